Source: an optimization exercise on an open RTL-to-GDS flow (aim: small area). Production flows keep margins and buffers that such runs may drop.
Where RTL was checked, it was by simulation tests only, not by an equivalence proof against the original.
Runs are listed by start time; runs that overlapped did not see each other's results, and the first one shown may already differ from the original design.
Some runs may be left out. An edit can pass the tests and still lose a function that they never use.
The RTL of run 1 was laid out without a check of its function.
No activity file was given, so power comes from the tool's default toggle rates.

--- config.mk ---
export PLATFORM = sky130hd
export DESIGN_NAME = pte_top
export DESIGN_NICKNAME = pte_top
export VERILOG_FILES = /design/flow/design.v
export SDC_FILE = /design/flow/constraint.sdc
export NUM_CORES = 4
export LEC_CHECK = 0
export CAP_MARGIN = 20
export CORE_MARGIN = 2
export CORE_UTILIZATION = 40
export SLEW_MARGIN = 20
--- design.v ---
module pte_top (
    input             clk,
    input             rst,
    input      [1:0]  cfg_addr_width_m1,    
    input      [4:0]  cfg_page_log2,        
    input      [32:0] cfg_total_size,       
    input      [1:0]  cfg_cs_addr_bits,     
    input             cfg_bus_spi,          
    input      [7:0]  cfg_bus_selector,
    input      [7:0]  cfg_op_read,
    input      [7:0]  cfg_op_write,
    input      [7:0]  cfg_op_sread,
    input      [7:0]  cfg_op_swrite,
    input      [7:0]  cfg_op_read_status,
    input             cfg_secure_supported,
    input      [31:0] cfg_page_write_ms,
    input      [2:0]  cfg_cs_shift,
    input      [7:0]  cfg_cs_addr_mask,
    input      [7:0]  cfg_status_selector,
    input      [7:0]  cfg_status_busy_mask,
    input      [7:0]  cfg_status_fail_mask,
    input      [7:0]  cfg_dummy_byte,
    input      [31:0] now_ms,
    input             reg_we,
    input      [4:0]  reg_addr,
    input      [31:0] reg_wdata,
    output reg [31:0] reg_rdata,
    output            pkt_valid,
    input             pkt_ready,
    output reg [7:0]  pkt_sel,
    output reg        pkt_rx,
    output reg [31:0] pkt_len,
    output reg        pkt_start,
    output reg        pkt_stop,
    output     [7:0]  pkt_dummy,
    output            tx_valid,
    input             tx_ready,
    output     [7:0]  tx_data,
    input             rx_valid,
    output            rx_ready,
    input      [7:0]  rx_data,
    input             rsp_valid,
    output            rsp_ready,
    input      [7:0]  rsp_code,
    output            buf_req,
    output            buf_we,
    output     [31:0] buf_addr,
    output     [7:0]  buf_wdata,
    input             buf_gnt,
    input      [7:0]  buf_rdata
);
    localparam [7:0] R_OK        = 8'h00;
    localparam [7:0] R_PARAM     = 8'h01;
    localparam [7:0] R_RANGE     = 8'h02;
    localparam [7:0] R_ALIGN     = 8'h03;
    localparam [7:0] R_SIZE      = 8'h04;
    localparam [7:0] R_NOTREADY  = 8'h05;
    localparam [7:0] R_TIMEOUT   = 8'h06;
    localparam [7:0] R_INV_ADDR  = 8'h07;
    localparam [7:0] R_INV_CMD   = 8'h08;
    localparam [7:0] R_CRC       = 8'h09;
    localparam [7:0] R_NACK_ADDR = 8'h10;
    localparam [7:0] R_NACK_DATA = 8'h11;
    localparam [31:0] CMD_READ   = 32'h1;
    localparam [31:0] CMD_WRITE  = 32'h2;
    localparam [31:0] CMD_SREAD  = 32'h5;
    localparam [31:0] CMD_SWRITE = 32'h6;
    localparam [3:0] PH_IDLE     = 4'd0;
    localparam [3:0] PH_POLL_HDR = 4'd1;
    localparam [3:0] PH_POLL_RX  = 4'd2;
    localparam [3:0] PH_ADDR     = 4'd3;
    localparam [3:0] PH_DATA     = 4'd4;
    localparam [3:0] PH_CRC      = 4'd5;
    localparam [3:0] PH_CHK_HDR  = 4'd6;
    localparam [3:0] PH_CHK_RX   = 4'd7;
    localparam [3:0] ST_IDLE   = 4'd0;
    localparam [3:0] ST_VALID  = 4'd1;
    localparam [3:0] ST_SLICE  = 4'd2;
    localparam [3:0] ST_MAIN   = 4'd3;
    localparam [3:0] ST_PKT    = 4'd4;
    localparam [3:0] ST_TXLOAD = 4'd5;
    localparam [3:0] ST_TX     = 4'd6;
    localparam [3:0] ST_RSP    = 4'd7;
    localparam [3:0] ST_RX     = 4'd8;
    localparam [3:0] ST_RXWR   = 4'd9;
    localparam [3:0] ST_SUCC   = 4'd10;
    localparam [3:0] ST_NR     = 4'd11;
    reg [31:0] cmd_q;
    reg [31:0] offset_q;
    reg [31:0] length_q;
    reg        busy, done, ovr, islast;
    reg [3:0]  phase;
    reg [7:0]  result;
    reg [31:0] cur_offset;
    reg [31:0] remain;
    reg [31:0] buf_index;
    reg [31:0] slice_len;
    reg [31:0] txn_count;
    reg [31:0] pkt_count;
    reg [31:0] retry_count;
    reg [5:0]  trans_id;
    reg [31:0] start_time;
    reg [15:0] crc_q;
    reg [15:0] rx_crc;
    reg [7:0]  dev_status;
    reg [31:0] wire_addr;
    reg [7:0]  eff_sel;
    reg [3:0]  state;
    reg [31:0] byte_cnt;
    reg [7:0]  byte_q;
    reg [15:0] crc_acc;
    wire [2:0]  aw        = {1'b0, cfg_addr_width_m1} + 3'd1;
    wire [31:0] page_size = 32'd1 << cfg_page_log2;
    wire [31:0] page_mask = page_size - 32'd1;
    wire        poll_first = cfg_bus_spi && (cfg_status_busy_mask != 8'd0);
    wire is_secure = cmd_q[2];
    wire is_read   = (cmd_q[1:0] == 2'b01);
    function [15:0] crc16_byte(input [15:0] c, input [7:0] b);
        integer i;
        reg [15:0] r;
        reg        fb;
        begin
            r = c;
            for (i = 7; i >= 0; i = i - 1) begin
                fb = r[15] ^ b[i];
                r  = {r[14:0], 1'b0};
                if (fb) r = r ^ 16'h1021;
            end
            crc16_byte = r;
        end
    endfunction
    reg [31:0] comp_addr;
    reg [7:0]  comp_sel;
    reg [31:0] comp_hi;
    reg [15:0] comp_fold;
    always @(*) begin
        case (cfg_addr_width_m1)
            2'd0: comp_addr = cur_offset & 32'h000000FF;
            2'd1: comp_addr = cur_offset & 32'h0000FFFF;
            2'd2: comp_addr = cur_offset & 32'h00FFFFFF;
            default: comp_addr = cur_offset;
        endcase
        case (cfg_addr_width_m1)
            2'd0: comp_hi = cur_offset >> 8;
            2'd1: comp_hi = cur_offset >> 16;
            2'd2: comp_hi = cur_offset >> 24;
            default: comp_hi = 32'd0;
        endcase
        comp_hi   = comp_hi & ((32'd1 << cfg_cs_addr_bits) - 32'd1);
        comp_fold = comp_hi[15:0] << cfg_cs_shift;
        if (cfg_cs_addr_bits == 2'd0)
            comp_sel = cfg_bus_selector;
        else
            comp_sel = cfg_bus_selector | (comp_fold[7:0] & cfg_cs_addr_mask);
    end
    wire [31:0] in_page     = cur_offset & page_mask;
    wire [31:0] rem_in_page = page_size - in_page;
    wire [31:0] next_slice  = (rem_in_page < remain) ? rem_in_page : remain;
    wire [32:0] req_end     = {1'b0, cur_offset} + {1'b0, remain};
    reg [7:0] valid_err;
    always @(*) begin
        valid_err = R_OK;
        if (cmd_q[31:3] != 29'd0 || cmd_q[1:0] == 2'b00 || cmd_q[1:0] == 2'b11)
            valid_err = R_PARAM;
        else if (cmd_q[2] && !cfg_secure_supported)
            valid_err = R_PARAM;
        else if (req_end > cfg_total_size)
            valid_err = R_RANGE;
        else if (cmd_q[2] && (cur_offset & page_mask) != 32'd0)
            valid_err = R_ALIGN;
        else if (cmd_q[2] && (remain & page_mask) != 32'd0)
            valid_err = R_SIZE;
    end
    wire [31:0] elapsed   = now_ms - start_time;
    wire        timed_out = {1'b0, elapsed} > ({1'b0, cfg_page_write_ms} + 33'd1);
    wire rsp_success  = (rsp_code == R_OK);
    wire rsp_notready = (rsp_code == R_NACK_ADDR) || (rsp_code == R_NOTREADY);
    wire [7:0] rsp_fatal = (rsp_code == R_NACK_DATA) ?
                           ((phase == PH_ADDR) ? R_INV_ADDR : R_INV_CMD) : rsp_code;
    always @(*) begin
        pkt_sel   = eff_sel;
        pkt_rx    = 1'b0;
        pkt_len   = 32'd1;
        pkt_start = 1'b0;
        pkt_stop  = 1'b0;
        case (phase)
            PH_POLL_HDR, PH_CHK_HDR: begin
                pkt_sel   = cfg_status_selector;
                pkt_start = 1'b1;
            end
            PH_POLL_RX, PH_CHK_RX: begin
                pkt_sel   = cfg_status_selector;
                pkt_rx    = 1'b1;
                pkt_start = !cfg_bus_spi;
                pkt_stop  = 1'b1;
            end
            PH_ADDR: begin
                pkt_len   = {29'd0, aw} + {31'd0, cfg_bus_spi};
                pkt_start = 1'b1;
            end
            PH_DATA: begin
                pkt_rx    = is_read;
                pkt_len   = slice_len;
                pkt_start = is_read && !cfg_bus_spi;
                pkt_stop  = !is_secure;
            end
            PH_CRC: begin
                pkt_rx    = is_read;
                pkt_len   = 32'd2;
                pkt_stop  = 1'b1;
            end
            default: ;
        endcase
    end
    assign pkt_dummy = cfg_dummy_byte;
    assign pkt_valid = (state == ST_PKT);
    reg [7:0]  opcode;
    always @(*) begin
        case (cmd_q)
            CMD_READ:   opcode = cfg_op_read;
            CMD_WRITE:  opcode = cfg_op_write;
            CMD_SREAD:  opcode = cfg_op_sread;
            CMD_SWRITE: opcode = cfg_op_swrite;
            default:    opcode = 8'd0;
        endcase
    end
    reg [7:0]  hdr_byte;
    reg        hdr_is_addr;
    reg [2:0]  addr_idx;
    reg [2:0]  addr_pos;
    reg [4:0]  addr_shift;
    always @(*) begin
        hdr_is_addr = !(cfg_bus_spi && byte_cnt == 32'd0);
        addr_idx    = cfg_bus_spi ? (byte_cnt[2:0] - 3'd1) : byte_cnt[2:0];
        addr_pos    = aw - 3'd1 - addr_idx;
        addr_shift  = {addr_pos[1:0], 3'b000};
        if (hdr_is_addr)
            hdr_byte = wire_addr[addr_shift +: 8];
        else
            hdr_byte = opcode;
    end
    reg [7:0] load_byte;
    always @(*) begin
        case (phase)
            PH_POLL_HDR, PH_CHK_HDR: load_byte = cfg_op_read_status;
            PH_ADDR:                 load_byte = hdr_byte;
            PH_CRC:                  load_byte = (byte_cnt == 32'd0) ? crc_q[15:8] : crc_q[7:0];
            default:                 load_byte = buf_rdata;
        endcase
    end
    assign tx_valid  = (state == ST_TX);
    assign tx_data   = byte_q;
    assign rx_ready  = (state == ST_RX);
    assign rsp_ready = (state == ST_RSP);
    wire buf_rd_cycle = (state == ST_TXLOAD) && (phase == PH_DATA);
    assign buf_req   = buf_rd_cycle || (state == ST_RXWR);
    assign buf_we    = (state == ST_RXWR);
    assign buf_addr  = buf_index + byte_cnt;
    assign buf_wdata = byte_q;
    wire last_byte = (byte_cnt + 32'd1 == pkt_len);
    always @(*) begin
        case (reg_addr)
            5'd0:  reg_rdata = cmd_q;
            5'd1:  reg_rdata = offset_q;
            5'd2:  reg_rdata = length_q;
            5'd3:  reg_rdata = {16'd0, result, phase, islast, ovr, done, busy};
            5'd4:  reg_rdata = cur_offset;
            5'd5:  reg_rdata = remain;
            5'd6:  reg_rdata = buf_index;
            5'd7:  reg_rdata = slice_len;
            5'd8:  reg_rdata = txn_count;
            5'd9:  reg_rdata = pkt_count;
            5'd10: reg_rdata = retry_count;
            5'd11: reg_rdata = {24'd0, trans_id, 1'b0, busy};
            5'd12: reg_rdata = start_time;
            5'd13: reg_rdata = {16'd0, crc_q};
            5'd14: reg_rdata = {16'd0, rx_crc};
            5'd15: reg_rdata = {24'd0, dev_status};
            5'd16: reg_rdata = wire_addr;
            5'd17: reg_rdata = {24'd0, eff_sel};
            default: reg_rdata = 32'd0;
        endcase
    end
    task finish(input [7:0] code);
        begin
            result <= code;
            busy   <= 1'b0;
            done   <= 1'b1;
            phase  <= PH_IDLE;
            state  <= ST_IDLE;
        end
    endtask
    task issue_status(input check);
        begin
            trans_id <= trans_id + 6'd1;
            if (cfg_bus_spi)
                phase <= check ? PH_CHK_HDR : PH_POLL_HDR;
            else
                phase <= check ? PH_CHK_RX : PH_POLL_RX;
            state <= ST_PKT;
        end
    endtask
    task issue_addr;
        begin
            txn_count <= txn_count + 32'd1;
            trans_id  <= trans_id + 6'd1;
            crc_acc   <= 16'hFFFF;
            phase     <= PH_ADDR;
            state     <= ST_PKT;
        end
    endtask
    task slice_done;
        begin
            cur_offset <= cur_offset + slice_len;
            buf_index  <= buf_index + slice_len;
            remain     <= remain - slice_len;
            if (remain == slice_len)
                finish(R_OK);
            else
                state <= ST_SLICE;
        end
    endtask
    always @(posedge clk) begin
        if (rst) begin
            cmd_q       <= 32'd0;
            offset_q    <= 32'd0;
            length_q    <= 32'd0;
            busy        <= 1'b0;
            done        <= 1'b0;
            ovr         <= 1'b0;
            islast      <= 1'b0;
            phase       <= PH_IDLE;
            result      <= R_OK;
            cur_offset  <= 32'd0;
            remain      <= 32'd0;
            buf_index   <= 32'd0;
            slice_len   <= 32'd0;
            txn_count   <= 32'd0;
            pkt_count   <= 32'd0;
            retry_count <= 32'd0;
            trans_id    <= 6'd0;
            start_time  <= 32'd0;
            crc_q       <= 16'd0;
            rx_crc      <= 16'd0;
            dev_status  <= 8'd0;
            wire_addr   <= 32'd0;
            eff_sel     <= 8'd0;
            state       <= ST_IDLE;
            byte_cnt    <= 32'd0;
            byte_q      <= 8'd0;
            crc_acc     <= 16'd0;
        end else begin
            if (reg_we) begin
                case (reg_addr)
                    5'd0: begin
                        if (busy) begin
                            ovr <= 1'b1;
                        end else begin
                            cmd_q       <= reg_wdata;
                            ovr         <= 1'b0;
                            done        <= 1'b0;
                            result      <= R_OK;
                            islast      <= 1'b0;
                            busy        <= 1'b1;
                            cur_offset  <= offset_q;
                            remain      <= length_q;
                            buf_index   <= 32'd0;
                            slice_len   <= 32'd0;
                            txn_count   <= 32'd0;
                            pkt_count   <= 32'd0;
                            retry_count <= 32'd0;
                            state       <= ST_VALID;
                        end
                    end
                    5'd1: offset_q <= reg_wdata;
                    5'd2: length_q <= reg_wdata;
                    default: ;
                endcase
            end
            case (state)
                ST_VALID: begin
                    if (valid_err != R_OK)
                        finish(valid_err);
                    else if (remain == 32'd0)
                        finish(R_OK);
                    else
                        state <= ST_SLICE;
                end
                ST_SLICE: begin
                    slice_len  <= next_slice;
                    islast     <= (next_slice == remain);
                    wire_addr  <= comp_addr;
                    eff_sel    <= comp_sel;
                    start_time <= now_ms;
                    state      <= ST_MAIN;
                end
                ST_MAIN: begin
                    if (poll_first)
                        issue_status(1'b0);
                    else
                        issue_addr;
                end
                ST_PKT: begin
                    if (pkt_ready) begin
                        pkt_count <= pkt_count + 32'd1;
                        byte_cnt  <= 32'd0;
                        state     <= pkt_rx ? ST_RSP : ST_TXLOAD;
                    end
                end
                ST_TXLOAD: begin
                    if (phase != PH_DATA || buf_gnt) begin
                        byte_q <= load_byte;
                        state  <= ST_TX;
                    end
                end
                ST_TX: begin
                    if (tx_ready) begin
                        if ((phase == PH_ADDR && hdr_is_addr) || phase == PH_DATA)
                            crc_acc <= crc16_byte(crc_acc, byte_q);
                        if (phase == PH_DATA && is_secure && last_byte)
                            crc_q <= crc16_byte(crc_acc, byte_q);
                        byte_cnt <= byte_cnt + 32'd1;
                        state    <= last_byte ? ST_RSP : ST_TXLOAD;
                    end
                end
                ST_RSP: begin
                    if (rsp_valid) begin
                        if (rsp_success)
                            state <= pkt_rx ? ST_RX : ST_SUCC;
                        else if (rsp_notready)
                            state <= ST_NR;
                        else
                            finish(rsp_fatal);
                    end
                end
                ST_RX: begin
                    if (rx_valid) begin
                        byte_q <= rx_data;
                        case (phase)
                            PH_DATA: state <= ST_RXWR;
                            PH_CRC: begin
                                rx_crc   <= {rx_crc[7:0], rx_data};
                                byte_cnt <= byte_cnt + 32'd1;
                                if (last_byte) state <= ST_SUCC;
                            end
                            default: begin
                                dev_status <= rx_data;
                                state      <= ST_SUCC;
                            end
                        endcase
                    end
                end
                ST_RXWR: begin
                    if (buf_gnt) begin
                        crc_acc  <= crc16_byte(crc_acc, byte_q);
                        byte_cnt <= byte_cnt + 32'd1;
                        if (last_byte) begin
                            if (is_secure)
                                crc_q <= crc16_byte(crc_acc, byte_q);
                            state <= ST_SUCC;
                        end else begin
                            state <= ST_RX;
                        end
                    end
                end
                ST_SUCC: begin
                    case (phase)
                        PH_POLL_HDR: begin
                            phase <= PH_POLL_RX;
                            state <= ST_PKT;
                        end
                        PH_POLL_RX: begin
                            if ((dev_status & cfg_status_busy_mask) != 8'd0)
                                state <= ST_NR;
                            else
                                issue_addr;
                        end
                        PH_ADDR: begin
                            phase <= PH_DATA;
                            state <= ST_PKT;
                        end
                        PH_DATA: begin
                            if (is_secure) begin
                                phase <= PH_CRC;
                                state <= ST_PKT;
                            end else begin
                                slice_done;
                            end
                        end
                        PH_CRC: begin
                            if (is_read) begin
                                if (crc_q != rx_crc)
                                    finish(R_CRC);
                                else
                                    slice_done;
                            end else begin
                                start_time <= now_ms;
                                issue_status(1'b1);
                            end
                        end
                        PH_CHK_HDR: begin
                            phase <= PH_CHK_RX;
                            state <= ST_PKT;
                        end
                        PH_CHK_RX: begin
                            if ((dev_status & cfg_status_busy_mask) != 8'd0)
                                state <= ST_NR;
                            else if ((dev_status & cfg_status_fail_mask) != 8'd0)
                                finish(R_CRC);
                            else
                                slice_done;
                        end
                        default: finish(R_OK);
                    endcase
                end
                ST_NR: begin
                    if (timed_out) begin
                        finish(R_TIMEOUT);
                    end else begin
                        retry_count <= retry_count + 32'd1;
                        if (phase == PH_CHK_HDR || phase == PH_CHK_RX)
                            issue_status(1'b1);
                        else
                            state <= ST_MAIN;
                    end
                end
                default: ;
            endcase
        end
    end
endmodule
--- run.sh ---
#!/bin/bash
# synth_recipe.tcl (not shown) runs the flow's synth.tcl, then flattens the netlist and writes it again
# the make line also repeats each setting of config.mk as NAME=value (left out here)
make -C /OpenROAD-flow-scripts/flow DESIGN_CONFIG=/design/flow/config.mk WORK_HOME=/design/flow/orfs CLKGATE_MAP_FILE= SYNTH_SCRIPT=/design/flow/synth_recipe.tcl finish
--- constraint.sdc ---
create_clock -name core_clock -period 10.0 [get_ports {clk}]
set_input_delay 2.0000 -clock core_clock [delete_from_list [all_inputs] [get_ports {clk}]]
set_output_delay 2.0000 -clock core_clock [all_outputs]
set_load 0.01 [all_outputs]
==> results by group, run 1 <==
Status
  • Outcome: timing/DRC/antenna clean

Timing
  • Setup violators final: 0
  • Final hold violations: 0
  • Final period utilization: between 80% and 90%
  • Clock skew: 0.0321 ns
  • Slew Limit Fails: 0
  • Relative slew slack: about a tenth
  • Worst Tran Pin Value: between 1 and 1.5 ns
  • Fmax: approximately 0.11 GHz
  • Min cycle time layout: slightly below 9 ns
  • RSZ-0062 raised after global routing: no
  • Setup total negative slack: 0 ns

Yosys
  • Yosys Warn Count: 1
  • Synthesized cell area: 43300 sq um
  • Area share of the largest cell type after synthesis: 23.8%
  • Ys flop type: dfxtp_1
  • Area leader, netlist: dfxtp_1
  • Register area share after synthesis: 23.8%
  • Synth Net Count: approximately 6500
  • Synth Area per Inst: 7.30 sq um
  • Async S/R FF share, synth: 0%
  • Top post-synthesis cells by area: dfxtp_1, ha_1, nand2_1
  • Yosys cell types: 107
  • #FFs+latches synth: 514
  • Cell count after synthesis: 5934
  • Post-synth EDFFs: 0

Setup path
  • Critical path endpoint category: flip-flop
  • CP Data Required Time: 10.59 ns
  • WP data arrival: 9.29 ns
  • Bufs and invs on worst path: 5
  • Max FO, Critical Path: 30
  • Max stage delay cell, worst path: ha_1
  • Slowest Stage Delay on Critical Path: 0.51 ns
  • CP Launch Type: input pin
  • Setup CP Type: input pin to flip-flop
  • CP delay by family, top: compound AO/OA/AOI/OAI gates

Routing
  • Detailed-route DRC error count: 0
  • Wire per inst: 28.0 um
  • First-pass DRT Iterations: 8
  • Iter 0 DRT Violations: 6879
  • Via count: 48439
  • Final ANT Viol Nets: 0
  • Total Routed Length: ~210000 um
  • Vias/cell: 6.36

Pwr
  • Worst ir drop on vdd: ~0.14 mV
  • Lkg Pwr: 0.0198 uW
  • Pwr/cell area: 135 nW/um^2
  • Register share of total power: around 34%
  • Clk pwr share: approximately 37%
  • Logic pwr share: approximately 29%
  • Cell Int Power: ~4500 uW
  • Sw Ratio: 34.8%
  • Net switching power: 2380 uW

Global route
  • Pin count of the biggest net entering global routing: 109
  • Total Routing Usage GR: ~37%
  • Initial antenna violation count: 13
  • GRT overflow: 0
  • Vias in the first global route: 44037
  • Global-route wire length before repair: around 300000 um

Clock network
  • Clk sinks: 514
  • Clock latency (worst-skew pair): 0.70 ns
  • Clock root buffer: clkbuf_16
  • Clk buf depth: 3
  • Hold_buf cts: 0
  • Cts bufs inserted: 61
  • H-tree depth: 2
  • Clock Pin Slew Worst Setup and Hold Paths: 0.07 ns
  • PostCTS Resize Cnt: 0
  • TritonCTS clock tree: built
  • Postcts setup bufs: 0

Flow run
  • Max-cap viol count: 0

Floorplanning
  • Initial core utilization: roughly 40%
  • Full die area: 111000 sq um
  • Core Area: 107000 sq um
  • Die Ht: 333 um
  • Die width: between 300 and 400 um
  • Top-Level Pins: 405
  • FP Rows: 120

Finish
  • Non-Filler Instances: 7620
  • # fillers: 10917
  • Fraction of layout instances using a drive strength above 1: 5.68%
  • Area of the multi-input gates: 30800 sq um
  • Area delta synth->final: 17.4%
  • Seq. cell area: 10300 sq um
  • Nets: 6757

Placement
  • DP HPWL: 164000 um
  • Placed cell count: between 7000 and 8000
  • GPL Wtd Cong: 1.06
  • # port buffers: 388

Min path
  • HP Class: flip-flop to flip-flop
==> flip-flops by register name (all words and copies together), names as in the netlist, 8 cells and up <==
name and count:
crc_acc 16, remain 32, result 8, retry_count 32, length_q 32, dev_status 8, byte_cnt 32, cmd_q 32
byte_q 8, start_time 32, buf_index 32, offset_q 32, rx_crc 16, eff_sel 8, crc_q 16, pkt_count 32
cur_offset 32, txn_count 32, slice_len 32, wire_addr 32
==> layout by cell type, fill, tap and decap left out, types with 18 or more instances in the layout <==
cell and instances:
nand2_1 795, nor2_1 588, a21oi_1 584, dfxtp_1 514
clkdlybuf4s50_1 384, ha_1 317, o21ai_0 262, xnor2_1 236
inv_1 226, nand3_1 205, a21o_1 137, buf_4 136
xor2_1 108, a22oi_1 108, nor3_1 104, nand4_1 87
mux2i_1 83, and3_1 78, a31oi_1 73, a221oi_1 66
a311oi_1 66, clkbuf_16 62, a211oi_1 61, nand2b_1 59
o21a_1 56, nor2b_1 54, nor4_1 50, a22o_1 48
and2_1 41, or3_1 39, o21bai_1 38, o31ai_1 28
a222oi_1 28, nand3b_1 26, mux2_2 26, o211ai_1 21
nor3b_1 20, o22ai_1 20, o2111ai_1 19, and4_1 18
==> cell type report <==
cell class,instances,area share (%)
tap,1403,3.45
timing repair buffer,526,9.65
multi-input combinational,4831,60.6
clock inverter,25,0.943
antenna,6,0.0295
sequential,514,20.2
clock buffer,84,3.39
inverter,231,1.71
==> Yosys cell counts, types with 56 or more instances <==
library cell / number
nor3_1: 108
a311oi_1: 66
mux2i_1: 83
nand4_1: 87
nand3_1: 205
and3_1: 78
ha_1: 317
inv_1: 226
dfxtp_1: 514
nand2_1: 798
xnor2_1: 236
o21a_1: 56
a22oi_1: 108
xor2_1: 108
o21ai_0: 265
a221oi_1: 66
clkbuf_1: 283
a211oi_1: 62
a31oi_1: 73
a21o_1: 137
nand2b_1: 59
a21oi_1: 584
nor2_1: 598
==> worst reg2reg max path, delay by kind of cell (launching register included) <==
family | cells | cell delay [ns]
fa+ha+maj | 3 | 0.94
compound gates | 10 | 3.15
simple gates | 8 | 2.56
flops | 1 | 0.30
mux | 1 | 0.26
buf+inv | 1 | 0.21
xor+xnor | 1 | 0.17
==> power groups by stage <==
stage | Combinational (uW) | Sequential, uW | Clock [uW]
after floorplan | 1320 | 2240 | 0
after global placement | 1950 | 2330 | 0
after detailed placement | 1950 | 2330 | 0
after CTS | 1970 | 2280 | 2540
after global routing | 2170 | 2290 | 2610
final | 2010 | 2290 | 2540
==> final timing paths <==
check,endpoint,cells after the start,slack [ns],start
setup reg to reg,phase[2],24,2.34,cur_offset[0]
hold / removal,start_time[15],2,0.45,start_time[15]
setup / recovery,islast,33,1.30,cfg_page_log2[1]
hold reg to reg,start_time[15],2,0.45,start_time[15]
==> routing by layer <==
metal  vias to the layer above  GRT usage, %  routed length [um]
li1                      22062             -                   -
met2                      2948          54.7               89400
met5                         -             0                  96
met3                       559          10.5               25800
met4                        14          19.7               13500
met1                     22856          47.6               84500
==> logic make-up after synthesis <==
family | Yosys count | share of synthesized area [%]
AND/OR/NAND/NOR | 2255 | 24.2
buffers and inverters | 589 | 5.41
XOR/XNOR | 346 | 7.06
AO/OA/AOI/OAI | 1787 | 27.1
flip-flops | 514 | 23.8
multiplexers | 118 | 3.04
adder cells (fa/ha/maj) | 325 | 9.50
==> stage by stage <==
stage	setup slack (ns)	hold slack (ns)	total power, uW	cell area [sq um]	utilization (%)
after floorplan	1.44	0.432	3560	43300	-
after global placement	1.08	0.439	4280	48600	45.3
after detailed placement	0.810	0.444	4280	48600	45.4
after CTS	1.46	0.453	6790	50800	47.4
after global routing	0.831	0.474	7070	50800	47.4
final	1.30	0.452	6840	50800	47.4
==> inputs of run 2 (changes only) <==
==> design.v (replaced) <==
module pte_top (
    input             clk,
    input             rst,
    input      [1:0]  cfg_addr_width_m1,    
    input      [4:0]  cfg_page_log2,        
    input      [32:0] cfg_total_size,       
    input      [1:0]  cfg_cs_addr_bits,     
    input             cfg_bus_spi,          
    input      [7:0]  cfg_bus_selector,
    input      [7:0]  cfg_op_read,
    input      [7:0]  cfg_op_write,
    input      [7:0]  cfg_op_sread,
    input      [7:0]  cfg_op_swrite,
    input      [7:0]  cfg_op_read_status,
    input             cfg_secure_supported,
    input      [31:0] cfg_page_write_ms,
    input      [2:0]  cfg_cs_shift,
    input      [7:0]  cfg_cs_addr_mask,
    input      [7:0]  cfg_status_selector,
    input      [7:0]  cfg_status_busy_mask,
    input      [7:0]  cfg_status_fail_mask,
    input      [7:0]  cfg_dummy_byte,
    input      [31:0] now_ms,
    input             reg_we,
    input      [4:0]  reg_addr,
    input      [31:0] reg_wdata,
    output reg [31:0] reg_rdata,
    output            pkt_valid,
    input             pkt_ready,
    output reg [7:0]  pkt_sel,
    output reg        pkt_rx,
    output reg [31:0] pkt_len,
    output reg        pkt_start,
    output reg        pkt_stop,
    output     [7:0]  pkt_dummy,
    output            tx_valid,
    input             tx_ready,
    output     [7:0]  tx_data,
    input             rx_valid,
    output            rx_ready,
    input      [7:0]  rx_data,
    input             rsp_valid,
    output            rsp_ready,
    input      [7:0]  rsp_code,
    output            buf_req,
    output            buf_we,
    output     [31:0] buf_addr,
    output     [7:0]  buf_wdata,
    input             buf_gnt,
    input      [7:0]  buf_rdata
);
    localparam [7:0] R_PARAM     = 8'h01;
    localparam [7:0] R_RANGE     = 8'h02;
    localparam [7:0] R_ALIGN     = 8'h03;
    localparam [7:0] R_SIZE      = 8'h04;
    localparam [7:0] R_NOTREADY  = 8'h05;
    localparam [7:0] R_TIMEOUT   = 8'h06;
    localparam [7:0] R_INV_ADDR  = 8'h07;
    localparam [7:0] R_INV_CMD   = 8'h08;
    localparam [7:0] R_CRC       = 8'h09;
    localparam [7:0] R_NACK_ADDR = 8'h10;
    localparam [7:0] R_NACK_DATA = 8'h11;
    localparam [2:0] PH_STH  = 3'd0;    
    localparam [2:0] PH_STR  = 3'd1;    
    localparam [2:0] PH_ADDR = 3'd2;
    localparam [2:0] PH_DATA = 3'd3;
    localparam [2:0] PH_CRC  = 3'd4;
    localparam [4:0] S_IDLE  = 5'd0;
    localparam [4:0] S_VAL   = 5'd1;    
    localparam [4:0] S_VDEC  = 5'd2;
    localparam [4:0] S_SLA   = 5'd3;    
    localparam [4:0] S_SLB   = 5'd4;    
    localparam [4:0] S_ATT   = 5'd5;
    localparam [4:0] S_PKT   = 5'd6;
    localparam [4:0] S_TXLD  = 5'd7;
    localparam [4:0] S_TX    = 5'd8;
    localparam [4:0] S_RSP   = 5'd9;
    localparam [4:0] S_RX    = 5'd10;
    localparam [4:0] S_BUFRD = 5'd11;
    localparam [4:0] S_BUFWR = 5'd12;
    localparam [4:0] S_ACRC  = 5'd13;
    localparam [4:0] S_WRAP  = 5'd14;   
    localparam [4:0] S_SUCC  = 5'd15;
    localparam [4:0] S_NEXT  = 5'd16;
    localparam [4:0] S_TMR   = 5'd17;   
    localparam [4:0] S_TDEC  = 5'd18;
    localparam [4:0] S_FAIL  = 5'd19;
    localparam [4:0] S_RB    = 5'd20;   
    localparam [4:0] S_LDST  = 5'd21;   
    localparam [4:0] S_DONE  = 5'd22;
    reg [31:0] cmd_q, offset_q, length_q;
    reg        busy, done, ovr, islast;
    reg [7:0]  result;
    reg [31:0] cur_offset, remain, buf_index, slice_len;
    reg [31:0] txn_count, pkt_count, retry_count, start_time, wire_addr;
    reg [5:0]  trans_id;
    reg [15:0] crc_q, rx_crc;
    reg [7:0]  dev_status;
    reg        sel_valid;
    reg [2:0]  hi;           
    reg [4:0]  state;
    reg [2:0]  phase;
    reg [1:0]  dc;           
    reg [2:0]  bn;           
    reg [7:0]  byte_q;
    reg [4:0]  f;            
    reg        chk, nr, adv, rz, eflag;
    reg        cnt_busy, cnt_txn, cnt_rty;
    reg [1:0]  cdc;
    reg [2:0]  cc;
    wire is_secure = cmd_q[2];
    wire is_read   = cmd_q[0];
    wire cmd_bad   = (cmd_q[31:3] != 29'd0) || (cmd_q[1:0] == 2'b00) || (cmd_q[1:0] == 2'b11);
    wire poll_first = cfg_bus_spi && (cfg_status_busy_mask != 8'd0);
    wire [2:0]  nmask = {cfg_cs_addr_bits == 2'd3, cfg_cs_addr_bits[1], cfg_cs_addr_bits != 2'd0};
    wire [2:0]  fold  = hi & nmask & {3{cfg_addr_width_m1 != 2'd3}};
    wire [7:0]  fold_sh = {5'd0, fold} << cfg_cs_shift;
    wire [7:0]  eff_sel = sel_valid ? (cfg_bus_selector | (fold_sh & cfg_cs_addr_mask)) : 8'd0;
    wire d0 = (dc == 2'd0);
    wire d3 = (dc == 2'd3);
    reg [7:0] pm8;
    integer j;
    always @(*) begin
        for (j = 0; j < 8; j = j + 1)
            pm8[j] = ({dc, j[2:0]} < cfg_page_log2);
    end
    wire [7:0] cur_d = cur_offset[7:0];
    wire [7:0] rem_d = remain[7:0];
    wire [7:0] buf_d = buf_index[7:0];
    wire [7:0] sl_d  = slice_len[7:0];
    wire [7:0] st_d  = start_time[7:0];
    wire [7:0] now_d = now_ms[{dc, 3'b000} +: 8];
    wire [7:0] pwt_d = cfg_page_write_ms[{dc, 3'b000} +: 8];
    wire [7:0] tot_d = cfg_total_size[{dc, 3'b000} +: 8];
    reg [4:0] fi;
    always @(*) begin
        fi = f;
        if (state == S_TX || state == S_BUFWR)
            fi = {f[4:3], 3'b011};
        if (d0) begin
            case (state)
                S_VAL:  fi = 5'b00000;
                S_SLA:  fi = 5'b00001;
                S_SLB:  fi = {f[4:1], 1'b1};
                S_RB:   fi = 5'b00011;
                S_TMR:  fi = 5'b00010;
                default: ;
            endcase
        end
    end
    wire [8:0] v_sum = {1'b0, cur_d} + {1'b0, rem_d} + {8'd0, fi[0]};
    wire [8:0] v_dif = {1'b0, tot_d} - {1'b0, v_sum[7:0]} - {8'd0, fi[1]};
    wire [8:0] rip   = {1'b0, ~cur_d & pm8} + {8'd0, fi[0]};
    wire [8:0] sl_cmp = {1'b0, rem_d} - {1'b0, rip[7:0]} - {8'd0, fi[1]};
    wire [8:0] t_d = {1'b0, now_d} - {1'b0, st_d} - {8'd0, fi[0]};
    wire [8:0] t_s = {1'b0, t_d[7:0]} - {1'b0, pwt_d} - {8'd0, fi[1]};
    wire       is_rb  = (state == S_RB);
    wire       unit_hold = (state == S_WRAP) && d0;
    wire [7:0] ub = is_rb ? sl_d : 8'd0;
    wire [8:0] cur_s = {1'b0, cur_d} + {1'b0, is_rb ? ~ub : ub} + {8'd0, fi[0]};
    wire [8:0] buf_s = {1'b0, buf_d} + {1'b0, is_rb ? ~ub : ub} + {8'd0, fi[1]};
    wire [8:0] rem_s = {1'b0, rem_d} + {1'b0, is_rb ? ub : ~ub} + {8'd0, fi[2]};
    reg [31:0] pmask;
    always @(*) begin
        for (j = 0; j < 32; j = j + 1)
            pmask[j] = (j < cfg_page_log2);
    end
    wire last_byte = ((cur_offset & pmask) == pmask) || (remain == 32'd1);
    always @(*) begin
        pkt_sel   = eff_sel;
        pkt_rx    = 1'b0;
        pkt_len   = 32'd1;
        pkt_start = 1'b0;
        pkt_stop  = 1'b0;
        case (phase)
            PH_STH: begin
                pkt_sel   = cfg_status_selector;
                pkt_start = 1'b1;
            end
            PH_STR: begin
                pkt_sel   = cfg_status_selector;
                pkt_rx    = 1'b1;
                pkt_start = !cfg_bus_spi;
                pkt_stop  = 1'b1;
            end
            PH_ADDR: begin
                pkt_len   = {29'd0, {1'b0, cfg_addr_width_m1} + 3'd1 + {2'd0, cfg_bus_spi}};
                pkt_start = 1'b1;
            end
            PH_DATA: begin
                pkt_rx    = is_read;
                pkt_len   = slice_len;
                pkt_start = is_read && !cfg_bus_spi;
                pkt_stop  = !is_secure;
            end
            default: begin
                pkt_rx    = is_read;
                pkt_len   = 32'd2;
                pkt_stop  = 1'b1;
            end
        endcase
    end
    assign pkt_dummy = cfg_dummy_byte;
    assign pkt_valid = (state == S_PKT) && !cnt_busy;
    assign tx_valid  = (state == S_TX);
    assign tx_data   = byte_q;
    assign rx_ready  = (state == S_RX);
    assign rsp_ready = (state == S_RSP);
    assign buf_req   = (state == S_BUFRD) || (state == S_BUFWR);
    assign buf_we    = (state == S_BUFWR);
    assign buf_addr  = buf_index;
    assign buf_wdata = byte_q;
    reg [7:0] opcode;
    always @(*) begin
        case ({cmd_q[2], cmd_q[0]})
            2'b01:   opcode = cfg_op_read;
            2'b00:   opcode = cfg_op_write;
            2'b11:   opcode = cfg_op_sread;
            default: opcode = cfg_op_swrite;
        endcase
    end
    wire       hdr_op    = (phase == PH_ADDR) && cfg_bus_spi && (bn == 3'd0);
    wire [1:0] ai        = bn[1:0] - {1'b0, (phase == PH_ADDR) && cfg_bus_spi};
    wire [1:0] apos      = cfg_addr_width_m1 - ai;
    wire [7:0] addr_byte = wire_addr[{apos, 3'b000} +: 8];
    reg [7:0] load_byte;
    always @(*) begin
        case (phase)
            PH_STH:  load_byte = cfg_op_read_status;
            PH_CRC:  load_byte = bn[0] ? crc_q[7:0] : crc_q[15:8];
            default: load_byte = hdr_op ? opcode : addr_byte;
        endcase
    end
    wire [2:0] hdr_len = (phase == PH_ADDR) ? ({1'b0, cfg_addr_width_m1} + 3'd1 + {2'd0, cfg_bus_spi}) :
                         (phase == PH_CRC) ? 3'd2 : 3'd1;
    wire hdr_last = (bn + 3'd1 == hdr_len);
    function [15:0] crc16_byte(input [15:0] c, input [7:0] b);
        integer i;
        reg [15:0] r;
        reg        fb;
        begin
            r = c;
            for (i = 7; i >= 0; i = i - 1) begin
                fb = r[15] ^ b[i];
                r  = {r[14:0], 1'b0};
                if (fb) r = r ^ 16'h1021;
            end
            crc16_byte = r;
        end
    endfunction
    wire [15:0] crc_base = (state == S_ACRC && bn == 3'd0) ? 16'hFFFF : crc_q;
    wire [7:0]  crc_in   = (state == S_ACRC) ? addr_byte : byte_q;
    wire [15:0] crc_nxt  = crc16_byte(crc_base, crc_in);
    wire rsp_ok = (rsp_code == 8'h00);
    wire rsp_nr = (rsp_code == R_NACK_ADDR) || (rsp_code == R_NOTREADY);
    wire [7:0] rsp_fatal = (rsp_code == R_NACK_DATA) ?
                           ((phase == PH_ADDR) ? R_INV_ADDR : R_INV_CMD) : rsp_code;
    wire st_busy = (dev_status & cfg_status_busy_mask) != 8'd0;
    wire st_fail = (dev_status & cfg_status_fail_mask) != 8'd0;
    always @(*) begin
        case (reg_addr)
            5'd0:  reg_rdata = cmd_q;
            5'd1:  reg_rdata = offset_q;
            5'd2:  reg_rdata = length_q;
            5'd3:  reg_rdata = {16'd0, result, 4'd0, islast, ovr, done, busy};
            5'd4:  reg_rdata = cur_offset;
            5'd5:  reg_rdata = remain;
            5'd6:  reg_rdata = buf_index;
            5'd7:  reg_rdata = slice_len;
            5'd8:  reg_rdata = txn_count;
            5'd9:  reg_rdata = pkt_count;
            5'd10: reg_rdata = retry_count;
            5'd11: reg_rdata = {24'd0, trans_id, 1'b0, busy};
            5'd12: reg_rdata = start_time;
            5'd13: reg_rdata = {16'd0, crc_q};
            5'd14: reg_rdata = {16'd0, rx_crc};
            5'd15: reg_rdata = {24'd0, dev_status};
            5'd16: reg_rdata = wire_addr;
            5'd17: reg_rdata = {24'd0, eff_sel};
            default: reg_rdata = 32'd0;
        endcase
    end
    wire [1:0] ccarry = 2'b00;
    wire [2:0] cci = (cdc == 2'd0) ? 3'b111 : cc;
    wire [8:0] pk_s = {1'b0, pkt_count[7:0]}   + {8'd0, cci[0]};
    wire [8:0] tx_s = {1'b0, txn_count[7:0]}   + {8'd0, cci[1]};
    wire [8:0] rt_s = {1'b0, retry_count[7:0]} + {8'd0, cci[2]};
    task byte_step(input [4:0] nxt_more, input [4:0] nxt_end);
        begin
            cur_offset[7:0] <= cur_s[7:0];
            buf_index[7:0]  <= buf_s[7:0];
            remain[7:0]     <= rem_s[7:0];
            f[2:0]          <= {rem_s[8], buf_s[8], cur_s[8]};
            adv             <= 1'b1;
            rz              <= (remain == 32'd1);
            eflag           <= last_byte;
            if (cur_s[8] | buf_s[8] | ~rem_s[8])
                state <= S_WRAP;
            else
                state <= last_byte ? nxt_end : nxt_more;
        end
    endtask
    always @(posedge clk) begin
        if (rst) begin
            cmd_q       <= 32'd0;
            offset_q    <= 32'd0;
            length_q    <= 32'd0;
            busy        <= 1'b0;
            done        <= 1'b0;
            ovr         <= 1'b0;
            islast      <= 1'b0;
            result      <= 8'd0;
            cur_offset  <= 32'd0;
            remain      <= 32'd0;
            buf_index   <= 32'd0;
            slice_len   <= 32'd0;
            txn_count   <= 32'd0;
            pkt_count   <= 32'd0;
            retry_count <= 32'd0;
            start_time  <= 32'd0;
            wire_addr   <= 32'd0;
            trans_id    <= 6'd0;
            crc_q       <= 16'd0;
            rx_crc      <= 16'd0;
            dev_status  <= 8'd0;
            sel_valid   <= 1'b0;
            cnt_busy    <= 1'b0;
            state       <= S_IDLE;
        end else begin
            if (reg_we) begin
                case (reg_addr)
                    5'd0: begin
                        if (busy) begin
                            ovr <= 1'b1;
                        end else begin
                            cmd_q       <= reg_wdata;
                            ovr         <= 1'b0;
                            done        <= 1'b0;
                            result      <= 8'd0;
                            islast      <= 1'b0;
                            busy        <= 1'b1;
                            cur_offset  <= offset_q;
                            remain      <= length_q;
                            buf_index   <= 32'd0;
                            slice_len   <= 32'd0;
                            txn_count   <= 32'd0;
                            pkt_count   <= 32'd0;
                            retry_count <= 32'd0;
                            dc          <= 2'd0;
                            nr          <= 1'b0;
                            adv         <= 1'b0;
                            state       <= S_VAL;
                        end
                    end
                    5'd1: offset_q <= reg_wdata;
                    5'd2: length_q <= reg_wdata;
                    default: ;
                endcase
            end
            if (cnt_busy) begin
                pkt_count <= {pk_s[7:0], pkt_count[31:8]};
                cc[0] <= pk_s[8];
                if (cnt_txn) begin
                    txn_count <= {tx_s[7:0], txn_count[31:8]};
                    cc[1] <= tx_s[8];
                end
                if (cnt_rty) begin
                    retry_count <= {rt_s[7:0], retry_count[31:8]};
                    cc[2] <= rt_s[8];
                end
                cdc <= cdc + 2'd1;
                if (cdc == 2'd3) cnt_busy <= 1'b0;
            end
            case (state)
                S_VAL: begin
                    cur_offset <= {cur_d, cur_offset[31:8]};
                    remain     <= {rem_d, remain[31:8]};
                    f  <= {fi[4] | (rem_d != 8'd0), fi[3] | ((rem_d & pm8) != 8'd0),
                           fi[2] | ((cur_d & pm8) != 8'd0), v_dif[8], v_sum[8]};
                    dc <= dc + 2'd1;
                    if (d3) state <= S_VDEC;
                end
                S_VDEC: begin
                    if (cmd_bad || (is_secure && !cfg_secure_supported)) begin
                        result <= R_PARAM;
                        state  <= S_DONE;
                    end else if ((f[0] & f[1]) | ((f[0] | f[1]) & ~cfg_total_size[32])) begin
                        result <= R_RANGE;
                        state  <= S_DONE;
                    end else if (is_secure && f[2]) begin
                        result <= R_ALIGN;
                        state  <= S_DONE;
                    end else if (is_secure && f[3]) begin
                        result <= R_SIZE;
                        state  <= S_DONE;
                    end else if (!f[4]) begin
                        state <= S_DONE;
                    end else begin
                        state <= S_SLA;
                    end
                end
                S_SLA: begin
                    cur_offset <= {cur_d, cur_offset[31:8]};
                    remain     <= {rem_d, remain[31:8]};
                    wire_addr  <= {(dc <= cfg_addr_width_m1) ? cur_d : 8'd0, wire_addr[31:8]};
                    start_time <= {now_d, start_time[31:8]};
                    if (dc == cfg_addr_width_m1 + 2'd1)
                        hi <= cur_d[2:0];
                    f  <= {fi[4:3], fi[2] | (rem_d != rip[7:0]), sl_cmp[8], rip[8]};
                    sel_valid <= 1'b1;
                    dc <= dc + 2'd1;
                    if (d3) state <= S_SLB;
                end
                S_SLB: begin
                    cur_offset <= {cur_d, cur_offset[31:8]};
                    remain     <= {rem_d, remain[31:8]};
                    slice_len  <= {f[1] ? rem_d : rip[7:0], slice_len[31:8]};
                    f[0] <= rip[8];
                    dc <= dc + 2'd1;
                    if (d3) begin
                        islast <= f[1] | ~f[2];
                        adv    <= 1'b0;
                        state  <= S_ATT;
                    end
                end
                S_ATT: begin
                    chk   <= 1'b0;
                    phase <= poll_first ? PH_STH : PH_ADDR;
                    state <= S_PKT;
                end
                S_PKT: begin
                    if (pkt_ready && !cnt_busy) begin
                        cnt_busy <= 1'b1;
                        cdc      <= 2'd0;
                        cnt_txn  <= (phase == PH_ADDR);
                        cnt_rty  <= nr;
                        nr       <= 1'b0;
                        if (phase == PH_ADDR || phase == PH_STH || (phase == PH_STR && !cfg_bus_spi))
                            trans_id <= trans_id + 6'd1;
                        bn <= 3'd0;
                        if (pkt_rx)
                            state <= S_RSP;
                        else if (phase == PH_DATA)
                            state <= is_secure ? S_ACRC : S_BUFRD;
                        else
                            state <= S_TXLD;
                    end
                end
                S_TXLD: begin
                    byte_q <= load_byte;
                    state  <= S_TX;
                end
                S_BUFRD: begin
                    if (buf_gnt) begin
                        byte_q <= buf_rdata;
                        state  <= S_TX;
                    end
                end
                S_TX: begin
                    if (tx_ready) begin
                        if (phase == PH_DATA) begin
                            if (is_secure) crc_q <= crc_nxt;
                            byte_step(S_BUFRD, S_RSP);
                        end else begin
                            bn    <= bn + 3'd1;
                            state <= hdr_last ? S_RSP : S_TXLD;
                        end
                    end
                end
                S_ACRC: begin
                    crc_q <= crc_nxt;
                    bn    <= bn + 3'd1;
                    if (bn[1:0] == cfg_addr_width_m1)
                        state <= is_read ? S_RX : S_BUFRD;
                end
                S_RSP: begin
                    if (rsp_valid) begin
                        if (rsp_ok) begin
                            if (!pkt_rx)
                                state <= S_SUCC;
                            else if (phase == PH_DATA && is_secure)
                                state <= S_ACRC;
                            else
                                state <= S_RX;
                        end else if (rsp_nr) begin
                            dc    <= 2'd0;
                            state <= S_TMR;
                        end else begin
                            result <= rsp_fatal;
                            state  <= S_FAIL;
                        end
                    end
                end
                S_RX: begin
                    if (rx_valid) begin
                        byte_q <= rx_data;
                        case (phase)
                            PH_DATA: state <= S_BUFWR;
                            PH_CRC: begin
                                rx_crc <= {rx_crc[7:0], rx_data};
                                bn     <= bn + 3'd1;
                                if (bn[0]) state <= S_SUCC;
                            end
                            default: begin
                                dev_status <= rx_data;
                                state      <= S_SUCC;
                            end
                        endcase
                    end
                end
                S_BUFWR: begin
                    if (buf_gnt) begin
                        if (is_secure) crc_q <= crc_nxt;
                        byte_step(S_RX, S_SUCC);
                    end
                end
                S_WRAP: begin
                    if (d0) begin
                        cur_offset <= {cur_d, cur_offset[31:8]};
                        buf_index  <= {buf_d, buf_index[31:8]};
                        remain     <= {rem_d, remain[31:8]};
                    end else begin
                        cur_offset <= {cur_s[7:0], cur_offset[31:8]};
                        buf_index  <= {buf_s[7:0], buf_index[31:8]};
                        remain     <= {rem_s[7:0], remain[31:8]};
                        f[2:0]     <= {rem_s[8], buf_s[8], cur_s[8]};
                    end
                    dc <= dc + 2'd1;
                    if (d3) begin
                        if (eflag) state <= is_read ? S_SUCC : S_RSP;
                        else       state <= is_read ? S_RX : S_BUFRD;
                    end
                end
                S_SUCC: begin
                    case (phase)
                        PH_STH: begin
                            phase <= PH_STR;
                            state <= S_PKT;
                        end
                        PH_STR: begin
                            if (st_busy) begin
                                dc    <= 2'd0;
                                state <= S_TMR;
                            end else if (chk) begin
                                if (st_fail) begin
                                    result <= R_CRC;
                                    state  <= S_FAIL;
                                end else begin
                                    state <= S_NEXT;
                                end
                            end else begin
                                phase <= PH_ADDR;
                                state <= S_PKT;
                            end
                        end
                        PH_ADDR: begin
                            phase <= PH_DATA;
                            state <= S_PKT;
                        end
                        PH_DATA: begin
                            if (is_secure) begin
                                phase <= PH_CRC;
                                state <= S_PKT;
                            end else begin
                                state <= S_NEXT;
                            end
                        end
                        default: begin
                            if (is_read) begin
                                if (crc_q != rx_crc) begin
                                    result <= R_CRC;
                                    state  <= S_FAIL;
                                end else begin
                                    state <= S_NEXT;
                                end
                            end else begin
                                chk   <= 1'b1;
                                phase <= cfg_bus_spi ? PH_STH : PH_STR;
                                dc    <= 2'd0;
                                state <= S_LDST;
                            end
                        end
                    endcase
                end
                S_LDST: begin
                    start_time <= {now_d, start_time[31:8]};
                    dc <= dc + 2'd1;
                    if (d3) state <= S_PKT;
                end
                S_NEXT: begin
                    if (rz) state <= S_DONE;
                    else    state <= S_SLA;
                end
                S_TMR: begin
                    start_time <= {st_d, start_time[31:8]};
                    f[2:0] <= {fi[2] | (t_s[7:0] != 8'd0), t_s[8], t_d[8]};
                    dc <= dc + 2'd1;
                    if (d3) state <= S_TDEC;
                end
                S_TDEC: begin
                    if (~f[1] & f[2]) begin
                        result <= R_TIMEOUT;
                        state  <= S_FAIL;
                    end else begin
                        nr <= 1'b1;
                        if (chk) begin
                            phase <= cfg_bus_spi ? PH_STH : PH_STR;
                            state <= S_PKT;
                        end else begin
                            state <= adv ? S_RB : S_ATT;
                        end
                    end
                end
                S_FAIL: begin
                    if (adv) state <= S_RB;
                    else     state <= S_DONE;
                end
                S_RB: begin
                    cur_offset <= {cur_s[7:0], cur_offset[31:8]};
                    buf_index  <= {buf_s[7:0], buf_index[31:8]};
                    remain     <= {rem_s[7:0], remain[31:8]};
                    slice_len  <= {sl_d, slice_len[31:8]};
                    f[2:0]     <= {rem_s[8], buf_s[8], cur_s[8]};
                    dc <= dc + 2'd1;
                    if (d3) begin
                        adv <= 1'b0;
                        if (result != 8'd0) state <= S_DONE;
                        else                state <= S_ATT;
                    end
                end
                S_DONE: begin
                    if (!cnt_busy) begin
                        busy  <= 1'b0;
                        done  <= 1'b1;
                        state <= S_IDLE;
                    end
                end
                default: ;
            endcase
        end
    end
endmodule
==> results by group, run 2 <==
Status
  • Outcome: timing/DRC/antenna clean

Finish
  • # fillers: 7202 (-34%)
  • Area delta synth->final: 22.3%
  • Fraction of layout instances using a drive strength above 1: 6.56% (+0.87 points)
  • Commonest non-fill, non-tap cell in the layout: nand2_1
  • Nets: 4290 (-37%)
  • Commonest cells after routing, fill and taps aside: nand2_1, dfxtp_1, clkdlybuf4s50_1

Timing
  • Setup total negative slack: 0 ns (unchanged)
  • Relative slew slack: 26.3% (+17 points)
  • Final period utilization: 72.8% (-14 points)
  • RSZ-0062 raised after global routing: no
  • Worst Tran Pin Value: 1.09 ns (-0.261 ns)
  • Min cycle time layout: 7.28 ns (-1.42 ns)
  • Setup violators final: 0 (unchanged)
  • Clock skew: 0.0234 ns (-0.00862 ns)
  • Final hold violations: 0 (unchanged)
  • Slew Limit Fails: 0 (unchanged)
  • PnR worst setup slack: 2.72 ns (+1.42 ns)
  • Fmax: 0.137 GHz (+19%)

Placement
  • DP HPWL: 116000 um (-29%)
  • GPL Wtd Cong: 1.07 (+1.1%)
  • Setup WS pre-CTS: 2.85 ns (+2.04 ns)
  • # port buffers: 388 (unchanged)

Setup path
  • WP data arrival: 5.28 ns (-4.01 ns)
  • Slowest Stage Delay on Critical Path: 0.77 ns (+0.26 ns)
  • CP Data Required Time: 8.00 ns (-2.59 ns)
  • Most used cell, CP: clkdlybuf4s50_1
  • CP Launch Type: input pin
  • Cell-by-cell listing of the critical path: clkdlybuf4s50_1 > nand2b_1 > nor2_2 > buf_4 > a221oi_1 > and3_1 > nand4_1 > clkdlybuf4s50_1
  • Bufs and invs on worst path: 3 (-2)
  • Max stage delay cell, worst path: clkdlybuf4s50_1
  • Critical path endpoint category: output port
  • CP delay by family, top: buffers and inverters
  • Setup CP Type: input pin to output port
  • R2R Setup Slk: 4.52 ns (+2.18 ns)
  • Max FO, Critical Path: 24 (-20%)

Pwr
  • Pwr/cell area: 193 nW/um^2 (+43%)
  • Worst ir drop on vdd: 0.199 mV (+46%)
  • Lkg Pwr: 0.0130 uW (-34%)
  • Pwr Total: 6880 uW (+0.54%)

Clock network
  • Postcts setup bufs: 0 (unchanged)
  • H-tree depth: 2 (unchanged)
  • Clock Pin Slew Worst Setup and Hold Paths: 0.06 ns (about the same)
  • TritonCTS clock tree: built
  • Clk sinks: 485 (-5.6%)
  • Clk buf depth: 3 (unchanged)
  • Clock root buffer: clkbuf_16
  • PostCTS Resize Cnt: 0 (unchanged)
  • Cts bufs inserted: 54 (-11%)
  • Hold_buf cts: 0 (unchanged)
  • Clock latency (worst-skew pair): 0.65 ns (-0.05 ns)

Global route
  • Pin count of the biggest net entering global routing: 84 (-23%)
  • Total Routing Usage GR: 39.9% (+3.3 points)
  • Vias in the first global route: 29163 (-34%)
  • Global-route wire length before repair: 217000 um (-29%)
  • Initial antenna violation count: 12 (-1)
  • GRT overflow: 0 (unchanged)

Floorplanning
  • Die width: 274 um (-18%)
  • Die Ht: 274 um (-18%)
  • Initial core utilization: 40.5% (+0.13 points)
  • Top-Level Pins: 405 (unchanged)
  • Core Area: 71900 sq um (-33%)
  • FP Rows: 98 (-18%)
  • Full die area: 75000 sq um (-32%)

Yosys
  • Area leader, netlist: dfxtp_1
  • Ys flop type: dfxtp_1
  • Most frequent cell after synthesis: nand2_1
  • Synth Area per Inst: 7.93 sq um (+8.6%)
  • Synthesized cell area: 29100 sq um (-33%)
  • Yosys Warn Count: 1 (unchanged)
  • Async S/R FF share, synth: 0% (unchanged)
  • Area share of the largest cell type after synthesis: 30.9% (+7.1 points)
  • Register area share after synthesis: 34.6% (+11 points)
  • Post-synth EDFFs: 36 (+36)
  • Yosys cell types: 88 (-18%)
  • #FFs+latches synth: 485 (-5.6%)
  • Synth Net Count: 4059 (-38%)
  • Top post-synthesis cells by area: dfxtp_1, nand2_1, a21oi_1
  • Cell count after synthesis: 3676 (-38%)
  • Post-synth top cells: nand2_1, dfxtp_1, a21oi_1, nor2_1, clkbuf_1

Routing
  • Detailed-route DRC error count: 0 (unchanged)
  • Total Routed Length: 155000 um (-27%)
  • Wire per inst: 31.6 um (+13%)
  • Via count: 32114 (-34%)
  • Final ANT Viol Nets: 0 (unchanged)
  • Iter 0 DRT Violations: 4677 (-32%)
  • First-pass DRT Iterations: 9 (+1)
  • Vias/cell: 6.55 (+3.0%)

Flow run
  • Max-cap viol count: 0 (unchanged)

Min path
  • HP Class: flip-flop to flip-flop
==> run 2: per-stage QoR <==
stage	cells	hold WS, ns	cell area (sq um)	util (%)
global route	4902	0.480	35600	49.6
CTS	4901	0.464	35600	49.6
global placement	4801	0.455	33700	47.0
floorplan	3676	0.427	29100	-
finish	4906	0.468	35600	49.6
detailed placement	4801	0.457	33700	47.0
==> run 2: area by class of cell <==
cell class,instances,area [sq um],area share [%]
Sequential cell,485,10100,28.3
Clock buffer,81,1620,4.56
Multi-Input combinational cell,2755,17500,49.0
Clock inverter,19,250,0.702
Timing Repair Buffer,466,4470,12.6
Antenna cell,5,12.5,0.0351
Inverter,145,544,1.53
Tap cell,950,1190,3.34
==> run 2: path summary, 6_finish.rpt <==
| check | startpoint | to | cells past startpoint |
|---|---|---|---|
| max | reg_addr[1] | reg_rdata[12] | 8 |
| min | wire_addr[1] | wire_addr[1] | 2 |
| max reg2reg | state[4] | f[2] | 21 |
| min reg2reg | wire_addr[1] | wire_addr[1] | 2 |
==> run 2: cells by family after synthesis <==
group	Yosys count	share of synthesized area [%]
simple gates	1361	20.5
compound gates	1092	25.8
flops	485	34.6
buf+inv	436	5.98
fa+ha+maj	115	5.27
xor+xnor	105	3.23
mux	82	4.63
==> run 2: worst min-delay path, cell delays in order (launching register included) <==
cell and delay [ns]:
dfxtp_1 0.32, nand2_1 0.05, a21oi_1 0.05
==> run 2: routing by layer <==
layer	part of all wire [%]	routed length [um]	global-route usage (%)
met1	38	58400	51.9
met2	40	62700	57.5
met3	13	20800	10.7
met4	8.4	13100	27.4
met5	0.035	55	0
==> run 2: power by group <==
group | switching, uW | internal (uW) | total [uW]
sequential | 190 | 2050 | 2230
clock | 896 | 1230 | 2130
combinational | 1540 | 973 | 2510
==> inputs of run 3 (changes only) <==
--- a/design.v
+++ b/design.v
@@ -70,7 +70,7 @@
     localparam [4:0] S_VDEC  = 5'd2;
     localparam [4:0] S_SLA   = 5'd3;    
     localparam [4:0] S_SLB   = 5'd4;    
-    localparam [4:0] S_ATT   = 5'd5;
+    localparam [4:0] S_CRCL  = 5'd5;    
     localparam [4:0] S_PKT   = 5'd6;
     localparam [4:0] S_TXLD  = 5'd7;
     localparam [4:0] S_TX    = 5'd8;
@@ -83,7 +83,6 @@
     localparam [4:0] S_SUCC  = 5'd15;
     localparam [4:0] S_NEXT  = 5'd16;
     localparam [4:0] S_TMR   = 5'd17;   
-    localparam [4:0] S_TDEC  = 5'd18;
     localparam [4:0] S_FAIL  = 5'd19;
     localparam [4:0] S_RB    = 5'd20;   
     localparam [4:0] S_LDST  = 5'd21;   
@@ -100,11 +99,12 @@
     reg [2:0]  hi;           
     reg [4:0]  state;
     reg [2:0]  phase;
-    reg [1:0]  dc;           
+    reg [2:0]  dc;           
     reg [2:0]  bn;           
     reg [7:0]  byte_q;
     reg [4:0]  f;            
-    reg        chk, nr, adv, rz, eflag;
+    reg        chk, nr, adv, rz, rhz;
+    reg [1:0]  cn;           
     reg        cnt_busy, cnt_txn, cnt_rty;
     reg [1:0]  cdc;
     reg [2:0]  cc;
@@ -116,56 +116,60 @@
     wire [2:0]  fold  = hi & nmask & {3{cfg_addr_width_m1 != 2'd3}};
     wire [7:0]  fold_sh = {5'd0, fold} << cfg_cs_shift;
     wire [7:0]  eff_sel = sel_valid ? (cfg_bus_selector | (fold_sh & cfg_cs_addr_mask)) : 8'd0;
-    wire d0 = (dc == 2'd0);
-    wire d3 = (dc == 2'd3);
-    reg [7:0] pm8;
+    wire d0 = (dc == 3'd0);
+    wire d7 = (dc == 3'd7);
+    reg [3:0] pm4;
     integer j;
     always @(*) begin
-        for (j = 0; j < 8; j = j + 1)
-            pm8[j] = ({dc, j[2:0]} < cfg_page_log2);
+        for (j = 0; j < 4; j = j + 1)
+            pm4[j] = ({dc, j[1:0]} < cfg_page_log2);
     end
-    wire [7:0] cur_d = cur_offset[7:0];
-    wire [7:0] rem_d = remain[7:0];
-    wire [7:0] buf_d = buf_index[7:0];
-    wire [7:0] sl_d  = slice_len[7:0];
-    wire [7:0] st_d  = start_time[7:0];
-    wire [7:0] now_d = now_ms[{dc, 3'b000} +: 8];
-    wire [7:0] pwt_d = cfg_page_write_ms[{dc, 3'b000} +: 8];
-    wire [7:0] tot_d = cfg_total_size[{dc, 3'b000} +: 8];
+    wire [3:0] cur_d = cur_offset[3:0];
+    wire [3:0] rem_d = remain[3:0];
+    wire [3:0] buf_d = buf_index[3:0];
+    wire [3:0] sl_d  = slice_len[3:0];
+    wire [3:0] st_d  = start_time[3:0];
+    wire [3:0] now_d = now_ms[{dc, 2'b00} +: 4];
+    wire [3:0] pwt_d = cfg_page_write_ms[{dc, 2'b00} +: 4];
+    wire [3:0] tot_d = cfg_total_size[{dc, 2'b00} +: 4];
+    wire st_val  = (state == S_VAL);
+    wire st_sl   = (state == S_SLA) || (state == S_SLB);
+    wire st_tmr  = (state == S_TMR);
+    wire st_rb   = (state == S_RB);
+    wire st_step = (state == S_TX) || (state == S_BUFWR) || (state == S_CRCL);
     reg [4:0] fi;
     always @(*) begin
         fi = f;
-        if (state == S_TX || state == S_BUFWR)
-            fi = {f[4:3], 3'b011};
+        if (st_step)
+            fi = {f[4:3], 3'b101};
         if (d0) begin
             case (state)
-                S_VAL:  fi = 5'b00000;
-                S_SLA:  fi = 5'b00001;
+                S_VAL:  fi = 5'b00010;
+                S_SLA:  fi = 5'b00011;
                 S_SLB:  fi = {f[4:1], 1'b1};
-                S_RB:   fi = 5'b00011;
-                S_TMR:  fi = 5'b00010;
+                S_RB:   fi = 5'b00101;
+                S_TMR:  fi = 5'b00001;
                 default: ;
             endcase
         end
     end
-    wire [8:0] v_sum = {1'b0, cur_d} + {1'b0, rem_d} + {8'd0, fi[0]};
-    wire [8:0] v_dif = {1'b0, tot_d} - {1'b0, v_sum[7:0]} - {8'd0, fi[1]};
-    wire [8:0] rip   = {1'b0, ~cur_d & pm8} + {8'd0, fi[0]};
-    wire [8:0] sl_cmp = {1'b0, rem_d} - {1'b0, rip[7:0]} - {8'd0, fi[1]};
-    wire [8:0] t_d = {1'b0, now_d} - {1'b0, st_d} - {8'd0, fi[0]};
-    wire [8:0] t_s = {1'b0, t_d[7:0]} - {1'b0, pwt_d} - {8'd0, fi[1]};
-    wire       is_rb  = (state == S_RB);
-    wire       unit_hold = (state == S_WRAP) && d0;
-    wire [7:0] ub = is_rb ? sl_d : 8'd0;
-    wire [8:0] cur_s = {1'b0, cur_d} + {1'b0, is_rb ? ~ub : ub} + {8'd0, fi[0]};
-    wire [8:0] buf_s = {1'b0, buf_d} + {1'b0, is_rb ? ~ub : ub} + {8'd0, fi[1]};
-    wire [8:0] rem_s = {1'b0, rem_d} + {1'b0, is_rb ? ub : ~ub} + {8'd0, fi[2]};
-    reg [31:0] pmask;
-    always @(*) begin
-        for (j = 0; j < 32; j = j + 1)
-            pmask[j] = (j < cfg_page_log2);
-    end
-    wire last_byte = ((cur_offset & pmask) == pmask) || (remain == 32'd1);
+    wire [3:0] xa = st_sl ? (~cur_d & pm4) : st_tmr ? now_d : cur_d;
+    wire [3:0] xb = st_rb ? ~sl_d : st_val ? rem_d : st_tmr ? ~st_d : 4'd0;
+    wire [5:0] xs_x = {1'b0, xa, 1'b1} + {1'b0, xb, fi[0]};
+    wire [4:0] xs = xs_x[5:1];
+    wire [3:0] ya = st_val ? tot_d : st_tmr ? xs[3:0] : rem_d;
+    wire [3:0] yb = st_rb ? sl_d : (st_val || st_sl) ? ~xs[3:0] : st_tmr ? ~pwt_d : 4'hF;
+    wire [5:0] ys_x = {1'b0, ya, 1'b1} + {1'b0, yb, fi[1]};
+    wire [4:0] ys = ys_x[5:1];
+    wire [3:0] zb = st_rb ? ~sl_d : 4'd0;
+    wire [5:0] zs_x = {1'b0, buf_d, 1'b1} + {1'b0, zb, fi[2]};
+    wire [4:0] zs = zs_x[5:1];
+    wire step_ec = (xs[3:0] & pm4) == 4'd0;
+    wire step_er = (ys[3:0] == 4'd0) && rhz;
+    wire [3:0] w_cur = d0 ? cur_d : xs[3:0];
+    wire [3:0] w_rem = d0 ? rem_d : ys[3:0];
+    wire w_ec = (d0 ? 1'b1 : f[3]) && ((w_cur & pm4) == 4'd0);
+    wire w_er = (d0 ? 1'b1 : f[4]) && (w_rem == 4'd0);
     always @(*) begin
         pkt_sel   = eff_sel;
         pkt_rx    = 1'b0;
@@ -220,7 +224,7 @@
         endcase
     end
     wire       hdr_op    = (phase == PH_ADDR) && cfg_bus_spi && (bn == 3'd0);
-    wire [1:0] ai        = bn[1:0] - {1'b0, (phase == PH_ADDR) && cfg_bus_spi};
+    wire [1:0] ai        = st_acrc ? bn[2:1] : (bn[1:0] - {1'b0, (phase == PH_ADDR) && cfg_bus_spi});
     wire [1:0] apos      = cfg_addr_width_m1 - ai;
     wire [7:0] addr_byte = wire_addr[{apos, 3'b000} +: 8];
     reg [7:0] load_byte;
@@ -248,9 +252,12 @@
             crc16_byte = r;
         end
     endfunction
-    wire [15:0] crc_base = (state == S_ACRC && bn == 3'd0) ? 16'hFFFF : crc_q;
-    wire [7:0]  crc_in   = (state == S_ACRC) ? addr_byte : byte_q;
-    wire [15:0] crc_nxt  = crc16_byte(crc_base, crc_in);
+    wire        st_acrc  = (state == S_ACRC);
+    wire [15:0] crc_base = (st_acrc && bn == 3'd0) ? 16'hFFFF : crc_q;
+    wire [7:0]  crc_in   = st_acrc ? addr_byte : byte_q;
+    wire [3:0]  crc_nib  = (st_acrc ? bn[0] : cn[0]) ? crc_in[3:0] : crc_in[7:4];
+    wire [3:0]  crc_x    = crc_base[15:12] ^ crc_nib;
+    wire [15:0] crc_nxt  = {crc_base[11:0], 4'd0} ^ {crc_x, 12'd0} ^ {7'd0, crc_x, 5'd0} ^ {12'd0, crc_x};
     wire rsp_ok = (rsp_code == 8'h00);
     wire rsp_nr = (rsp_code == R_NACK_ADDR) || (rsp_code == R_NOTREADY);
     wire [7:0] rsp_fatal = (rsp_code == R_NACK_DATA) ?
@@ -287,17 +294,23 @@
     wire [8:0] rt_s = {1'b0, retry_count[7:0]} + {8'd0, cci[2]};
     task byte_step(input [4:0] nxt_more, input [4:0] nxt_end);
         begin
-            cur_offset[7:0] <= cur_s[7:0];
-            buf_index[7:0]  <= buf_s[7:0];
-            remain[7:0]     <= rem_s[7:0];
-            f[2:0]          <= {rem_s[8], buf_s[8], cur_s[8]};
+            cur_offset[3:0] <= xs[3:0];
+            remain[3:0]     <= ys[3:0];
+            buf_index[3:0]  <= zs[3:0];
+            f[2:0]          <= {zs[4], ys[4], xs[4]};
             adv             <= 1'b1;
-            rz              <= (remain == 32'd1);
-            eflag           <= last_byte;
-            if (cur_s[8] | buf_s[8] | ~rem_s[8])
+            rz              <= step_er;
+            if (xs[4] | zs[4] | ~ys[4])
                 state <= S_WRAP;
             else
-                state <= last_byte ? nxt_end : nxt_more;
+                state <= (step_ec | step_er) ? nxt_end : nxt_more;
+        end
+    endtask
+    task attempt;
+        begin
+            chk   <= 1'b0;
+            phase <= poll_first ? PH_STH : PH_ADDR;
+            state <= S_PKT;
         end
     endtask
     always @(posedge clk) begin
@@ -346,7 +359,7 @@
                             txn_count   <= 32'd0;
                             pkt_count   <= 32'd0;
                             retry_count <= 32'd0;
-                            dc          <= 2'd0;
+                            dc          <= 3'd0;
                             nr          <= 1'b0;
                             adv         <= 1'b0;
                             state       <= S_VAL;
@@ -373,18 +386,19 @@
             end
             case (state)
                 S_VAL: begin
-                    cur_offset <= {cur_d, cur_offset[31:8]};
-                    remain     <= {rem_d, remain[31:8]};
-                    f  <= {fi[4] | (rem_d != 8'd0), fi[3] | ((rem_d & pm8) != 8'd0),
-                           fi[2] | ((cur_d & pm8) != 8'd0), v_dif[8], v_sum[8]};
-                    dc <= dc + 2'd1;
-                    if (d3) state <= S_VDEC;
+                    cur_offset <= {cur_d, cur_offset[31:4]};
+                    remain     <= {rem_d, remain[31:4]};
+                    f  <= {fi[4] | (rem_d != 4'd0), fi[3] | ((rem_d & pm4) != 4'd0),
+                           fi[2] | ((cur_d & pm4) != 4'd0), ys[4], xs[4]};
+                    rhz <= d0 | (rhz & (rem_d == 4'd0));
+                    dc <= dc + 3'd1;
+                    if (d7) state <= S_VDEC;
                 end
                 S_VDEC: begin
                     if (cmd_bad || (is_secure && !cfg_secure_supported)) begin
                         result <= R_PARAM;
                         state  <= S_DONE;
-                    end else if ((f[0] & f[1]) | ((f[0] | f[1]) & ~cfg_total_size[32])) begin
+                    end else if ((f[0] & ~f[1]) | ((f[0] | ~f[1]) & ~cfg_total_size[32])) begin
                         result <= R_RANGE;
                         state  <= S_DONE;
                     end else if (is_secure && f[2]) begin
@@ -400,34 +414,29 @@
                     end
                 end
                 S_SLA: begin
-                    cur_offset <= {cur_d, cur_offset[31:8]};
-                    remain     <= {rem_d, remain[31:8]};
-                    wire_addr  <= {(dc <= cfg_addr_width_m1) ? cur_d : 8'd0, wire_addr[31:8]};
-                    start_time <= {now_d, start_time[31:8]};
-                    if (dc == cfg_addr_width_m1 + 2'd1)
+                    cur_offset <= {cur_d, cur_offset[31:4]};
+                    remain     <= {rem_d, remain[31:4]};
+                    wire_addr  <= {(dc[2:1] <= cfg_addr_width_m1) ? cur_d : 4'd0, wire_addr[31:4]};
+                    start_time <= {now_d, start_time[31:4]};
+                    if (dc == {cfg_addr_width_m1 + 2'd1, 1'b0})
                         hi <= cur_d[2:0];
-                    f  <= {fi[4:3], fi[2] | (rem_d != rip[7:0]), sl_cmp[8], rip[8]};
+                    f  <= {fi[4:3], fi[2] | (rem_d != xs[3:0]), ys[4], xs[4]};
                     sel_valid <= 1'b1;
-                    dc <= dc + 2'd1;
-                    if (d3) state <= S_SLB;
+                    dc <= dc + 3'd1;
+                    if (d7) state <= S_SLB;
                 end
                 S_SLB: begin
-                    cur_offset <= {cur_d, cur_offset[31:8]};
-                    remain     <= {rem_d, remain[31:8]};
-                    slice_len  <= {f[1] ? rem_d : rip[7:0], slice_len[31:8]};
-                    f[0] <= rip[8];
-                    dc <= dc + 2'd1;
-                    if (d3) begin
-                        islast <= f[1] | ~f[2];
+                    cur_offset <= {cur_d, cur_offset[31:4]};
+                    remain     <= {rem_d, remain[31:4]};
+                    slice_len  <= {f[1] ? xs[3:0] : rem_d, slice_len[31:4]};
+                    f[0] <= xs[4];
+                    dc <= dc + 3'd1;
+                    if (d7) begin
+                        islast <= ~f[1] | ~f[2];
                         adv    <= 1'b0;
-                        state  <= S_ATT;
+                        attempt;
                     end
                 end
-                S_ATT: begin
-                    chk   <= 1'b0;
-                    phase <= poll_first ? PH_STH : PH_ADDR;
-                    state <= S_PKT;
-                end
                 S_PKT: begin
                     if (pkt_ready && !cnt_busy) begin
                         cnt_busy <= 1'b1;
@@ -451,16 +460,23 @@
                     state  <= S_TX;
                 end
                 S_BUFRD: begin
+                    cn <= 2'd0;
                     if (buf_gnt) begin
                         byte_q <= buf_rdata;
                         state  <= S_TX;
                     end
                 end
                 S_TX: begin
+                    if (phase == PH_DATA && is_secure && !cn[1]) begin
+                        crc_q <= crc_nxt;
+                        cn    <= cn + 2'd1;
+                    end
                     if (tx_ready) begin
                         if (phase == PH_DATA) begin
-                            if (is_secure) crc_q <= crc_nxt;
-                            byte_step(S_BUFRD, S_RSP);
+                            if (is_secure && cn == 2'd0)
+                                state <= S_CRCL;
+                            else
+                                byte_step(S_BUFRD, S_RSP);
                         end else begin
                             bn    <= bn + 3'd1;
                             state <= hdr_last ? S_RSP : S_TXLD;
@@ -470,9 +486,14 @@
                 S_ACRC: begin
                     crc_q <= crc_nxt;
                     bn    <= bn + 3'd1;
-                    if (bn[1:0] == cfg_addr_width_m1)
+                    if (bn == {cfg_addr_width_m1, 1'b1})
                         state <= is_read ? S_RX : S_BUFRD;
                 end
+                S_CRCL: begin
+                    crc_q <= crc_nxt;
+                    if (is_read) byte_step(S_RX, S_SUCC);
+                    else         byte_step(S_BUFRD, S_RSP);
+                end
                 S_RSP: begin
                     if (rsp_valid) begin
                         if (rsp_ok) begin
@@ -483,7 +504,7 @@
                             else
                                 state <= S_RX;
                         end else if (rsp_nr) begin
-                            dc    <= 2'd0;
+                            dc    <= 3'd0;
                             state <= S_TMR;
                         end else begin
                             result <= rsp_fatal;
@@ -492,6 +513,7 @@
                     end
                 end
                 S_RX: begin
+                    cn <= 2'd0;
                     if (rx_valid) begin
                         byte_q <= rx_data;
                         case (phase)
@@ -509,26 +531,35 @@
                     end
                 end
                 S_BUFWR: begin
+                    if (is_secure && !cn[1]) begin
+                        crc_q <= crc_nxt;
+                        cn    <= cn + 2'd1;
+                    end
                     if (buf_gnt) begin
-                        if (is_secure) crc_q <= crc_nxt;
-                        byte_step(S_RX, S_SUCC);
+                        if (is_secure && cn == 2'd0)
+                            state <= S_CRCL;
+                        else
+                            byte_step(S_RX, S_SUCC);
                     end
                 end
                 S_WRAP: begin
                     if (d0) begin
-                        cur_offset <= {cur_d, cur_offset[31:8]};
-                        buf_index  <= {buf_d, buf_index[31:8]};
-                        remain     <= {rem_d, remain[31:8]};
+                        cur_offset <= {cur_d, cur_offset[31:4]};
+                        buf_index  <= {buf_d, buf_index[31:4]};
+                        remain     <= {rem_d, remain[31:4]};
                     end else begin
-                        cur_offset <= {cur_s[7:0], cur_offset[31:8]};
-                        buf_index  <= {buf_s[7:0], buf_index[31:8]};
-                        remain     <= {rem_s[7:0], remain[31:8]};
-                        f[2:0]     <= {rem_s[8], buf_s[8], cur_s[8]};
-                    end
-                    dc <= dc + 2'd1;
-                    if (d3) begin
-                        if (eflag) state <= is_read ? S_SUCC : S_RSP;
-                        else       state <= is_read ? S_RX : S_BUFRD;
+                        cur_offset <= {xs[3:0], cur_offset[31:4]};
+                        remain     <= {ys[3:0], remain[31:4]};
+                        buf_index  <= {zs[3:0], buf_index[31:4]};
+                        f[2:0]     <= {zs[4], ys[4], xs[4]};
+                    end
+                    f[4:3] <= {w_er, w_ec};
+                    rhz    <= d0 | (rhz & (ys[3:0] == 4'd0));
+                    dc <= dc + 3'd1;
+                    if (d7) begin
+                        rz <= w_er;
+                        if (w_ec | w_er) state <= is_read ? S_SUCC : S_RSP;
+                        else             state <= is_read ? S_RX : S_BUFRD;
                     end
                 end
                 S_SUCC: begin
@@ -539,7 +570,7 @@
                         end
                         PH_STR: begin
                             if (st_busy) begin
-                                dc    <= 2'd0;
+                                dc    <= 3'd0;
                                 state <= S_TMR;
                             end else if (chk) begin
                                 if (st_fail) begin
@@ -576,38 +607,39 @@
                             end else begin
                                 chk   <= 1'b1;
                                 phase <= cfg_bus_spi ? PH_STH : PH_STR;
-                                dc    <= 2'd0;
+                                dc    <= 3'd0;
                                 state <= S_LDST;
                             end
                         end
                     endcase
                 end
                 S_LDST: begin
-                    start_time <= {now_d, start_time[31:8]};
-                    dc <= dc + 2'd1;
-                    if (d3) state <= S_PKT;
+                    start_time <= {now_d, start_time[31:4]};
+                    dc <= dc + 3'd1;
+                    if (d7) state <= S_PKT;
                 end
                 S_NEXT: begin
                     if (rz) state <= S_DONE;
                     else    state <= S_SLA;
                 end
                 S_TMR: begin
-                    start_time <= {st_d, start_time[31:8]};
-                    f[2:0] <= {fi[2] | (t_s[7:0] != 8'd0), t_s[8], t_d[8]};
-                    dc <= dc + 2'd1;
-                    if (d3) state <= S_TDEC;
-                end
-                S_TDEC: begin
-                    if (~f[1] & f[2]) begin
-                        result <= R_TIMEOUT;
-                        state  <= S_FAIL;
-                    end else begin
-                        nr <= 1'b1;
-                        if (chk) begin
-                            phase <= cfg_bus_spi ? PH_STH : PH_STR;
-                            state <= S_PKT;
+                    start_time <= {st_d, start_time[31:4]};
+                    f[2:0] <= {fi[2] | (ys[3:0] != 4'd0), ys[4], xs[4]};
+                    dc <= dc + 3'd1;
+                    if (d7) begin
+                        if (ys[4] & (fi[2] | (ys[3:0] != 4'd0))) begin
+                            result <= R_TIMEOUT;
+                            state  <= S_FAIL;
                         end else begin
-                            state <= adv ? S_RB : S_ATT;
+                            nr <= 1'b1;
+                            if (chk) begin
+                                phase <= cfg_bus_spi ? PH_STH : PH_STR;
+                                state <= S_PKT;
+                            end else if (adv) begin
+                                state <= S_RB;
+                            end else begin
+                                attempt;
+                            end
                         end
                     end
                 end
@@ -616,16 +648,17 @@
                     else     state <= S_DONE;
                 end
                 S_RB: begin
-                    cur_offset <= {cur_s[7:0], cur_offset[31:8]};
-                    buf_index  <= {buf_s[7:0], buf_index[31:8]};
-                    remain     <= {rem_s[7:0], remain[31:8]};
-                    slice_len  <= {sl_d, slice_len[31:8]};
-                    f[2:0]     <= {rem_s[8], buf_s[8], cur_s[8]};
-                    dc <= dc + 2'd1;
-                    if (d3) begin
+                    cur_offset <= {xs[3:0], cur_offset[31:4]};
+                    remain     <= {ys[3:0], remain[31:4]};
+                    buf_index  <= {zs[3:0], buf_index[31:4]};
+                    slice_len  <= {sl_d, slice_len[31:4]};
+                    f[2:0]     <= {zs[4], ys[4], xs[4]};
+                    rhz        <= d0 | (rhz & (ys[3:0] == 4'd0));
+                    dc <= dc + 3'd1;
+                    if (d7) begin
                         adv <= 1'b0;
                         if (result != 8'd0) state <= S_DONE;
-                        else                state <= S_ATT;
+                        else                attempt;
                     end
                 end
                 S_DONE: begin
==> flow/run.sh (new file) <==
#!/bin/bash
# Own layout flow. It is the standard ORFS flow (standard.sh) with:
#  1. the standard synthesis, unchanged (standard.sh synth);
#  2. an area re-mapping of the combinational logic of that netlist
#     (flow/remap.ys: flip-flops kept as black boxes, so the registers, their
#     names and cell types are the standard synthesis's);
#  3. the rest of the standard flow, with two ORFS knobs from the environment:
#     every input and output port still gets a buffer, but a buf_1; and the
#     clock tree is built without dummy loads, from clkbuf_16 in clusters of
#     up to 20 sinks.
# Each tool writes its full output to a log file of its own in this folder
# (flow_*.log) or to its ORFS log under orfs/logs/.
set -euo pipefail
cd "$(dirname "$0")/.."
W=$(pwd)
R=$W/orfs/results/$FLOW_PLATFORM/pte_top/base
LIB=$FLOW_HOME/platforms/$FLOW_PLATFORM/lib/sky130_fd_sc_hd__tt_025C_1v80.lib

bash standard.sh synth > flow_synth.log 2>&1

cp "$R/1_2_yosys.v" "$W/flow_standard_netlist.v"
sed -e "s#@LIB@#$LIB#g" -e "s#@IN@#$W/flow_standard_netlist.v#" \
    -e "s#@OUT@#$W/flow_remapped.v#" -e "s#@TOP@#$FLOW_TOP#" flow/remap.ys > flow_remap.ys
yosys -l flow_remap.log -s flow_remap.ys > /dev/null 2>&1
# the re-mapped netlist must read back as a complete netlist of library cells
printf 'read_liberty -lib %s\nread_verilog %s\nhierarchy -top %s\ncheck -assert -mapped\n' \
    "$LIB" "$W/flow_remapped.v" "$FLOW_TOP" > flow_remap_check.ys
yosys -l flow_remap_check.log -s flow_remap_check.ys > /dev/null 2>&1
cp "$W/flow_remapped.v" "$R/1_2_yosys.v"
rm -f "$R/1_synth.odb"

export BUFFER_PORTS_ARGS="-buffer_cell sky130_fd_sc_hd__buf_1"
export CTS_ARGS="-sink_clustering_enable -repair_clock_nets -dont_use_dummy_load -buf_list {sky130_fd_sc_hd__clkbuf_16} -sink_clustering_size 20 -sink_clustering_max_diameter 60"
bash standard.sh > flow_make.log 2>&1
==> flow/remap.ys (new file) <==
# Area re-mapping of the standard synthesis's combinational logic.
# The flip-flop cells are black boxes here, so every register keeps its
# instance name, cell type and connections; only the logic between them is
# mapped again by ABC with an area-oriented script.
read_liberty -ignore_miss_func @LIB@
blackbox sky130_fd_sc_hd__dfxtp_1 sky130_fd_sc_hd__edfxtp_1
read_verilog @IN@
hierarchy -top @TOP@
flatten
rename -hide w:*.*
opt_clean
abc -liberty @LIB@ -dont_use sky130_fd_sc_hd__probe_p_8 -dont_use sky130_fd_sc_hd__probec_p_8 -dont_use sky130_fd_sc_hd__lpflow_* -script +strash;dch,-f;map,-a;mfs2;strash;dch,-f;map,-a;mfs2;strash;dch,-f;map,-a;mfs2;strash;dch,-f;map,-a
setundef -zero
splitnets
opt_clean -purge
hilomap -singleton -hicell sky130_fd_sc_hd__conb_1 HI -locell sky130_fd_sc_hd__conb_1 LO
insbuf -buf sky130_fd_sc_hd__buf_4 A X
opt_clean -purge
stat -liberty @LIB@
write_verilog -noattr -nohex -nodec @OUT@
==> standard.sh (new file) <==
#!/bin/bash
# synth_recipe.tcl (not shown) runs the flow's synth.tcl, then flattens the netlist and writes it again
# the make line also repeats each setting of config.mk as NAME=value (left out here)
make -C /OpenROAD-flow-scripts/flow DESIGN_CONFIG=/design/flow/config.mk WORK_HOME=/design/flow/orfs CLKGATE_MAP_FILE= SYNTH_SCRIPT=/design/flow/synth_recipe.tcl "${@:-finish}"
removed: run.sh
==> results by group, run 3 <==
Placement
  • DP HPWL: 105000 um (-10%)
  • Setup WS pre-CTS: 2.68 ns (-0.176 ns)
  • # port buffers: 388 (unchanged)
  • GPL Wtd Cong: 1.02 (-4.6%)

Timing
  • Worst Tran Pin Value: 1.22 ns (+0.125 ns)
  • Relative slew slack: 18.6% (-7.7 points)
  • Min cycle time layout: 7.47 ns (+0.190 ns)
  • RSZ-0062 raised after global routing: no
  • Setup total negative slack: 0 ns (unchanged)
  • Clock skew: 0.0811 ns (+0.0577 ns)
  • Final period utilization: 74.7% (+1.9 points)
  • Slew Limit Fails: 0 (unchanged)
  • Final hold violations: 0 (unchanged)
  • PnR worst setup slack: 2.53 ns (-0.190 ns)
  • Setup violators final: 0 (unchanged)
  • Fmax: 0.134 GHz (-2.5%)

Clock network
  • Clock root buffer: clkbuf_16
  • H-tree depth: 2 (unchanged)
  • TritonCTS clock tree: built
  • PostCTS Resize Cnt: 0 (unchanged)
  • Clk sinks: 488 (+0.62%)
  • Clock latency (worst-skew pair): 0.61 ns (-0.04 ns)
  • Cts bufs inserted: 41 (-24%)
  • Postcts setup bufs: 0 (unchanged)
  • Clock Pin Slew Worst Setup and Hold Paths: 0.07 ns (about the same)
  • Clk buf depth: 3 (unchanged)
  • Hold_buf cts: 0 (unchanged)

Finish
  • Nets: 4106 (-4.3%)
  • Commonest cells after routing, fill and taps aside: clkinv_1, dfxtp_1, nor2_1
  • Commonest non-fill, non-tap cell in the layout: clkinv_1
  • Area delta synth->final: 16.1%
  • Fraction of layout instances using a drive strength above 1: 3.96% (-2.6 points)
  • Final Util: 47.2% (-2.4 points)

Setup path
  • Most used cell, CP: nor2_1
  • Slowest Stage Delay on Critical Path: 0.65 ns (-0.12 ns)
  • Max stage delay cell, worst path: clkinv_1
  • Setup CP Type: flip-flop to flip-flop
  • Critical path endpoint category: flip-flop
  • WP data arrival: 7.65 ns (+2.37 ns)
  • CP Data Required Time: 10.17 ns (+2.17 ns)
  • Max FO, Critical Path: 13 (-46%)
  • CP Launch Type: flip-flop

Routing
  • First-pass DRT Iterations: 6 (-3)
  • Detailed-route DRC error count: 0 (unchanged)
  • Final ANT Viol Nets: 0 (unchanged)
  • Wire per inst: 30.2 um (-4.4%)
  • Via count: 30015 (-6.5%)
  • Iter 0 DRT Violations: 4477 (-4.3%)
  • Vias/cell: 6.49 (-0.84%)
  • Total Routed Length: 140000 um (-9.9%)

Floorplanning
  • Top-Level Pins: 405 (unchanged)
  • Die width: 252 um (-8.0%)
  • FP Rows: 90 (-8.2%)
  • Initial core utilization: 40.6% (+0.081 points)
  • Core Area: 60600 sq um (-16%)
  • Die Ht: 252 um (-8.0%)
  • Full die area: 63500 sq um (-15%)

Min path
  • HP Class: flip-flop to flip-flop

Global route
  • Total Routing Usage GR: 42.6% (+2.7 points)
  • Initial antenna violation count: 8 (-4)
  • Vias in the first global route: 27179 (-6.8%)
  • GRT overflow: 0 (unchanged)
  • Pin count of the biggest net entering global routing: 82 (-2.4%)
  • Global-route wire length before repair: 196000 um (-9.3%)

Yosys
  • Synth Net Count: 3618 (-11%)
  • Cell count after synthesis: 3350 (-8.9%)
  • Synth Area per Inst: 7.35 sq um (-7.3%)
  • Yosys Warn Count: 1 (unchanged)
  • Synthesized cell area: 24600 sq um (-16%)

Pwr
  • Pwr/cell area: 212 nW/um^2 (+10%)
  • Lkg Pwr: 0.00921 uW (-29%)
  • Worst ir drop on vdd: 0.117 mV (-41%)

Flow run
  • Max-cap viol count: 0 (unchanged)

Status
  • Outcome: timing/DRC/antenna clean
-- run 3: cell types whose count changed in the layout (fill, tap and decap cells not counted), moves of 121 or more --
cell,previous run,this run
buf_1,0,387
o22ai_1,4,262
clkinv_1,2,552
nor2_1,289,410
nand2_1,669,273
a22o_1,150,0
inv_1,143,0
o21ai_0,109,403
clkdlybuf4s50_1,387,0
-- run 3: area by class of cell --
class | count | area [sq um]
sequential | 488 | 10200
antenna | 6 | 15.0
multi-input combinational | 2292 | 12300
clock buffer | 41 | 1030
inverter | 554 | 2080
tap | 782 | 978
fill | 6416 | 32000
timing repair buffer | 461 | 2010
-- run 3: per-stage QoR --
stage                     cell area (sq um)  std cells  hold slack [ns]  total power [uW]
after global placement                27500       4575            0.443              4550
after detailed placement              27500       4575            0.448              4540
after floorplan                       24600       3350            0.424              3650
final                                 28600       4624            0.450              6070
after CTS                             28500       4616            0.458              5960
after global routing                  28600       4618            0.471              6270
-- run 3: path summary, 6_finish.rpt --
path | to | cells after the start | slack [ns] | start
worst max register to register | phase[2] | 28 | 2.53 | state[2]
worst min register to register | cur_offset[25] | 2 | 0.45 | offset_q[25]
worst min-delay path | cur_offset[25] | 2 | 0.45 | offset_q[25]
worst max-delay path | phase[2] | 28 | 2.53 | state[2]
-- run 3: layer usage --
metal	up-vias	track usage [%]	share of wire [%]
met3	542	11.2	13
met4	14	28.4	7.9
met5	-	0	0.064
li1	13127	-	-
met1	13994	54.9	38
met2	2338	62.6	41
-- run 3: worst max-delay path, delay by kind of cell, from the launching register on --
family | cells | cell delay (ns)
AOI/OAI and AO/OA | 4 | 1.05
xor gates and xnor gates | 1 | 0.26
buffers and inverters | 7 | 1.83
DFF | 1 | 0.53
and+or+nand+nor | 16 | 3.39
-- run 3: where the power goes --
part / internal [uW] / switching, uW / total, uW
clock: 723 / 741 / 1460
combinational: 608 / 1550 / 2160
sequential: 2190 / 254 / 2450
total: 3520 / 2550 / 6070
==> inputs of run 4 (changes only) <==
--- a/design.v
+++ b/design.v
@@ -70,7 +70,7 @@
     localparam [4:0] S_VDEC  = 5'd2;
     localparam [4:0] S_SLA   = 5'd3;    
     localparam [4:0] S_SLB   = 5'd4;    
-    localparam [4:0] S_CRCL  = 5'd5;    
+    localparam [4:0] S_CRC8  = 5'd5;    
     localparam [4:0] S_PKT   = 5'd6;
     localparam [4:0] S_TXLD  = 5'd7;
     localparam [4:0] S_TX    = 5'd8;
@@ -78,13 +78,14 @@
     localparam [4:0] S_RX    = 5'd10;
     localparam [4:0] S_BUFRD = 5'd11;
     localparam [4:0] S_BUFWR = 5'd12;
-    localparam [4:0] S_ACRC  = 5'd13;
+    localparam [4:0] S_ACLD  = 5'd13;   
+    localparam [4:0] S_ACSH  = 5'd23;   
     localparam [4:0] S_WRAP  = 5'd14;   
     localparam [4:0] S_SUCC  = 5'd15;
     localparam [4:0] S_NEXT  = 5'd16;
     localparam [4:0] S_TMR   = 5'd17;   
     localparam [4:0] S_FAIL  = 5'd19;
-    localparam [4:0] S_RB    = 5'd20;   
+    localparam [4:0] S_RB    = 5'd24;   
     localparam [4:0] S_LDST  = 5'd21;   
     localparam [4:0] S_DONE  = 5'd22;
     reg [31:0] cmd_q, offset_q, length_q;
@@ -104,7 +105,6 @@
     reg [7:0]  byte_q;
     reg [4:0]  f;            
     reg        chk, nr, adv, rz, rhz;
-    reg [1:0]  cn;           
     reg        cnt_busy, cnt_txn, cnt_rty;
     reg [1:0]  cdc;
     reg [2:0]  cc;
@@ -136,7 +136,7 @@
     wire st_sl   = (state == S_SLA) || (state == S_SLB);
     wire st_tmr  = (state == S_TMR);
     wire st_rb   = (state == S_RB);
-    wire st_step = (state == S_TX) || (state == S_BUFWR) || (state == S_CRCL);
+    wire st_step = (state == S_TX) || (state == S_BUFWR) || (state == S_CRC8);
     reg [4:0] fi;
     always @(*) begin
         fi = f;
@@ -224,7 +224,7 @@
         endcase
     end
     wire       hdr_op    = (phase == PH_ADDR) && cfg_bus_spi && (bn == 3'd0);
-    wire [1:0] ai        = st_acrc ? bn[2:1] : (bn[1:0] - {1'b0, (phase == PH_ADDR) && cfg_bus_spi});
+    wire [1:0] ai        = bn[1:0] - {1'b0, (phase == PH_ADDR) && cfg_bus_spi};
     wire [1:0] apos      = cfg_addr_width_m1 - ai;
     wire [7:0] addr_byte = wire_addr[{apos, 3'b000} +: 8];
     reg [7:0] load_byte;
@@ -252,12 +252,8 @@
             crc16_byte = r;
         end
     endfunction
-    wire        st_acrc  = (state == S_ACRC);
-    wire [15:0] crc_base = (st_acrc && bn == 3'd0) ? 16'hFFFF : crc_q;
-    wire [7:0]  crc_in   = st_acrc ? addr_byte : byte_q;
-    wire [3:0]  crc_nib  = (st_acrc ? bn[0] : cn[0]) ? crc_in[3:0] : crc_in[7:4];
-    wire [3:0]  crc_x    = crc_base[15:12] ^ crc_nib;
-    wire [15:0] crc_nxt  = {crc_base[11:0], 4'd0} ^ {crc_x, 12'd0} ^ {7'd0, crc_x, 5'd0} ^ {12'd0, crc_x};
+    wire        crc_fb   = crc_q[15] ^ byte_q[7];
+    wire [15:0] crc_nxt  = {crc_q[14:0], 1'b0} ^ ({16{crc_fb}} & 16'h1021);
     wire rsp_ok = (rsp_code == 8'h00);
     wire rsp_nr = (rsp_code == R_NACK_ADDR) || (rsp_code == R_NOTREADY);
     wire [7:0] rsp_fatal = (rsp_code == R_NACK_DATA) ?
@@ -450,7 +446,7 @@
                         if (pkt_rx)
                             state <= S_RSP;
                         else if (phase == PH_DATA)
-                            state <= is_secure ? S_ACRC : S_BUFRD;
+                            state <= is_secure ? S_ACLD : S_BUFRD;
                         else
                             state <= S_TXLD;
                     end
@@ -460,21 +456,17 @@
                     state  <= S_TX;
                 end
                 S_BUFRD: begin
-                    cn <= 2'd0;
                     if (buf_gnt) begin
                         byte_q <= buf_rdata;
                         state  <= S_TX;
                     end
                 end
                 S_TX: begin
-                    if (phase == PH_DATA && is_secure && !cn[1]) begin
-                        crc_q <= crc_nxt;
-                        cn    <= cn + 2'd1;
-                    end
                     if (tx_ready) begin
+                        bn <= 3'd0;
                         if (phase == PH_DATA) begin
-                            if (is_secure && cn == 2'd0)
-                                state <= S_CRCL;
+                            if (is_secure)
+                                state <= S_CRC8;
                             else
                                 byte_step(S_BUFRD, S_RSP);
                         end else begin
@@ -483,16 +475,31 @@
                         end
                     end
                 end
-                S_ACRC: begin
-                    crc_q <= crc_nxt;
-                    bn    <= bn + 3'd1;
-                    if (bn == {cfg_addr_width_m1, 1'b1})
-                        state <= is_read ? S_RX : S_BUFRD;
-                end
-                S_CRCL: begin
-                    crc_q <= crc_nxt;
-                    if (is_read) byte_step(S_RX, S_SUCC);
-                    else         byte_step(S_BUFRD, S_RSP);
+                S_ACLD: begin
+                    if (bn == 3'd0) crc_q <= 16'hFFFF;
+                    byte_q <= load_byte;
+                    state  <= S_ACSH;
+                end
+                S_ACSH: begin
+                    crc_q  <= crc_nxt;
+                    byte_q <= {byte_q[6:0], 1'b0};
+                    dc     <= dc + 3'd1;
+                    if (d7) begin
+                        bn <= bn + 3'd1;
+                        if (bn[1:0] == cfg_addr_width_m1)
+                            state <= is_read ? S_RX : S_BUFRD;
+                        else
+                            state <= S_ACLD;
+                    end
+                end
+                S_CRC8: begin
+                    crc_q  <= crc_nxt;
+                    byte_q <= {byte_q[6:0], 1'b0};
+                    bn     <= bn + 3'd1;
+                    if (bn == 3'd7) begin
+                        if (is_read) byte_step(S_RX, S_SUCC);
+                        else         byte_step(S_BUFRD, S_RSP);
+                    end
                 end
                 S_RSP: begin
                     if (rsp_valid) begin
@@ -500,7 +507,7 @@
                             if (!pkt_rx)
                                 state <= S_SUCC;
                             else if (phase == PH_DATA && is_secure)
-                                state <= S_ACRC;
+                                state <= S_ACLD;
                             else
                                 state <= S_RX;
                         end else if (rsp_nr) begin
@@ -513,7 +520,6 @@
                     end
                 end
                 S_RX: begin
-                    cn <= 2'd0;
                     if (rx_valid) begin
                         byte_q <= rx_data;
                         case (phase)
@@ -531,13 +537,10 @@
                     end
                 end
                 S_BUFWR: begin
-                    if (is_secure && !cn[1]) begin
-                        crc_q <= crc_nxt;
-                        cn    <= cn + 2'd1;
-                    end
                     if (buf_gnt) begin
-                        if (is_secure && cn == 2'd0)
-                            state <= S_CRCL;
+                        bn <= 3'd0;
+                        if (is_secure)
+                            state <= S_CRC8;
                         else
                             byte_step(S_RX, S_SUCC);
                     end
--- a/flow/remap.ys
+++ b/flow/remap.ys
@@ -9,7 +9,7 @@
 flatten
 rename -hide w:*.*
 opt_clean
-abc -liberty @LIB@ -dont_use sky130_fd_sc_hd__probe_p_8 -dont_use sky130_fd_sc_hd__probec_p_8 -dont_use sky130_fd_sc_hd__lpflow_* -script +strash;dch,-f;map,-a;mfs2;strash;dch,-f;map,-a;mfs2;strash;dch,-f;map,-a;mfs2;strash;dch,-f;map,-a
+abc -liberty @LIB@ -dont_use sky130_fd_sc_hd__probe_p_8 -dont_use sky130_fd_sc_hd__probec_p_8 -dont_use sky130_fd_sc_hd__lpflow_* -script +strash;dch,-f;map,-a;mfs2;strash;dch,-f;map,-a;mfs2;strash;dch,-f;map,-a;mfs2;strash;dch,-f;map,-a;mfs2;strash;dch,-f;map,-a;mfs2;strash;dch,-f;map,-a
 setundef -zero
 splitnets
 opt_clean -purge
--- a/config.mk
+++ b/config.mk
@@ -7,5 +7,5 @@
 export LEC_CHECK = 0
 export CAP_MARGIN = 20
 export CORE_MARGIN = 2
-export CORE_UTILIZATION = 40
+export CORE_UTILIZATION = 45
 export SLEW_MARGIN = 20
==> results by group, run 4 <==
Routing
  • Total Routed Length: 138000 um (-1.0%)
  • Vias/cell: 6.76 (+4.2%)
  • First-pass DRT Iterations: 6 (unchanged)
  • Detailed-route DRC error count: 0 (unchanged)
  • Wire per inst: 30.6 um (+1.4%)
  • Final ANT Viol Nets: 0 (unchanged)
  • Via count: 30507 (+1.6%)
  • Iter 0 DRT Violations: 4875 (+8.9%)

Finish
  • Area of the multi-input gates: 12400 sq um (+1.1%)
  • Commonest cells after routing, fill and taps aside: clkinv_1, nor2_1, dfxtp_1
  • Nets: 4077 (-0.71%)
  • Commonest non-fill, non-tap cell in the layout: clkinv_1
  • Area delta synth->final: 15.4%
  • # fillers: 5429 (-15%)
  • Fraction of layout instances using a drive strength above 1: 3.60% (-0.36 points)
  • Seq. cell area: 10100 sq um (-0.59%)

Setup path
  • R2r endpoint: phase[1]
  • CP Data Required Time: 10.17 ns (about the same)
  • Slowest Stage Delay on Critical Path: 0.65 ns (about the same)
  • Max stage delay cell, worst path: o21ai_0
  • Most used cell, CP: nand2_1
  • Crit path launch: cfg_page_log2[4]
  • Max FO, Critical Path: 6 (-7)
  • Setup CP Type: input pin to flip-flop
  • WP data arrival: 8.13 ns (+0.48 ns)
  • CP Launch Type: input pin
  • R2R Setup Slk: 2.73 ns (+0.20 ns)
  • R2R cell count: 31 (+11%)
  • Reg2Reg Launch Point: dc[2]
  • Critical path endpoint category: flip-flop

Floorplanning
  • Die width: 237 um (-6.1%)
  • Full die area: 56000 sq um (-12%)
  • Core Area: 53700 sq um (-11%)
  • FP Rows: 85 (-5.6%)
  • Die Ht: 237 um (-6.1%)
  • Initial core utilization: 45.4% (+4.7 points)
  • Top-Level Pins: 405 (unchanged)

Timing
  • Clock skew: 0.0993 ns (+0.0181 ns)
  • Setup violators final: 0 (unchanged)
  • Worst Tran Pin Value: 1.19 ns (-0.0258 ns)
  • Final hold violations: 0 (unchanged)
  • Relative slew slack: 20.2% (+1.5 points)
  • Slew Limit Fails: 0 (unchanged)
  • Fmax: 0.126 GHz (-6.0%)
  • Min cycle time layout: 7.95 ns (+0.478 ns)
  • Setup total negative slack: 0 ns (unchanged)
  • PnR worst setup slack: 2.05 ns (-0.478 ns)
  • RSZ-0062 raised after global routing: no
  • Final period utilization: 79.5% (+4.8 points)

Placement
  • GPL Wtd Cong: 1.06 (+3.2%)
  • Setup WS pre-CTS: 1.72 ns (-0.956 ns)
  • # port buffers: 388 (unchanged)
  • DP HPWL: 103000 um (-1.4%)

Clock network
  • H-tree depth: 2 (unchanged)
  • Hold_buf cts: 0 (unchanged)
  • PostCTS Resize Cnt: 0 (unchanged)
  • Postcts setup bufs: 0 (unchanged)
  • Clk buf depth: 3 (unchanged)
  • TritonCTS clock tree: built
  • Clk sinks: 486 (-0.41%)
  • Clock Pin Slew Worst Setup and Hold Paths: 0.06 ns (about the same)
  • Cts bufs inserted: 38 (-7.3%)
  • Clock latency (worst-skew pair): 0.61 ns (about the same)
  • Clock root buffer: clkbuf_16

Global route
  • Initial antenna violation count: 9 (+1)
  • Total Routing Usage GR: 47.5% (+4.9 points)
  • Pin count of the biggest net entering global routing: 86 (+4.9%)
  • Grt peak-use layer: met2
  • Met3 GRT Util: 12.5% (+1.3 points)
  • Met2 Use GR: 71.0% (+8.3 points)
  • Global-route wire length before repair: 194000 um (-1.1%)
  • GR Util met1: 59.5% (+4.6 points)
  • Vias in the first global route: 27806 (+2.3%)
  • GRT overflow: 0 (unchanged)

Pwr
  • Lkg Pwr: 0.00933 uW (+1.4%)
  • Pwr/cell area: 206 nW/um^2 (-2.9%)
  • Worst ir drop on vdd: 0.193 mV (+65%)

Yosys
  • Yosys Warn Count: 1 (unchanged)
  • Cell count after synthesis: 3334 (-0.48%)
  • Synthesized cell area: 24400 sq um (-0.99%)
  • Synth Area per Inst: 7.31 sq um (-0.51%)
  • Synth Net Count: 3602 (-0.44%)

Status
  • Outcome: timing/DRC/antenna clean

Flow run
  • Max-cap viol count: 0 (unchanged)

Min path
  • Hold Path Sink: length_q[25]
  • HP Start: length_q[25]
  • Hold depth: 2 (unchanged)
  • HP Class: flip-flop to flip-flop
## run 4: layer usage
metal | up-vias | share of wire [%] | routed length, um
met5 | - | 0.020 | 28
met1 | 14284 | 37 | 50600
met2 | 2606 | 42 | 57500
met3 | 629 | 13 | 18300
li1 | 12984 | - | -
met4 | 4 | 8.6 | 11900
## run 4: critical path, delay by kind of cell
kind,cells,cell delay (ns)
AO/OA/AOI/OAI,8,2.25
XOR/XNOR,1,0.20
AND/OR/NAND/NOR,17,3.17
buffers and inverters,4,0.49
## run 4: report_power, final
part	leakage [uW]	switching [uW]	internal [uW]
Clock	0.000468	723	672
Combinational	0.00489	1550	537
Sequential	0.00397	195	2120
## run 4: stage by stage
stage	utilization [%]	total power, uW	cells	hold slack (ns)	area [sq um]
2_1_floorplan	-	3460	3334	0.427	24400
3_3_place_gp	50.5	4300	4464	0.442	27100
3_5_place_dp	50.5	4320	4464	0.447	27100
4_1_cts	52.3	5670	4502	0.457	28100
5_1_grt	52.3	5980	4506	0.474	28100
6_report	52.3	5800	4512	0.460	28100
## run 4: how the worst max path moves through the flow
stage               endpoint  slack [ns]  cells after the start
2_1_floorplan  txn_count[28]        2.69                      8
4_1_cts             phase[1]        2.24                     30
6_report            phase[1]        2.05                     30
3_3_place_gp        phase[0]        1.89                     30
5_1_grt             phase[1]        1.58                     30
3_5_place_dp        phase[1]        1.72                     30
## run 4: cell type report
cell class                      count  share of cell area [%]
Multi-Input combinational cell   2352                    44.2
Sequential cell                   486                    35.9
Timing Repair Buffer              451                    6.86
Inverter                          480                    6.42
Clock buffer                       38                    3.38
Tap cell                          696                    3.10
Antenna cell                        9                  0.0801
==> inputs of run 5 (changes only) <==
--- a/flow/run.sh
+++ b/flow/run.sh
@@ -7,7 +7,7 @@
 #  3. the rest of the standard flow, with two ORFS knobs from the environment:
 #     every input and output port still gets a buffer, but a buf_1; and the
 #     clock tree is built without dummy loads, from clkbuf_16 in clusters of
-#     up to 20 sinks.
+#     up to 26 sinks.
 # Each tool writes its full output to a log file of its own in this folder
 # (flow_*.log) or to its ORFS log under orfs/logs/.
 set -euo pipefail
@@ -30,5 +30,5 @@
 rm -f "$R/1_synth.odb"
 
 export BUFFER_PORTS_ARGS="-buffer_cell sky130_fd_sc_hd__buf_1"
-export CTS_ARGS="-sink_clustering_enable -repair_clock_nets -dont_use_dummy_load -buf_list {sky130_fd_sc_hd__clkbuf_16} -sink_clustering_size 20 -sink_clustering_max_diameter 60"
+export CTS_ARGS="-sink_clustering_enable -repair_clock_nets -dont_use_dummy_load -buf_list {sky130_fd_sc_hd__clkbuf_16} -sink_clustering_size 26 -sink_clustering_max_diameter 70"
 bash standard.sh > flow_make.log 2>&1
--- a/config.mk
+++ b/config.mk
@@ -7,5 +7,5 @@
 export LEC_CHECK = 0
 export CAP_MARGIN = 20
 export CORE_MARGIN = 2
-export CORE_UTILIZATION = 45
+export CORE_UTILIZATION = 50
 export SLEW_MARGIN = 20
==> results by group, run 5 <==
Timing
  • Setup violators final: 0 (unchanged)
  • RSZ-0062 raised after global routing: no
  • Worst Tran Pin Value: 1.15 ns (-0.0403 ns)
  • Hold slack: 0.460 ns (-0.000437 ns)
  • Setup total negative slack: 0 ns (unchanged)
  • PnR worst setup slack: 2.24 ns (+0.192 ns)
  • Slew Limit Fails: 0 (unchanged)
  • Min cycle time layout: 7.76 ns (-0.192 ns)
  • Final hold violations: 0 (unchanged)
  • Relative slew slack: 21.3% (+1.2 points)
  • Fmax: 0.129 GHz (+2.5%)
  • Final period utilization: 77.6% (-1.9 points)
  • Clock skew: 0.0529 ns (-0.0464 ns)

Pwr
  • Worst ir drop on vdd: 0.161 mV (-17%)
  • Pwr/cell area: 201 nW/um^2 (-2.4%)
  • Lkg Pwr: 0.00923 uW (-1.1%)

Finish
  • Area delta synth->final: 14.1%
  • Commonest cells after routing, fill and taps aside: clkinv_1, nor2_1, dfxtp_1
  • Fraction of layout instances using a drive strength above 1: 3.37% (-0.23 points)
  • Nets: 4068 (-0.22%)
  • Commonest non-fill, non-tap cell in the layout: clkinv_1
  • # fillers: 4595 (-15%)

Routing
  • Iter 0 DRT Violations: 5289 (+8.5%)
  • Vias/cell: 7.04 (+4.1%)
  • Total Routed Length: 135000 um (-2.0%)
  • Wire per inst: 30.6 um (about the same)
  • Via count: 31103 (+2.0%)
  • Final ANT Viol Nets: 0 (unchanged)
  • Detailed-route DRC error count: 0 (unchanged)
  • First-pass DRT Iterations: 9 (+3)

Setup path
  • CP Launch Type: input pin
  • Most used cell, CP: nand2_1
  • CP delay by family, top: simple AND/OR/NAND/NOR gates
  • Setup crit end: phase[0]
  • Slowest Stage Delay on Critical Path: 0.63 ns (-0.02 ns)
  • Bufs and invs on worst path: 5 (+1)
  • R2r endpoint: phase[0]
  • Max stage delay cell, worst path: a211oi_1
  • Critical path endpoint category: flip-flop
  • WP depth: 31 (+3.3%)
  • WP data arrival: 8.02 ns (-0.11 ns)
  • Setup CP Type: input pin to flip-flop
  • Max FO, Critical Path: 6 (unchanged)
  • R2R cell count: 30 (-3.2%)
  • R2R Setup Slk: 2.59 ns (-0.14 ns)
  • Crit path launch: cfg_page_log2[4]
  • CP Data Required Time: 10.26 ns (+0.09 ns)
  • Reg2Reg Launch Point: dc[2]

Clock network
  • Postcts setup bufs: 0 (unchanged)
  • H-tree depth: 1 (-1)
  • Hold_buf cts: 0 (unchanged)
  • Clock Pin Slew Worst Setup and Hold Paths: 0.09 ns (+0.03 ns)
  • Cts bufs inserted: 29 (-24%)
  • Clock root buffer: clkbuf_16
  • Clk buf depth: 3 (unchanged)
  • Clock latency (worst-skew pair): 0.65 ns (+0.04 ns)
  • PostCTS Resize Cnt: 0 (unchanged)
  • TritonCTS clock tree: built
  • Clk sinks: 486 (unchanged)

Yosys
  • Yosys Warn Count: 1 (unchanged)
  • Cell count after synthesis: 3334 (unchanged)
  • Synthesized cell area: 24400 sq um (unchanged)
  • Synth Net Count: 3602 (unchanged)
  • Synth Area per Inst: 7.31 sq um (unchanged)

Floorplanning
  • Initial core utilization: 50.8% (+5.5 points)
  • Top-Level Pins: 405 (unchanged)
  • Die Ht: 225 um (-5.0%)
  • FP Rows: 80 (-5.9%)
  • Core Area: 47900 sq um (-11%)
  • Full die area: 50500 sq um (-9.8%)
  • Die width: 225 um (-5.0%)

Status
  • Outcome: timing/DRC/antenna clean

Placement
  • GPL Wtd Cong: 1.09 (+3.5%)
  • DP HPWL: 100000 um (-2.8%)
  • Setup WS pre-CTS: 1.87 ns (+0.154 ns)
  • # port buffers: 388 (unchanged)

Global route
  • Vias in the first global route: 28264 (+1.6%)
  • Pin count of the biggest net entering global routing: 88 (+2.3%)
  • Met3 GRT Util: 18.2% (+5.8 points)
  • Grt peak-use layer: met2
  • Total Routing Usage GR: 51.8% (+4.3 points)
  • Global-route wire length before repair: 191000 um (-1.7%)
  • GRT overflow: 0 (unchanged)
  • GR Util met1: 61.2% (+1.7 points)
  • Met2 Use GR: 75.8% (+4.9 points)
  • Initial antenna violation count: 11 (+2)

Flow run
  • Max-cap viol count: 0 (unchanged)

Min path
  • HP Class: flip-flop to flip-flop
[run 5: how the worst min path moves through the flow]
stage,cells past startpoint,startpoint,endpoint
after global placement,2,length_q[25],length_q[25]
after floorplan,1,trans_id[5],trans_id[5]
final,2,length_q[25],length_q[25]
after detailed placement,2,length_q[16],length_q[16]
after CTS,2,length_q[25],length_q[25]
after global routing,2,length_q[10],length_q[10]
[run 5: final cells by class]
| type | count | area (sq um) | share of cell area (%) |
|---|---|---|---|
| multi-input combinational | 2352 | 12400 | 44.7 |
| sequential | 486 | 10100 | 36.3 |
| timing repair buffer | 451 | 1950 | 7.03 |
| inverter | 480 | 1800 | 6.49 |
| tap | 615 | 769 | 2.77 |
| clock buffer | 29 | 726 | 2.61 |
| antenna | 7 | 17.5 | 0.0630 |
[run 5: stage by stage]
step | util (%) | total power, uW | instance area (sq um) | cells
2_1_floorplan | - | 3460 | 24400 | 3334
3_3_place_gp | 56.3 | 4270 | 27000 | 4383
3_5_place_dp | 56.3 | 4290 | 27000 | 4383
4_1_cts | 57.8 | 5420 | 27700 | 4412
5_1_grt | 58.0 | 5760 | 27800 | 4414
6_report | 58.0 | 5600 | 27800 | 4420
[run 5: per-layer routing]
metal | share of wire [%] | up-vias
met1 | 34 | 14287
met5 | 0.054 | -
li1 | - | 12951
met3 | 15 | 868
met4 | 11 | 10
met2 | 40 | 2987
[run 5: power by group]
group	leakage (uW)	total, uW	internal (uW)	switching [uW]
Clock	0.000357	1190	512	683
Combinational	0.00490	2070	535	1530
Sequential	0.00397	2330	2120	213
[run 5: worst reg2reg max path: cells and delay by family, from the launching register on]
family                 cells  cell delay, ns
AO/OA/AOI/OAI              8            2.15
XOR/XNOR                   1            0.22
buffers and inverters      4            0.78
flip-flops                 1            0.77
AND/OR/NAND/NOR           17            3.15

separate check: timing with driven ports:
The results above use ideal ports. As a check the final layouts listed here were re-extracted and re-timed, cells and wires unchanged. Step 1 (the two cells are an assumption about what drives the block):
set clk [get_ports {clk}]
set_driving_cell -lib_cell sky130_fd_sc_hd__clkbuf_16 $clk
set_driving_cell -lib_cell sky130_fd_sc_hd__buf_2 [delete_from_list [all_inputs] $clk]
Step 2, shift: input delay + t, output delay - t, t = (earliest + latest rising clock arrival at the registers) / 2. This alone moves slack from input paths to output paths. Slacks: ideal ports / drivers / drivers and shift; pairs: ideal ports / drivers.
run	t (ns)	slack for setup (ns)	worst hold slack (ns)	worst setup path after step 2	latest minus earliest clock arrival (ns)
run 1	0.758	1.300 / 1.351 / 0.593	0.452 / 0.452 / 0.452	input to register	0.033 / 0.032
run 2	0.705	2.717 / 2.694 / 2.694	0.468 / 0.468 / 0.468	input to output	0.031 / 0.030
run 3	0.634	2.526 / 2.526 / 2.504	0.450 / 0.450 / 0.450	input to register	0.081 / 0.082
run 4	0.630	2.049 / 2.086 / 1.456	0.460 / 0.460 / 0.460	input to register	0.104 / 0.104
run 5	0.686	2.241 / 2.281 / 1.595	0.460 / 0.460 / 0.460	input to register	0.055 / 0.056
After both steps every run listed still meets setup and hold. For run 1, which loses most, drivers alone change the setup slack by +0.051 ns; drivers and shift together by -0.707 ns.
